From an optimization exercise on the open Yosys and OpenROAD flow, aimed at a short achievable clock period and few clock cycles; shortcuts taken in it are not production practice. In this exercise RTL edits were held to simulation tests only and were not proved equivalent to the original. Order is by start time. A run may have started before the one above it ended, and the first run may already hold edits. The series may have gaps, and a smaller design here may also do less where the tests do not look.

==> flow/design.v <==
module isp_result_encoder (
    input  wire       c_inv,
    input  wire       c_tmo,
    input  wire       c_flt,
    output reg  [1:0] result
);
    localparam [1:0] R_SUCCESS = 2'd0,
                     R_TIMEOUT = 2'd1,
                     R_HWFAULT = 2'd2,
                     R_INVALID = 2'd3;
    always @(*) begin
        if (c_inv)
            result = R_INVALID;
        else if (c_tmo)
            result = R_TIMEOUT;
        else if (c_flt)
            result = R_HWFAULT;
        else
            result = R_SUCCESS;
    end
endmodule
module isp_flash_programmer (
    input  wire        clk,
    input  wire        rst,           
    input  wire        req_valid,
    output wire        req_ready,
    input  wire [2:0]  req_op,
    input  wire [31:0] req_addr,
    input  wire [31:0] req_arg,
    output wire        rsp_valid,
    input  wire        rsp_ready,
    output wire [1:0]  rsp_result,
    output wire [31:0] rsp_rdata,
    output wire [1:0]  rsp_verdict,
    output wire        busy,
    output wire        bus_en,
    output wire        bus_we,
    output wire [2:0]  bus_reg,
    output wire [31:0] bus_wdata,
    input  wire [31:0] bus_rdata
);
    localparam [2:0]      N_MAX                = 3'd4;
    localparam [31:0]     GO_VALUE             = 32'h0000_0001;
    localparam [31:0]     C_PAGE_ERASE         = 32'h0000_0022;
    localparam [31:0]     C_PAGE_ERASE_SPECIAL = 32'h0000_0022;
    localparam [31:0]     C_READ               = 32'h0000_0000;
    localparam [31:0]     C_PROGRAM            = 32'h0000_0021;
    localparam [31:0]     C_RUN_CKSUM          = 32'h0000_002D;
    localparam [31:0]     C_READ_CKSUM         = 32'h0000_000D;
    localparam [31:0]     C_RUN_ALL1           = 32'h0000_0028;
    localparam [31:0]     C_READ_ALL1          = 32'h0000_0008;
    localparam [31:0]     SPECIAL_ERASE_ADDR   = 32'h0020_0000;
    localparam [31:0]     ERASE_UNLOCK_KEY     = 32'h0055_AA03;
    localparam [31:0]     ALL1_YES             = 32'hA11F_FFFF;
    localparam [31:0]     ALL1_NO              = 32'hA110_0000;
    localparam [31:0]     SENTINEL             = 32'hFFFF_FFFF;
    localparam            BUSY_BIT             = 0;    
    localparam            FAIL_BIT             = 6;    
    localparam [2:0] OP_ERASE   = 3'd0,
                     OP_READ    = 3'd1,
                     OP_PROGRAM = 3'd2,
                     OP_CKSUM   = 3'd3,
                     OP_VERIFY  = 3'd4;
    localparam [2:0] REG_CMD     = 3'd0,
                     REG_ADDR    = 3'd1,
                     REG_DATA    = 3'd2,
                     REG_TRIG    = 3'd3,
                     REG_STATUS  = 3'd4,
                     REG_FAILCTL = 3'd5;
    localparam [1:0] V_NONE       = 2'd0,
                     V_ALLONES    = 2'd1,
                     V_NOTALLONES = 2'd2;
    localparam [3:0] S_IDLE  = 4'd0,
                     S_WCMD  = 4'd1,
                     S_WADDR = 4'd2,
                     S_WDATA = 4'd3,
                     S_TRIG  = 4'd4,
                     S_POLL  = 4'd5,
                     S_RFAIL = 4'd6,    
                     S_CFAIL = 4'd7,    
                     S_RDATA = 4'd8,    
                     S_VDATA = 4'd9,    
                     S_RESP  = 4'd10;   
    reg [3:0]  st;
    reg [2:0]  op;
    reg [31:0] addr;
    reg [31:0] arg;
    reg        phase;
    reg [2:0]  cnt;
    reg        idle_r;      
    reg        fast_r;      
    reg        en_r;        
    reg        we_r;
    reg [2:0]  reg_r;
    reg [31:0] wdata_r;
    reg        v_r;         
    reg        rdsel_r;     
    reg [31:0] rdata_r;
    reg [1:0]  res_r;
    reg [1:0]  verdict_r;
    function arg_ok_f(input [2:0] o, input [31:0] a, input [31:0] g);
        case (o)
            OP_ERASE:   arg_ok_f = (a[8:0] == 9'd0);
            OP_READ:    arg_ok_f = (a[1:0] == 2'd0);
            OP_PROGRAM: arg_ok_f = (a[1:0] == 2'd0);
            OP_CKSUM:   arg_ok_f = (a[8:0] == 9'd0) && (g[8:0] == 9'd0);
            OP_VERIFY:  arg_ok_f = (a[8:0] == 9'd0) && (g[8:0] == 9'd0);
            default:    arg_ok_f = 1'b0;
        endcase
    endfunction
    function [31:0] sub_code_f(input [2:0] o, input ph, input special);
        case (o)
            OP_ERASE:   sub_code_f = special ? C_PAGE_ERASE_SPECIAL : C_PAGE_ERASE;
            OP_READ:    sub_code_f = C_READ;
            OP_PROGRAM: sub_code_f = C_PROGRAM;
            OP_CKSUM:   sub_code_f = ph ? C_READ_CKSUM : C_RUN_CKSUM;
            OP_VERIFY:  sub_code_f = ph ? C_READ_ALL1 : C_RUN_ALL1;
            default:    sub_code_f = 32'd0;
        endcase
    endfunction
    wire is_special  = (addr == SPECIAL_ERASE_ADDR);
    wire req_special = (req_addr == SPECIAL_ERASE_ADDR);
    reg has_data;
    always @(*) begin
        case (op)
            OP_ERASE:   has_data = is_special;
            OP_PROGRAM: has_data = 1'b1;
            OP_CKSUM:   has_data = ~phase;
            OP_VERIFY:  has_data = ~phase;
            default:    has_data = 1'b0;
        endcase
    end
    wire [31:0] data_val    = (op == OP_ERASE) ? ERASE_UNLOCK_KEY : arg;
    wire        verify_read = (op == OP_VERIFY) && phase;
    wire        rd_busy     = bus_rdata[BUSY_BIT];
    wire        rd_fail     = bus_rdata[FAIL_BIT];
    wire        rd_yes      = (bus_rdata == ALL1_YES);
    wire        rd_no       = (bus_rdata == ALL1_NO);
    wire        cnt_last    = (cnt == 3'd1);
    wire        accept      = idle_r & req_valid;
    wire        req_ok      = arg_ok_f(req_op, req_addr, req_arg);
    assign req_ready   = idle_r;
    assign busy        = ~idle_r;
    assign bus_en      = ~rst & (en_r | (fast_r & req_valid));
    assign bus_we      = we_r;
    assign bus_reg     = reg_r;
    assign bus_wdata   = wdata_r;
    assign rsp_valid   = v_r;
    assign rsp_rdata   = rdsel_r ? bus_rdata : rdata_r;
    assign rsp_verdict = verdict_r;
    assign rsp_result  = res_r;
    wire consume = rsp_valid & rsp_ready;
    reg [3:0]  nst;
    reg        phase_n;
    reg [2:0]  cnt_n;
    reg        c_inv_n, c_tmo_n, c_flt_n;    
    reg        set_verdict;
    reg [1:0]  verdict_n;
    always @(*) begin
        nst         = st;
        phase_n     = phase;
        cnt_n       = cnt;
        c_inv_n     = 1'b0;
        c_tmo_n     = 1'b0;
        c_flt_n     = 1'b0;
        set_verdict = 1'b0;
        verdict_n   = V_NONE;
        case (st)
            S_IDLE: begin
                if (req_valid) begin
                    phase_n = 1'b0;
                    if (!req_ok) begin
                        c_inv_n = 1'b1;
                        nst     = S_RESP;
                    end else if (fast_r) begin
                        nst = S_WADDR;       
                    end else begin
                        nst = S_WCMD;
                    end
                end
            end
            S_WCMD:  nst = S_WADDR;
            S_WADDR: nst = has_data ? S_WDATA : S_TRIG;
            S_WDATA: nst = S_TRIG;
            S_TRIG: begin
                if (!verify_read)
                    cnt_n = N_MAX;
                nst = S_POLL;
            end
            S_POLL: begin
                if (!rd_busy) begin
                    case (op)
                        OP_ERASE, OP_PROGRAM: nst = S_RFAIL;
                        OP_READ:              nst = S_RDATA;
                        OP_CKSUM: begin
                            if (phase) begin
                                nst = S_RDATA;
                            end else begin
                                phase_n = 1'b1;
                                nst     = S_WCMD;
                            end
                        end
                        default: begin  
                            if (phase) begin
                                nst = S_VDATA;
                            end else begin
                                phase_n = 1'b1;
                                cnt_n   = N_MAX;
                                nst     = S_WCMD;
                            end
                        end
                    endcase
                end else if (cnt_last) begin
                    if (verify_read) c_flt_n = 1'b1;
                    else             c_tmo_n = 1'b1;
                    nst = S_RESP;
                end else begin
                    cnt_n = cnt - 1'b1;
                end
            end
            S_RFAIL: begin
                if (rd_fail) begin
                    c_flt_n = 1'b1;
                    nst     = S_CFAIL;
                end else begin
                    nst = S_RESP;
                end
            end
            S_CFAIL: nst = rsp_ready ? S_IDLE : S_RESP;
            S_RDATA: nst = rsp_ready ? S_IDLE : S_RESP;
            S_VDATA: begin
                if (rd_yes) begin
                    set_verdict = 1'b1;
                    verdict_n   = V_ALLONES;
                    nst         = S_RESP;
                end else if (rd_no) begin
                    set_verdict = 1'b1;
                    verdict_n   = V_NOTALLONES;
                    nst         = S_RESP;
                end else if (cnt_last) begin
                    c_flt_n = 1'b1;
                    nst     = S_RESP;
                end else begin
                    cnt_n = cnt - 1'b1;
                    nst   = S_WCMD;
                end
            end
            S_RESP: if (rsp_ready) nst = S_IDLE;
            default: nst = S_IDLE;
        endcase
        if (rst)
            nst = S_IDLE;
    end
    wire [1:0] res_n;
    isp_result_encoder u_enc (
        .c_inv  (c_inv_n),
        .c_tmo  (c_tmo_n),
        .c_flt  (c_flt_n),
        .result (res_n)
    );
    wire [2:0] op_n = accept ? req_op : op;
    always @(posedge clk) begin
        st      <= nst;
        phase   <= phase_n;
        cnt     <= cnt_n;
        if (accept && !rst) begin
            op        <= req_op;
            addr      <= req_addr;
            arg       <= req_arg;
            rdata_r   <= SENTINEL;
            verdict_r <= V_NONE;
        end
        if (st == S_RDATA)
            rdata_r <= bus_rdata;
        if (set_verdict)
            verdict_r <= verdict_n;
        idle_r  <= (nst == S_IDLE);
        fast_r  <= (nst == S_IDLE) & ~rst & req_valid & ~accept & req_ok;
        en_r    <= (nst != S_IDLE) && (nst != S_RESP);
        v_r     <= (nst == S_RESP) || (nst == S_CFAIL) || (nst == S_RDATA);
        rdsel_r <= (nst == S_RDATA);
        if (!v_r)
            res_r <= res_n;
        case (nst)
            S_WCMD:  begin we_r <= 1'b1; reg_r <= REG_CMD;
                           wdata_r <= accept ? sub_code_f(req_op, 1'b0, req_special)
                                             : sub_code_f(op, phase_n, is_special); end
            S_WADDR: begin we_r <= 1'b1; reg_r <= REG_ADDR;    wdata_r <= accept ? req_addr : addr; end
            S_WDATA: begin we_r <= 1'b1; reg_r <= REG_DATA;    wdata_r <= data_val; end
            S_TRIG:  begin we_r <= 1'b1; reg_r <= REG_TRIG;    wdata_r <= GO_VALUE; end
            S_POLL:  begin we_r <= 1'b0; reg_r <= REG_STATUS;  end
            S_RFAIL: begin we_r <= 1'b0; reg_r <= REG_FAILCTL; end
            S_CFAIL: begin we_r <= 1'b1; reg_r <= REG_FAILCTL; wdata_r <= bus_rdata; end
            S_RDATA, S_VDATA:
                     begin we_r <= 1'b0; reg_r <= REG_DATA;    end
            default: begin  
                           we_r <= 1'b1; reg_r <= REG_CMD;
                           wdata_r <= sub_code_f(req_op, 1'b0, req_special); end
        endcase
    end
endmodule
==> flow/run.sh <==
#!/bin/bash
# synth_recipe.tcl (not shown) runs the flow's synth.tcl, then flattens the netlist and writes it again
# the make line also repeats each setting of config.mk as NAME=value (left out here)
make -C /OpenROAD-flow-scripts/flow DESIGN_CONFIG=/design/flow/config.mk WORK_HOME=/design/flow/orfs CLKGATE_MAP_FILE= SYNTH_SCRIPT=/design/flow/synth_recipe.tcl finish
==> flow/config.mk <==
export PLATFORM = sky130hd
export DESIGN_NAME = isp_flash_programmer
export DESIGN_NICKNAME = isp_flash_programmer
export VERILOG_FILES = /design/flow/design.v
export SDC_FILE = /design/flow/constraint.sdc
export NUM_CORES = 4
export LEC_CHECK = 0
export ABC_CLOCK_PERIOD_IN_PS = 2500
export CAP_MARGIN = 20
export CORE_MARGIN = 2
export CORE_UTILIZATION = 40
export SETUP_SLACK_MARGIN = 2.5
export SLEW_MARGIN = 20
==> flow/constraint.sdc <==
create_clock -name core_clock -period 5.0 [get_ports {clk}]
set_input_delay 1.0000 -clock core_clock [delete_from_list [all_inputs] [get_ports {clk}]]
set_output_delay 1.0000 -clock core_clock [all_outputs]
set_load 0.01 [all_outputs]
==> results of run 1 <==
-- cells in the mapped netlist (all sizes together) (2+ instances only) --
| cell | n | share of area |
|---|---|---|
| a21oi | 33 | 0.023 |
| nand4 | 10 | 0.0086 |
| nor2b | 7 | 0.0060 |
| o211a | 2 | 0.0027 |
| and2 | 4 | 0.0034 |
| a221o | 19 | 0.026 |
| a221oi | 2 | 0.0024 |
| o2111ai | 3 | 0.0036 |
| nor2 | 35 | 0.018 |
| buf | 16 | 0.014 |
| dfxtp | 14 | 0.038 |
| xnor2 | 2 | 0.0024 |
| o41ai | 2 | 0.0024 |
| o21ai | 13 | 0.0094 |
| a211o | 2 | 0.0024 |
| and4bb | 2 | 0.0034 |
| o211ai | 5 | 0.0052 |
| o221ai | 9 | 0.011 |
| nand3b | 2 | 0.0021 |
| nor4b | 3 | 0.0057 |
| nor4 | 19 | 0.016 |
| a31oi | 4 | 0.0034 |
| nor3 | 13 | 0.010 |
| inv | 9 | 0.0046 |
| or3 | 7 | 0.0060 |
| nand3 | 13 | 0.0089 |
| o31a | 2 | 0.0024 |
| and3 | 4 | 0.0034 |
| o21ba | 2 | 0.0027 |
| mux2 | 33 | 0.051 |
| mux2i | 15 | 0.021 |
| nand2 | 67 | 0.035 |
| ha | 2 | 0.0034 |
| nand2b | 38 | 0.033 |
| a2bb2oi | 4 | 0.0048 |
| clkbuf | 19 | 0.0098 |
| a21o | 3 | 0.0031 |
| o32ai | 3 | 0.0062 |
| edfxtp | 138 | 0.57 |
| or2 | 2 | 0.0017 |
-- how the worst max path moves through the flow --
stage	start	endpoint	slack [ps]	depth (start not counted)
3_5_place_dp	req_arg[4]	wdata_r[19]	480	10
6_report	req_arg[4]	wdata_r[0]	1720	11
2_1_floorplan	req_addr[4]	wdata_r[0]	1580	8
5_1_grt	req_arg[4]	wdata_r[0]	1670	11
4_1_cts	req_arg[8]	wdata_r[0]	1860	11
3_3_place_gp	req_arg[4]	wdata_r[19]	450	10
-- routing by layer --
layer / part of all wire / global-route usage / vias to the layer above
met3: 0.066 / 0.0487 / 24
met2: 0.46 / 0.372 / 274
met4: 0.016 / 0.0734 / 0
met5: 0 / 0 / -
met1: 0.46 / 0.373 / 3081
li1: - / - / 2763
-- worst register-to-register path, stage by stage (launching register included) --
cell,delay [ps]
edfxtp_1,560
or3_1,430
a21boi_1,140
o311a_1,380
o32ai_4,240
nand2_2,240
inv_2,210
nand2_4,70
a21oi_4,150
o21ai_4,70
buf_12,190
clkbuf_16,160
-- cell families (layout without fill, tap and decap cells) --
kind of cell             after synthesis  in the layout  share of synthesized area
AND/OR/NAND/NOR                      228            231                      0.164
flip-flops                           152            152                      0.607
AO/OA/AOI/OAI                        117            117                      0.122
multiplexers                          48             48                     0.0716
buffers and inverters                 44            283                     0.0282
XOR/XNOR                               3              3                    0.00361
adder cells (fa/ha/maj)                2              2                    0.00343
other                                  0              1                          0
-- through the flow --
stage          instances  hold slack (ps)  setup slack, ps
3_5_place_dp         978              503              483
2_1_floorplan        594              503             1580
3_3_place_gp         978              485              451
4_1_cts             1041              529             1860
6_report            1066              525             1720
5_1_grt             1066              553             1670
-- state kept, by name, summed over array words and instances (netlist names) --
name,count
we_r,1
arg,32
rdata_r,32
reg_r,3
fast_r,1
cnt,3
wdata_r,32
verdict_r,2
addr,32
en_r,1
res_r,2
phase,1
st,4
rdsel_r,1
op,3
idle_r,1
v_r,1
-- repair_timing --
item / CTS / global route
cloned: 6 / 6
setup buffers: 25 / 18
pin swaps: 30 / 28
setup endpoints to repair: 193 / 99
resized for setup: 543 / 54
-- area by class of cell --
cell class,instances,area share
antenna,1,0.000219
multi-input combinational,401,0.305
timing repair buffer,242,0.231
clock buffer,17,0.0372
sequential,152,0.388
tap,229,0.0251
clock inverter,15,0.0104
inverter,9,0.00296
==> out/summary.md, run 1 <==
Setup path
* **R2R depth** 11
* **cell family with the largest share of critical-path delay** compound AO/OA/AOI/OAI gates
* **cell at the slowest stage of the critical path** or3_4
* **Reg2Reg Capture Point** wdata_r[7]
* **kind of end point of the critical path** flip-flop
* **largest stage delay on the critical path** 430 ps
* **most repeated library cell on the critical path** buf_6
* **setup slack of the worst register-to-register path** 1930 ps
* **startpoint of the worst register-to-register path** op[2]
* **highest fanout seen on the critical path** 8
* **data required time at the worst endpoint** 5170 ps
* **start-to-end type of the worst setup path** input port to flip-flop
* **Data arrival, critical path** 3440 ps
* **cell-by-cell trace of the critical path** buf_6, nor4_4, a31oi_4, or3_4, o31a_1, o211a_4, nand4_1, buf_6, buf_12, o2bb2ai_4, a221o_1
* **launching element type of the critical path** input port
* **number of buffers and inverters on the critical path** 3

Placed design
* **cell area after placement** 0.00946 mm2
* **HPWL after detailed placement** 16900 um
* **port bufs** 178
* **placer's final routability congestion estimate** 0.908

STA
* **final hold violations** 0
* **Final Slew Violations** 0
* **Setup Skew** 12.4 ps
* **Highest Clock Rate** 305 MHz
* **actual transition at the worst max-transition pin** 737 ps
* **crit share post-route** 0.655
* **min cycle time layout** 3280 ps
* **Final setup violation count** 0
* **setup_tns** 0 ps
* **relative slew slack** 0.509
* **unrepaired setup endpoints after global routing** yes

Detailed routing
* **1st-iter DRT viols** 477
* **Via Count** 6142
* **# DRC** 0
* **per-cell routed wire length** 23.8 um
* **Detailed Route WL** 25300 um
* **number of optimization iterations in the first detailed-route pass** 5
* **antenna viol nets, final** 0
* **detailed-route vias per instance** 5.76

Clock network
* **number of buffers created by CTS** 17
* **TritonCTS clock tree** done
* **hold_buf cts** 0
* **clock latency reported for the late side of the worst-skew pair** 430 ps
* **count of clock tree sinks** 152
* **Clk pin slew, worst setup/hold paths** 60 ps
* **maximum level of the CTS H-tree** 4
* **cell chosen for the clock root** clkbuf_16
* **clock buffer depth** 2

Yosys
* **count of unique library cells instantiated by Yosys** 64
* **number of enable flip-flop cells after synthesis** 138
* **per-instance average area after synthesis** 12.3 um2
* **synthesized netlist net count** 699
* **gate count after technology mapping** 594
* **flops & latches, synth** 152
* **sequential-to-total area share from yosys stat** 0.607
* **Most used DFF post-synth** edfxtp_1
* **yosys warns** 2
* **cell area after synthesis** 0.00729 mm2
* **fraction of registers with async set/reset** 0

Status
* **outcome** complete, no violations

Flow run
* **max capacitance violation total** 0

Final layout
* **footprint of the multi-input gates** 0.00349 mm2
* **proportion of layout cells with a drive suffix above 1** 0.367
* **highest-count cells in the layout ignoring fill and taps** edfxtp_1 (138), clkdlybuf4s50_1 (90), buf_6 (74)
* **Final Util** 0.638
* **fin nets** 928
* **final design instance area without fill** 0.0114 mm2
* **most common library cell in the layout ignoring fill and taps** edfxtp_1
* **filler cell count** 1362
* **Area growth syn-to-layout** 56.7%
* **register cell area after layout** 0.00443 mm2

Floorplanning
* **effective utilization at floorplan** 0.407
* **die extent in y** 139 um
* **I/O pin count** 179
* **die width** 139 um
* **Core Footprint** 0.0179 mm2
* **number of core rows** 49
* **Die Outline Area** 0.0193 mm2

Worst hold path
* **Worst Hold Class** flip-flop to flip-flop
* **end point of the worst hold path** res_r[1]
* **Min-Delay Startpoint** v_r
* **worst hold path cell count** 1

Global route
* **antenna violations before repair** 1
* **maximum number of pins on one net before global-route repair** 44
* **first-pass GRT wire length** 36600 um
* **global-route usage over all layers** 0.250
* **total overflow reported by the global router** 0
* **number of global-route vias before repair** 5932

Testbench counts, summed over its fixed seeds: cycles 19,317.
Power of run 1 is not shown: the default activity estimate is doubtful for this run.
==> inputs of run 2 (changes only) <==
--- a/flow/config.mk
+++ b/flow/config.mk
@@ -6,8 +6,8 @@
 export NUM_CORES = 4
 export LEC_CHECK = 0
-export ABC_CLOCK_PERIOD_IN_PS = 2500
+export ABC_CLOCK_PERIOD_IN_PS = 1800
 export CAP_MARGIN = 20
 export CORE_MARGIN = 2
 export CORE_UTILIZATION = 40
-export SETUP_SLACK_MARGIN = 2.5
+export SETUP_SLACK_MARGIN = 3.2
 export SLEW_MARGIN = 20
==> run 2 against run 1 <==
Net effect:
- still clean on timing, DRC and antenna
- clock skew decreased by 1.0 ps
- fmax fell by 2.3%
- sequential share of layout area down 2.2 points
- first-iteration DRC count rose by 24%
- cell area is 6.1% higher
- critical path depth rose by 2
- synthesized area unchanged
- final cell count up 4.6%
- register-to-register slack worse by 180 ps
- count of clock-buffer cells in the layout unchanged
- highest routed layer unchanged
==> out/summary.md, run 2 <==
Worst hold path
* **Worst Hold Class** flip-flop to flip-flop
* **Min-Delay Startpoint** v_r

Final layout
* **fin nets** 978, +5.4%
* **Area growth syn-to-layout** 66.2%
* **most common library cell in the layout ignoring fill and taps** edfxtp_1
* **highest-count cells in the layout ignoring fill and taps** edfxtp_1 (138), buf_4 (64), nand2_1 (61)
* **filler cell count** 1283, -5.8%
* **proportion of layout cells with a drive suffix above 1** 0.475, +0.108
* **footprint of the multi-input gates** 0.00369 mm2, +6.0%
* **register cell area after layout** 0.00444 mm2, +0.11%
* **ant diodes** 0, -1

Detailed routing
* **# DRC** 0, unchanged
* **antenna viol nets, final** 0, unchanged
* **detailed-route vias per instance** 5.78, +0.35%
* **number of optimization iterations in the first detailed-route pass** 5, unchanged
* **Detailed Route WL** 26600 um, +5.2%
* **per-cell routed wire length** 23.9 um, +0.57%
* **1st-iter DRT viols** 590, +24%
* **Via Count** 6447, +5.0%

Setup path
* **startpoint of the worst register-to-register path** op[2]
* **start-to-end type of the worst setup path** input port to flip-flop
* **data required time at the worst endpoint** 5210 ps, +40 ps
* **Data arrival, critical path** 3560 ps, +120 ps
* **origin of the worst setup path** req_arg[1]
* **launching element type of the critical path** input port
* **kind of end point of the critical path** flip-flop
* **highest fanout seen on the critical path** 4, -4

Floorplanning
* **die width** 139 um, unchanged
* **I/O pin count** 179, unchanged
* **number of core rows** 49, unchanged
* **die extent in y** 139 um, unchanged
* **Core Footprint** 0.0179 mm2, unchanged
* **effective utilization at floorplan** 0.407, unchanged
* **Die Outline Area** 0.0193 mm2, unchanged

Yosys
* **Area contributors post-synth** edfxtp_1 (57%), mux2_2 (5.1%), dfxtp_1 (3.8%)
* **post-synthesis share of cell area spent on xor and xnor gates** 0.00361, unchanged
* **yosys warns** 2, unchanged
* **number of enable flip-flop cells after synthesis** 138, unchanged
* **sequential-to-total area share from yosys stat** 0.607, unchanged
* **post-synthesis adder-cell area fraction** 0.00343, unchanged
* **mux cell area share after synthesis** 0.0716, unchanged
* **dominant cell type by area after synthesis** edfxtp_1
* **count of unique library cells instantiated by Yosys** 64, unchanged
* **per-instance average area after synthesis** 12.3 um2, unchanged
* **gate count after technology mapping** 594, unchanged
* **top-area cell type share of the netlist area** 0.569, unchanged
* **library cell with the highest instance count after synthesis** edfxtp_1
* **most frequent cells after synthesis** edfxtp_1 (138), nand2_1 (67), nand2b_1 (38)
* **cell area after synthesis** 0.00729 mm2, unchanged
* **fraction of registers with async set/reset** 0, unchanged
* **Most used DFF post-synth** edfxtp_1
* **flops & latches, synth** 152, unchanged
* **fraction of the mapped netlist area in simple logic gates** 0.164, unchanged
* **complex-gate fraction of the synthesized area** 0.122, unchanged
* **combinational family with the most area after synthesis** simple AND/OR/NAND/NOR gates
* **synthesized netlist net count** 699, unchanged

Global route
* **number of global-route vias before repair** 6145, +3.6%
* **first-pass GRT wire length** 38200 um, +4.5%
* **maximum number of pins on one net before global-route repair** 67, +52%
* **total overflow reported by the global router** 0, unchanged
* **antenna violations before repair** 0, -1
* **global-route usage over all layers** 0.264, +0.0138

STA
* **relative slew slack** 0.312, -0.197
* **Setup Skew** 11.4 ps, -1.02 ps
* **min cycle time layout** 3350 ps, +77.9 ps
* **unrepaired setup endpoints after global routing** yes
* **Highest Clock Rate** 298 MHz, -2.3%
* **smallest setup slack after layout** 1650 ps, -77.9 ps
* **crit share post-route** 0.671, +0.0156
* **actual transition at the worst max-transition pin** 1030 ps, +295 ps
* **final hold violations** 0, unchanged
* **Final Slew Violations** 0, unchanged
* **Final setup violation count** 0, unchanged
* **setup_tns** 0 ps, unchanged
* **worst hold-check slack** 522 ps, -2.46 ps

Clock network
* **clock latency reported for the late side of the worst-skew pair** 430 ps, about the same
* **hold_buf cts** 0, unchanged
* **maximum level of the CTS H-tree** 4, unchanged
* **count of clock tree sinks** 152, unchanged
* **number of buffers created by CTS** 17, unchanged
* **clock buffer depth** 2, unchanged
* **Clk pin slew, worst setup/hold paths** 70 ps, about the same
* **TritonCTS clock tree** done
* **cell chosen for the clock root** clkbuf_16

Placed design
* **setup slack at placement** 527 ps, +44.9 ps
* **placer's final routability congestion estimate** 0.869, -4.3%
* **HPWL after detailed placement** 16400 um, -3.1%
* **port bufs** 178, unchanged

Flow run
* **max capacitance violation total** 0, unchanged

Status
* **outcome** complete, no violations

==> run 2: final timing paths <==
path | end | cells past startpoint | slack [ps]
max | wdata_r[28] | 13 | 1650
min | res_r[0] | 1 | 520
max reg2reg | wdata_r[28] | 12 | 1750
min reg2reg | res_r[0] | 1 | 520
==> run 2: timing repair <==
item | in CTS | in global routing
resized for setup | 736 | 79
pin swaps | 44 | 32
hold endpoints to repair | 0 | 0
cloned | 10 | 5
setup buffers | 61 | 29
setup endpoints to repair | 265 | 261
==> run 2: metrics by stage <==
stage               std cells   util  instance area [um2]
floorplan                 594      -                 7710
detailed placement        978  0.539                 9660
global placement          977  0.538                 9630
global route             1115  0.677                12100
CTS                      1081  0.639                11400
finish                   1115  0.677                12100
==> run 2: critical path, cell delays in order <==
cell and delay, ps:
clkdlybuf4s15_1 220, nor3_4 260, a31oi_4 120, buf_6 140
or3_4 320, o31a_1 320, o211ai_1 220, nand2_1 150
a21oi_2 260, o21ai_4 80, buf_12 190, buf_12 130
clkbuf_16 140
==> run 2: layer usage <==
metal,part of all wire,track usage,up-vias
met5,0,0,-
met4,0.019,0.0750,0
met3,0.065,0.0539,39
met2,0.47,0.400,306
met1,0.45,0.387,3234
li1,-,-,2868
==> run 2: cell families after synthesis <==
| kind of cell | after synthesis |
|---|---|
| muxes | 48 |
| xor gates and xnor gates | 3 |
| adders and majority gates | 2 |
| and+or+nand+nor | 228 |
| buffers and inverters | 44 |
| AOI/OAI and AO/OA | 117 |
| DFF | 152 |
==> run 2: layout make-up <==
type | count | share of cell area
inverter | 9 | 0.00299
sequential | 152 | 0.366
multi-input combinational | 404 | 0.305
clock buffer | 17 | 0.0351
timing repair buffer | 289 | 0.254
tap | 229 | 0.0236
clock inverter | 15 | 0.0129
Power of run 2 is not shown: the default activity estimate is doubtful for this run.
==> inputs of run 3 (changes only) <==
==> flow/design.v (replaced) <==
module isp_result_encoder (
    input  wire       c_inv,
    input  wire       c_tmo,
    input  wire       c_flt,
    output reg  [1:0] result
);
    localparam [1:0] R_SUCCESS = 2'd0,
                     R_TIMEOUT = 2'd1,
                     R_HWFAULT = 2'd2,
                     R_INVALID = 2'd3;
    always @(*) begin
        if (c_inv)
            result = R_INVALID;
        else if (c_tmo)
            result = R_TIMEOUT;
        else if (c_flt)
            result = R_HWFAULT;
        else
            result = R_SUCCESS;
    end
endmodule
module isp_flash_programmer (
    input  wire        clk,
    input  wire        rst,           
    input  wire        req_valid,
    output wire        req_ready,
    input  wire [2:0]  req_op,
    input  wire [31:0] req_addr,
    input  wire [31:0] req_arg,
    output wire        rsp_valid,
    input  wire        rsp_ready,
    output wire [1:0]  rsp_result,
    output wire [31:0] rsp_rdata,
    output wire [1:0]  rsp_verdict,
    output wire        busy,
    output wire        bus_en,
    output wire        bus_we,
    output wire [2:0]  bus_reg,
    output wire [31:0] bus_wdata,
    input  wire [31:0] bus_rdata
);
    localparam [2:0]      N_MAX                = 3'd4;
    localparam [31:0]     GO_VALUE             = 32'h0000_0001;
    localparam [31:0]     C_PAGE_ERASE         = 32'h0000_0022;
    localparam [31:0]     C_PAGE_ERASE_SPECIAL = 32'h0000_0022;
    localparam [31:0]     C_READ               = 32'h0000_0000;
    localparam [31:0]     C_PROGRAM            = 32'h0000_0021;
    localparam [31:0]     C_RUN_CKSUM          = 32'h0000_002D;
    localparam [31:0]     C_READ_CKSUM         = 32'h0000_000D;
    localparam [31:0]     C_RUN_ALL1           = 32'h0000_0028;
    localparam [31:0]     C_READ_ALL1          = 32'h0000_0008;
    localparam [31:0]     SPECIAL_ERASE_ADDR   = 32'h0020_0000;
    localparam [31:0]     ERASE_UNLOCK_KEY     = 32'h0055_AA03;
    localparam [31:0]     ALL1_YES             = 32'hA11F_FFFF;
    localparam [31:0]     ALL1_NO              = 32'hA110_0000;
    localparam [31:0]     SENTINEL             = 32'hFFFF_FFFF;
    localparam            BUSY_BIT             = 0;    
    localparam            FAIL_BIT             = 6;    
    localparam [2:0] OP_ERASE   = 3'd0,
                     OP_READ    = 3'd1,
                     OP_PROGRAM = 3'd2,
                     OP_CKSUM   = 3'd3,
                     OP_VERIFY  = 3'd4;
    localparam [2:0] REG_CMD     = 3'd0,
                     REG_ADDR    = 3'd1,
                     REG_DATA    = 3'd2,
                     REG_TRIG    = 3'd3,
                     REG_STATUS  = 3'd4,
                     REG_FAILCTL = 3'd5;
    localparam [1:0] V_NONE       = 2'd0,
                     V_ALLONES    = 2'd1,
                     V_NOTALLONES = 2'd2;
    localparam [1:0] R_SUCCESS = 2'd0,
                     R_TIMEOUT = 2'd1,
                     R_HWFAULT = 2'd2,
                     R_INVALID = 2'd3;
    function arg_ok_f(input [2:0] o, input [31:0] a, input [31:0] g);
        case (o)
            OP_ERASE:   arg_ok_f = (a[8:0] == 9'd0);
            OP_READ:    arg_ok_f = (a[1:0] == 2'd0);
            OP_PROGRAM: arg_ok_f = (a[1:0] == 2'd0);
            OP_CKSUM:   arg_ok_f = (a[8:0] == 9'd0) && (g[8:0] == 9'd0);
            OP_VERIFY:  arg_ok_f = (a[8:0] == 9'd0) && (g[8:0] == 9'd0);
            default:    arg_ok_f = 1'b0;
        endcase
    endfunction
    function [31:0] code0_f(input [2:0] o);
        case (o)
            OP_ERASE:   code0_f = C_PAGE_ERASE;    
            OP_READ:    code0_f = C_READ;
            OP_PROGRAM: code0_f = C_PROGRAM;
            OP_CKSUM:   code0_f = C_RUN_CKSUM;
            OP_VERIFY:  code0_f = C_RUN_ALL1;
            default:    code0_f = 32'd0;
        endcase
    endfunction
    reg s_idle, s_check, s_wcmd, s_waddr, s_wdata, s_trig, s_poll,
        s_rfail, s_cfail, s_rdata, s_vdata, s_resp;
    reg [2:0]  op;
    reg [31:0] addr;
    reg [31:0] arg;
    reg        phase;
    reg [2:0]  cnt;
    reg        fast_r;      
    reg        bad_r;       
    reg        ready_r;
    reg        busy_r;
    reg        en_r;
    reg        we_r;
    reg [2:0]  reg_r;
    reg [31:0] wdata_r;
    reg        v_r;
    reg        rdsel_r;
    reg [31:0] rdata_r;
    reg [1:0]  res_r;
    reg [1:0]  verdict_r;
    assign req_ready   = ready_r;
    assign busy        = busy_r;
    assign bus_en      = ~rst & (en_r | (fast_r & req_valid));
    assign bus_we      = we_r;
    assign bus_reg     = reg_r;
    assign bus_wdata   = wdata_r;
    assign rsp_valid   = v_r;
    assign rsp_rdata   = rdsel_r ? bus_rdata : rdata_r;
    assign rsp_verdict = verdict_r;
    isp_result_encoder u_enc (
        .c_inv  (res_r == R_INVALID),
        .c_tmo  (res_r == R_TIMEOUT),
        .c_flt  (res_r == R_HWFAULT),
        .result (rsp_result)
    );
    wire rd_busy = bus_rdata[BUSY_BIT];
    wire rd_fail = bus_rdata[FAIL_BIT];
    wire rd_yes  = (bus_rdata == ALL1_YES);
    wire rd_no   = (bus_rdata == ALL1_NO);
    wire rd_def  = rd_yes | rd_no;
    wire last    = (cnt == 3'd1);
    wire op_erase  = (op == OP_ERASE);
    wire op_read   = (op == OP_READ);
    wire op_prog   = (op == OP_PROGRAM);
    wire op_cksum  = (op == OP_CKSUM);
    wire op_verify = (op == OP_VERIFY);
    wire is_special  = (addr == SPECIAL_ERASE_ADDR);
    wire has_data    = (op_erase & is_special) | op_prog | ((op_cksum | op_verify) & ~phase);
    wire verify_read = op_verify & phase;
    wire two_phase   = (op_cksum | op_verify) & ~phase;       
    wire to_rdata    = op_read | (op_cksum & phase);           
    wire to_rfail    = op_erase | op_prog;                     
    wire ok_latched  = arg_ok_f(op, addr, arg);
    wire ok_req      = arg_ok_f(req_op, req_addr, req_arg);
    wire accept      = s_idle & req_valid;         
    wire answering   = s_cfail | s_rdata | s_resp;  
    wire done        = answering & rsp_ready;
    wire poll_busy = s_poll & rd_busy;
    wire poll_done = s_poll & ~rd_busy;
    wire n_idle  = rst | (s_idle & ~req_valid) | done;
    wire n_check = ~rst & accept & ~fast_r & ~bad_r;
    wire n_wcmd  = ~rst & ((s_check & ok_latched) | (poll_done & two_phase) |
                           (s_vdata & ~rd_def & ~last));
    wire n_waddr = ~rst & ((accept & fast_r) | s_wcmd);
    wire n_wdata = ~rst & s_waddr & has_data;
    wire n_trig  = ~rst & ((s_waddr & ~has_data) | s_wdata);
    wire n_poll  = ~rst & (s_trig | (poll_busy & ~last));
    wire n_rfail = ~rst & poll_done & to_rfail;
    wire n_cfail = ~rst & s_rfail & rd_fail;
    wire n_rdata = ~rst & poll_done & to_rdata;
    wire n_vdata = ~rst & poll_done & verify_read;
    wire n_resp  = ~rst & ((accept & bad_r) | (s_check & ~ok_latched) |
                           (poll_busy & last) | (s_rfail & ~rd_fail) |
                           (s_vdata & (rd_def | last)) | (answering & ~rsp_ready));
    always @(posedge clk) begin
        s_idle  <= n_idle;
        s_check <= n_check;
        s_wcmd  <= n_wcmd;
        s_waddr <= n_waddr;
        s_wdata <= n_wdata;
        s_trig  <= n_trig;
        s_poll  <= n_poll;
        s_rfail <= n_rfail;
        s_cfail <= n_cfail;
        s_rdata <= n_rdata;
        s_vdata <= n_vdata;
        s_resp  <= n_resp;
        ready_r <= n_idle;
        busy_r  <= ~n_idle;
        v_r     <= n_cfail | n_rdata | n_resp;
        rdsel_r <= n_rdata;
        en_r    <= n_wcmd | n_waddr | n_wdata | n_trig | n_poll |
                   n_rfail | n_cfail | n_rdata | n_vdata;
        fast_r  <= ~rst & done & req_valid &  ok_req;
        bad_r   <= ~rst & done & req_valid & ~ok_req;
    end
    always @(posedge clk) begin
        if (accept) begin
            op    <= req_op;
            addr  <= req_addr;
            arg   <= req_arg;
            phase <= 1'b0;
        end else if (poll_done & two_phase) begin
            phase <= 1'b1;
        end
        if (s_trig) begin
            if (!verify_read) cnt <= N_MAX;
        end else if (poll_done & two_phase) begin
            cnt <= N_MAX;
        end else if ((poll_busy & ~last) | (s_vdata & ~rd_def & ~last)) begin
            cnt <= cnt - 1'b1;
        end
    end
    always @(posedge clk) begin
        if (s_idle) begin                        
            we_r <= 1'b1; reg_r <= REG_ADDR;    wdata_r <= req_addr;
        end else if (s_check) begin              
            we_r <= 1'b1; reg_r <= REG_CMD;     wdata_r <= code0_f(op);
        end else if (s_wcmd) begin               
            we_r <= 1'b1; reg_r <= REG_ADDR;    wdata_r <= addr;
        end else if (s_waddr) begin              
            we_r <= 1'b1;
            if (has_data) begin
                reg_r <= REG_DATA; wdata_r <= op_erase ? ERASE_UNLOCK_KEY : arg;
            end else begin
                reg_r <= REG_TRIG; wdata_r <= GO_VALUE;
            end
        end else if (s_wdata) begin              
            we_r <= 1'b1; reg_r <= REG_TRIG;    wdata_r <= GO_VALUE;
        end else if (s_trig) begin               
            we_r <= 1'b0; reg_r <= REG_STATUS;
        end else if (s_poll) begin               
            wdata_r <= op_cksum ? C_READ_CKSUM : C_READ_ALL1;
            if (rd_busy) begin
                we_r <= 1'b0; reg_r <= REG_STATUS;
            end else if (two_phase) begin
                we_r <= 1'b1; reg_r <= REG_CMD;
            end else if (to_rfail) begin
                we_r <= 1'b0; reg_r <= REG_FAILCTL;
            end else begin
                we_r <= 1'b0; reg_r <= REG_DATA;
            end
        end else if (s_rfail) begin              
            we_r <= 1'b1; reg_r <= REG_FAILCTL; wdata_r <= bus_rdata;
        end else if (s_vdata) begin              
            we_r <= 1'b1; reg_r <= REG_CMD;     wdata_r <= C_READ_ALL1;
        end else begin                           
            we_r <= 1'b1; reg_r <= REG_CMD;     wdata_r <= code0_f(req_op);
        end
    end
    always @(posedge clk) begin
        if (accept) begin
            rdata_r   <= SENTINEL;
            verdict_r <= V_NONE;
            res_r     <= R_INVALID;
        end else begin
            if (s_rdata)
                rdata_r <= bus_rdata;
            if (s_check)
                res_r <= R_INVALID;
            else if (s_poll)
                res_r <= ~rd_busy ? R_SUCCESS : (verify_read ? R_HWFAULT : R_TIMEOUT);
            else if (s_rfail)
                res_r <= rd_fail ? R_HWFAULT : R_SUCCESS;
            else if (s_vdata) begin
                res_r     <= rd_def ? R_SUCCESS : R_HWFAULT;
                verdict_r <= {rd_no, rd_yes};
            end
        end
    end
endmodule
--- a/flow/config.mk
+++ b/flow/config.mk
@@ -6,8 +6,8 @@
 export NUM_CORES = 4
 export LEC_CHECK = 0
-export ABC_CLOCK_PERIOD_IN_PS = 1800
+export ABC_CLOCK_PERIOD_IN_PS = 2400
 export CAP_MARGIN = 20
 export CORE_MARGIN = 2
 export CORE_UTILIZATION = 40
-export SETUP_SLACK_MARGIN = 3.2
+export SETUP_SLACK_MARGIN = 2.6
 export SLEW_MARGIN = 20
==> run 3 against run 2 <==
Net effect:
- critical endpoint is now rsp_rdata[0]
- core utilization decreased by 7.7 points
- critical path depth decreased by 10
- flip-flop and latch count increased by 8
- fmax increased by 34%
- sequential share of layout area increased by 4.5 points
- first-iteration DRC count increased by 2.9%
- largest cell class unchanged
- via count decreased by 11%
==> out/summary.md, run 3 <==
Detailed routing
* **detailed-route vias per instance** 5.55, -4.1%
* **# DRC** 0, unchanged
* **length of routed met2 wiring** 9880 um, -21%
* **Via Count** 5752, -11%
* **highest routed metal layer** met4
* **antenna viol nets, final** 0, unchanged
* **number of optimization iterations in the first detailed-route pass** 5, unchanged
* **per-cell routed wire length** 21.3 um, -11%
* **sum of routed wire segments on met1** 10100 um, -16%
* **1st-iter DRT viols** 607, +2.9%
* **total length of routed met3 wires** 1770 um, +2.8%
* **Detailed Route WL** 22100 um, -17%

Setup path
* **start-to-end type of the worst setup path** input port to output port
* **highest fanout seen on the critical path** 8, +4
* **cell-by-cell trace of the critical path** buf_12, mux2_4, buf_6
* **launching element type of the critical path** input port
* **Reg2Reg Capture Point** wdata_r[18]
* **largest stage delay on the critical path** 270 ps, -50 ps
* **cell at the slowest stage of the critical path** mux2_4
* **setup slack of the worst register-to-register path** 2710 ps, +960 ps
* **data required time at the worst endpoint** 4000 ps, -1210 ps
* **kind of end point of the critical path** output port
* **startpoint of the worst register-to-register path** op[1]
* **Data arrival, critical path** 1510 ps, -2050 ps
* **R2R depth** 8, -4

Yosys
* **dominant cell type by area after synthesis** edfxtp_1
* **cell area after synthesis** 0.00696 mm2, -4.4%
* **Most used DFF post-synth** edfxtp_1
* **flops & latches, synth** 160, +5.3%
* **gate count after technology mapping** 599, +0.84%
* **fraction of registers with async set/reset** 0, unchanged
* **number of enable flip-flop cells after synthesis** 102, -26%
* **per-instance average area after synthesis** 11.6 um2, -5.2%
* **sequential-to-total area share from yosys stat** 0.607, about the same
* **top-area cell type share of the netlist area** 0.440, -0.129
* **Area contributors post-synth** edfxtp_1 (44%), dfxtp_1 (17%), mux2_2 (5.2%)
* **synthesized netlist net count** 704, +0.72%
* **yosys warns** 2, unchanged
* **most frequent cells after synthesis** edfxtp_1 (102), dfxtp_1 (58), nand2_1 (51)
* **library cell with the highest instance count after synthesis** edfxtp_1
* **count of unique library cells instantiated by Yosys** 55, -14%

Final layout
* **proportion of layout cells with a drive suffix above 1** 0.252, -0.224
* **fin nets** 903, -7.7%
* **Area growth syn-to-layout** 47.9%
* **non-filler cells, final** 1037, -7.0%
* **most common library cell in the layout ignoring fill and taps** clkdlybuf4s50_1
* **filler cell count** 1445, +13%
* **final design instance area without fill** 0.0103 mm2, -15%
* **highest-count cells in the layout ignoring fill and taps** clkdlybuf4s50_1 (103), edfxtp_1 (102), dfxtp_1 (55)

Flow run
* **max capacitance violation total** 0, unchanged

STA
* **Final Slew Violations** 0, unchanged
* **actual transition at the worst max-transition pin** 883 ps, -149 ps
* **relative slew slack** 0.410, +0.0980
* **min cycle time layout** 2510 ps, -848 ps
* **unrepaired setup endpoints after global routing** yes
* **Final setup violation count** 0, unchanged
* **crit share post-route** 0.501, -0.170
* **Setup Skew** 6.72 ps, -4.71 ps
* **setup_tns** 0 ps, unchanged
* **Highest Clock Rate** 399 MHz, +34%
* **final hold violations** 0, unchanged

Worst hold path
* **end point of the worst hold path** s_check
* **Worst Hold Class** flip-flop to flip-flop
* **Min-Delay Startpoint** bad_r
* **worst hold path cell count** 1, unchanged

Floorplanning
* **Die Outline Area** 0.0185 mm2, -4.3%
* **number of core rows** 48, -2.0%
* **die extent in y** 136 um, -2.2%
* **effective utilization at floorplan** 0.405, -0.00167
* **Core Footprint** 0.0172 mm2, -4.1%
* **I/O pin count** 179, unchanged
* **die width** 136 um, -2.2%

Placed design
* **placed cell count** 968, -1.0%
* **cell area after placement** 0.00892 mm2, -7.7%
* **port bufs** 178, unchanged
* **HPWL after detailed placement** 14800 um, -9.7%
* **placer's final routability congestion estimate** 0.919, +5.8%

Clock network
* **clock latency reported for the late side of the worst-skew pair** 420 ps, about the same
* **TritonCTS clock tree** done
* **clock buffer depth** 2, unchanged
* **count of clock tree sinks** 160, +5.3%
* **Clk pin slew, worst setup/hold paths** 60 ps, about the same
* **maximum level of the CTS H-tree** 4, unchanged
* **number of buffers created by CTS** 17, unchanged
* **hold_buf cts** 0, unchanged
* **cell chosen for the clock root** clkbuf_16

Status
* **outcome** complete, no violations

Global route
* **maximum number of pins on one net before global-route repair** 75, +12%
* **first-pass GRT wire length** 32700 um, -14%
* **antenna violations before repair** 1, +1
* **number of global-route vias before repair** 5463, -11%
* **global-route usage over all layers** 0.239, -0.0256
* **total overflow reported by the global router** 0, unchanged

## run 3: cell count changes after synthesis, moves of 18 or more
cell	before	now
a22o_1	1	27
o21ai_1	1	26
edfxtp_1	138	102
dfxtp_1	14	58
a22oi_1	1	21
a221o_1	19	1
## run 3: final cells by class
type                       instances  area [um2]  area share
antenna                            1        2.50    0.000243
clock buffer                      23         532      0.0516
clock inverter                     9        63.8     0.00619
inverter                          10        50.0     0.00486
multi-input combinational        390        2780       0.270
sequential                       160        4230       0.411
tap                              225         282      0.0273
timing repair buffer             219        2360       0.229
## run 3: stage by stage
stage | setup WS [ps] | hold WS, ps | util
3_3_place_gp | 1540 | 411 | 0.519
6_report | 2490 | 426 | 0.600
4_1_cts | 2420 | 426 | 0.591
3_5_place_dp | 1540 | 414 | 0.519
2_1_floorplan | 2610 | 394 | -
5_1_grt | 2470 | 441 | 0.600
## run 3: routing by layer
metal,GRT usage,vias to the layer above
met5,0,-
met4,0.0741,0
met3,0.0593,23
met2,0.355,242
met1,0.343,2822
li1,-,2665
## run 3: how the worst max path moves through the flow
stage	start	to	slack (ps)
global route	s_rdata	rsp_rdata[11]	2470
global placement	rst	bus_en	1540
finish	bus_rdata[0]	rsp_rdata[0]	2490
CTS	bus_rdata[0]	rsp_rdata[0]	2420
floorplan	req_valid	v_r	2610
detailed placement	bus_rdata[0]	rsp_rdata[0]	1540
## run 3: cell families (layout without fill, tap and decap cells)
family                   count (synthesis)  count (layout)  share of synthesized area
flip-flops                             160             160                      0.607
multiplexers                            33              33                     0.0532
other                                    0               1                          0
AND/OR/NAND/NOR                        201             201                      0.154
adder cells (fa/ha/maj)                  2               2                    0.00359
XOR/XNOR                                 1               1                    0.00126
AO/OA/AOI/OAI                          151             153                      0.151
buffers and inverters                   51             261                     0.0313
## run 3: worst max-delay path: cells and delay by family
kind / cells / cell delay, ps
multiplexers: 1 / 270
buffers and inverters: 2 / 230
## run 3: what timing repair did
item                                    CTS  global route
pin swaps                                10             5
endpoints found under the hold margin     0             0
setup buffers                            24             6
resized for setup                       459            17
cloned                                    5             1
endpoints found under the setup margin   78            51
Testbench counts for the RTL of run 3, summed over its fixed seeds: cycles 19,325.
Power of run 3 is not shown: the default activity estimate is doubtful for this run.
==> inputs of run 4 (changes only) <==
--- a/flow/config.mk
+++ b/flow/config.mk
@@ -6,8 +6,8 @@
 export NUM_CORES = 4
 export LEC_CHECK = 0
-export ABC_CLOCK_PERIOD_IN_PS = 2400
+export ABC_CLOCK_PERIOD_IN_PS = 2000
 export CAP_MARGIN = 20
 export CORE_MARGIN = 2
 export CORE_UTILIZATION = 40
-export SETUP_SLACK_MARGIN = 2.6
+export SETUP_SLACK_MARGIN = 3.0
 export SLEW_MARGIN = 20
==> run 4 against run 3 <==
Net effect:
- clock skew increased by 9.2 ps
- still clean
- critical path type unchanged
- first-iteration DRC count fell by 17%
- global-route usage up 2.0 points
==> out/summary.md, run 4 <==
Status
* **outcome** complete, no violations

Clock network
* **Clk pin slew, worst setup/hold paths** 60 ps, about the same
* **maximum level of the CTS H-tree** 4, unchanged
* **cell chosen for the clock root** clkbuf_16
* **number of buffers created by CTS** 17, unchanged
* **TritonCTS clock tree** done
* **count of clock tree sinks** 160, unchanged
* **clock latency reported for the late side of the worst-skew pair** 440 ps, +20 ps
* **clock buffer depth** 2, unchanged

Detailed routing
* **detailed-route vias per instance** 5.58, +0.59%
* **number of optimization iterations in the first detailed-route pass** 5, unchanged
* **Detailed Route WL** 24300 um, +10%
* **1st-iter DRT viols** 504, -17%
* **per-cell routed wire length** 22.4 um, +5.0%
* **antenna viol nets, final** 0, unchanged
* **# DRC** 0, unchanged
* **Via Count** 6065, +5.4%

Setup path
* **number of buffers and inverters on the critical path** 2, unchanged
* **cell at the slowest stage of the critical path** mux2_4
* **most repeated library cell on the critical path** buf_6
* **Data arrival, critical path** 1490 ps, -20 ps
* **cell-by-cell trace of the critical path** buf_6, mux2_4, buf_6
* **launching element type of the critical path** input port
* **highest fanout seen on the critical path** 3, -5
* **data required time at the worst endpoint** 4000 ps, about the same
* **start-to-end type of the worst setup path** input port to output port
* **largest stage delay on the critical path** 260 ps, about the same
* **cell family with the largest share of critical-path delay** multiplexers
* **kind of end point of the critical path** output port

Placed design
* **placer's final routability congestion estimate** 0.861, -6.3%
* **HPWL after detailed placement** 15000 um, +1.7%
* **port bufs** 178, unchanged

Global route
* **first-pass GRT wire length** 34900 um, +6.7%
* **global-route usage over all layers** 0.258, +0.0200
* **antenna violations before repair** 2, +1
* **total overflow reported by the global router** 0, unchanged
* **number of global-route vias before repair** 5960, +9.1%
* **maximum number of pins on one net before global-route repair** 38, -49%

Yosys
* **yosys warns** 2, unchanged
* **cell area after synthesis** 0.00696 mm2, unchanged
* **dominant cell type by area after synthesis** edfxtp_1
* **gate count after technology mapping** 599, unchanged
* **number of enable flip-flop cells after synthesis** 102, unchanged
* **count of unique library cells instantiated by Yosys** 55, unchanged
* **per-instance average area after synthesis** 11.6 um2, unchanged
* **library cell with the highest instance count after synthesis** edfxtp_1
* **Most used DFF post-synth** edfxtp_1
* **most frequent cells after synthesis** edfxtp_1 (102), dfxtp_1 (58), nand2_1 (51)
* **sequential-to-total area share from yosys stat** 0.607, unchanged
* **Area contributors post-synth** edfxtp_1 (44%), dfxtp_1 (17%), mux2_2 (5.2%)
* **fraction of registers with async set/reset** 0, unchanged
* **flops & latches, synth** 160, unchanged
* **synthesized netlist net count** 704, unchanged
* **top-area cell type share of the netlist area** 0.440, unchanged

STA
* **unrepaired setup endpoints after global routing** yes
* **actual transition at the worst max-transition pin** 609 ps, -274 ps
* **final hold violations** 0, unchanged
* **crit share post-route** 0.499, -0.00248
* **Setup Skew** 15.9 ps, +9.22 ps
* **min cycle time layout** 2490 ps, -12.4 ps
* **setup_tns** 0 ps, unchanged
* **worst hold-check slack** 478 ps, +52.5 ps
* **Final setup violation count** 0, unchanged
* **Highest Clock Rate** 401 MHz, +0.50%
* **Final Slew Violations** 0, unchanged
* **relative slew slack** 0.593, +0.184

Floorplanning
* **Die Outline Area** 0.0185 mm2, unchanged
* **Core Footprint** 0.0172 mm2, unchanged
* **effective utilization at floorplan** 0.405, unchanged
* **number of core rows** 48, unchanged
* **I/O pin count** 179, unchanged
* **die width** 136 um, unchanged
* **die extent in y** 136 um, unchanged

Final layout
* **fin nets** 953, +5.5%
* **Area growth syn-to-layout** 58.7%
* **highest-count cells in the layout ignoring fill and taps** edfxtp_1 (102), buf_6 (68), clkdlybuf4s50_1 (60)
* **proportion of layout cells with a drive suffix above 1** 0.417, +0.165
* **most common library cell in the layout ignoring fill and taps** edfxtp_1

Worst hold path
* **Worst Hold Class** flip-flop to flip-flop

Flow run
* **max capacitance violation total** 0, unchanged

run 4: changes by cell type in the layout (fill, tap and decap cells not counted), moves of 4 or more:
cell	change
clkdlybuf4s50_1	-43
buf_2	+38
buf_6	+25
a22oi_1	-20
a22oi_2	+20
buf_4	+16
o221ai_1	-9
o221ai_2	+9
buf_8	+8
nand2_1	-5
inv_6	+4
nand2_4	+4
run 4: kinds of logic (layout without fill, tap and decap cells):
family | Yosys count | in the layout | share of synthesized area
multiplexers | 33 | 33 | 0.0532
adder cells (fa/ha/maj) | 2 | 2 | 0.00359
XOR/XNOR | 1 | 1 | 0.00126
other | 0 | 1 | 0
AND/OR/NAND/NOR | 201 | 203 | 0.154
AO/OA/AOI/OAI | 151 | 153 | 0.151
buffers and inverters | 51 | 309 | 0.0313
flip-flops | 160 | 160 | 0.607
run 4: final timing paths:
kind,from,endpoint,depth (start not counted),slack [ps]
max,bus_rdata[27],rsp_rdata[27],3,2510
min,res_r[0],res_r[0],1,480
max reg2reg,op[2],en_r,7,2750
min reg2reg,res_r[0],res_r[0],1,480
run 4: what timing repair did:
action	CTS	global route
hold buffers	0	0
endpoints found under the setup margin	229	120
setup buffers	67	11
cloned	7	2
pin swaps	50	42
gates resized for setup	719	42
run 4: final cells by class:
cell class                      instances  area, um2
Clock buffer                           19        475
Timing Repair inverter                  1       16.3
Timing Repair Buffer                  266       2700
Clock inverter                         13       95.1
Fill cell                            1349       6130
Inverter                               10       63.8
Sequential cell                       160       4240
Antenna cell                            1       2.50
Multi-Input combinational cell        392       3180
Tap cell                              225        282
run 4: worst register-to-register path: stages (launching register included):
cell	delay, ps
edfxtp_1	490
buf_6	170
buf_6	110
or3b_1	340
a221o_1	380
nor3b_2	280
a311oi_2	80
a31oi_1	290
run 4: routing by layer:
layer	up-vias	global-route usage	share of wire
met1	2968	0.358	0.43
met4	2	0.0752	0.021
li1	2778	-	-
met2	275	0.399	0.46
met3	42	0.0708	0.081
met5	-	0	0.00053
run 4: through the flow:
stage | setup slack [ps] | cells | util | cell area (um2)
finish | 2510 | 1087 | 0.643 | 11100
global route | 2480 | 1086 | 0.643 | 11000
CTS | 2500 | 1073 | 0.631 | 10800
detailed placement | 1550 | 967 | 0.525 | 9010
global placement | 1560 | 967 | 0.525 | 9010
floorplan | 2720 | 599 | - | 7100
Power of run 4 is not shown: the default activity estimate is doubtful for this run.
==> inputs of run 5 (changes only) <==
--- a/flow/design.v
+++ b/flow/design.v
@@ -122,5 +122,5 @@
     assign bus_wdata   = wdata_r;
     assign rsp_valid   = v_r;
-    assign rsp_rdata   = rdsel_r ? bus_rdata : rdata_r;
+    assign rsp_rdata   = rdata_r | (bus_rdata & {32{rdsel_r}});
     assign rsp_verdict = verdict_r;
     isp_result_encoder u_enc (
@@ -251,5 +251,7 @@
             res_r     <= R_INVALID;
         end else begin
-            if (s_rdata)
+            if (poll_done & to_rdata)
+                rdata_r <= 32'd0;
+            else if (s_rdata)
                 rdata_r <= bus_rdata;
             if (s_check)
==> run 5 against run 4 <==
Net effect:
- die area up 1.8%
- non-clock buffer count is 4 lower
- highest routed layer is now met4
- synthesized area grew 1.8%
==> out/summary.md, run 5 <==
Detailed routing
* **Via Count** 6493, +7.1%
* **1st-iter DRT viols** 805, +60%
* **Detailed Route WL** 24500 um, +0.86%
* **# DRC** 0, unchanged
* **number of optimization iterations in the first detailed-route pass** 5, unchanged
* **antenna viol nets, final** 0, unchanged
* **detailed-route vias per instance** 5.83, +4.6%
* **per-cell routed wire length** 22.0 um, -1.5%

Yosys
* **most frequent cells after synthesis** edfxtp_1 (102), o21ai_0 (64), dfxtp_1 (58)
* **per-instance average area after synthesis** 11.1 um2, -4.5%
* **sequential-to-total area share from yosys stat** 0.596, -0.0109
* **synthesized netlist net count** 744, +5.7%
* **number of enable flip-flop cells after synthesis** 102, unchanged
* **cell area after synthesis** 0.00709 mm2, +1.8%
* **Most used DFF post-synth** edfxtp_1
* **library cell with the highest instance count after synthesis** edfxtp_1
* **flops & latches, synth** 160, unchanged
* **fraction of registers with async set/reset** 0, unchanged
* **count of unique library cells instantiated by Yosys** 63, +15%
* **Area contributors post-synth** edfxtp_1 (43%), dfxtp_1 (16%), o21ai_0 (4.5%)
* **top-area cell type share of the netlist area** 0.432, -0.00791
* **gate count after technology mapping** 639, +6.7%
* **yosys warns** 2, unchanged
* **dominant cell type by area after synthesis** edfxtp_1

STA
* **setup_tns** 0 ps, unchanged
* **min cycle time layout** 2400 ps, -95.0 ps
* **Highest Clock Rate** 417 MHz, +4.0%
* **Final Slew Violations** 0, unchanged
* **unrepaired setup endpoints after global routing** yes
* **actual transition at the worst max-transition pin** 611 ps, +1.61 ps
* **relative slew slack** 0.592, -0.00108
* **crit share post-route** 0.480, -0.0190
* **Final setup violation count** 0, unchanged
* **Setup Skew** 8.22 ps, -7.72 ps
* **final hold violations** 0, unchanged

Floorplanning
* **Core Footprint** 0.0173 mm2, +0.70%
* **number of core rows** 48, unchanged
* **die width** 137 um, +0.88%
* **Die Outline Area** 0.0188 mm2, +1.8%
* **effective utilization at floorplan** 0.410, +0.00456
* **I/O pin count** 179, unchanged
* **die extent in y** 137 um, +0.88%

Global route
* **first-pass GRT wire length** 36100 um, +3.3%
* **antenna violations before repair** 1, -1
* **total overflow reported by the global router** 0, unchanged
* **number of global-route vias before repair** 6310, +5.9%
* **maximum number of pins on one net before global-route repair** 75, +97%
* **global-route usage over all layers** 0.258, -0.000620

Setup path
* **kind of end point of the critical path** output port
* **Reg2Reg Capture Point** wdata_r[15]
* **number of buffers and inverters on the critical path** 2, unchanged
* **number of cells on the critical path** 3, unchanged
* **largest stage delay on the critical path** 170 ps, -90 ps
* **highest fanout seen on the critical path** 4, +1
* **setup slack of the worst register-to-register path** 2820 ps, +70 ps
* **start-to-end type of the worst setup path** input port to output port
* **cell at the slowest stage of the critical path** a21o_1
* **Data arrival, critical path** 1400 ps, -90 ps
* **R2R depth** 6, -1
* **cell-by-cell trace of the critical path** buf_8, a21o_1, buf_6
* **cell family with the largest share of critical-path delay** buffers and inverters
* **launching element type of the critical path** input port
* **data required time at the worst endpoint** 4000 ps, about the same
* **startpoint of the worst register-to-register path** s_wcmd

Clock network
* **hold_buf cts** 0, unchanged
* **maximum level of the CTS H-tree** 4, unchanged
* **number of buffers created by CTS** 17, unchanged
* **clock buffer depth** 2, unchanged
* **cell chosen for the clock root** clkbuf_16
* **clock latency reported for the late side of the worst-skew pair** 430 ps, about the same
* **Clk pin slew, worst setup/hold paths** 60 ps, about the same
* **TritonCTS clock tree** done
* **count of clock tree sinks** 160, unchanged

Final layout
* **most common library cell in the layout ignoring fill and taps** edfxtp_1
* **highest-count cells in the layout ignoring fill and taps** edfxtp_1 (102), buf_2 (64), o21ai_0 (60)
* **filler cell count** 1336, -0.96%
* **proportion of layout cells with a drive suffix above 1** 0.346, -0.0708
* **fin nets** 979, +2.7%
* **Area growth syn-to-layout** 54.8%

Worst hold path
* **worst hold path cell count** 2, +1
* **end point of the worst hold path** res_r[1]
* **Min-Delay Startpoint** res_r[1]
* **Worst Hold Class** flip-flop to flip-flop

Placed design
* **port bufs** 178, unchanged
* **placer's final routability congestion estimate** 0.875, +1.6%
* **HPWL after detailed placement** 15400 um, +2.7%

Status
* **outcome** complete, no violations

Flow run
* **max capacitance violation total** 0, unchanged

==> run 5: cell count changes after synthesis, moves of 4 or more <==
cell and change:
mux2i_1 +30, a21o_1 +31, a22o_1 -19, o21ai_1 -8, a21oi_1 +4, o21ai_0 +51
a22oi_1 -18, nand2b_1 -31, a221oi_1 +20, mux2_2 -32, a211oi_1 +4, clkbuf_1 +6
==> run 5: what timing repair did <==
| action | CTS | global route |
|---|---|---|
| cloned | 6 | 2 |
| setup buffers | 54 | 15 |
| pin swaps | 45 | 75 |
| setup endpoints to repair | 259 | 123 |
| resized for setup | 629 | 71 |
==> run 5: worst max path at each step <==
stage | start | end
finish | bus_rdata[2] | rsp_rdata[2]
global route | bus_rdata[29] | rsp_rdata[29]
CTS | bus_rdata[23] | rsp_rdata[23]
detailed placement | bus_rdata[0] | rsp_rdata[0]
global placement | bus_rdata[0] | rsp_rdata[0]
floorplan | bus_rdata[6] | cnt[0]
==> run 5: logic make-up (layout without fill, tap and decap cells) <==
| kind of cell | Yosys count | after routing | synth area share |
|---|---|---|---|
| buffers and inverters | 61 | 309 | 0.0358 |
| adder cells (fa/ha/maj) | 2 | 2 | 0.00353 |
| flip-flops | 160 | 160 | 0.596 |
| AND/OR/NAND/NOR | 165 | 165 | 0.117 |
| AO/OA/AOI/OAI | 218 | 218 | 0.202 |
| other | 0 | 1 | 0 |
| XOR/XNOR | 2 | 2 | 0.00247 |
| multiplexers | 31 | 31 | 0.0438 |
==> run 5: routing by layer <==
layer  global-route usage  vias up  wire [um]
met5                    0        -          0
met4               0.0848        0        468
met3               0.0756       41       2420
met2                0.386      358      11200
met1                0.359     3172      10400
li1                     -     2922          -
==> run 5: cell type report <==
type                       count  area (um2)  area share
multi-input combinational    418        3280       0.298
timing repair buffer         262        2540       0.231
tap                          225         282      0.0256
sequential                   160        4230       0.386
antenna                        1        2.50    0.000228
timing repair inverter         2        18.8     0.00171
clock buffer                  20         437      0.0398
clock inverter                12         110      0.0100
inverter                      13        78.8     0.00718
==> run 5: worst reg2reg max path, cell delays in order, from the launching register on <==
cell and delay (ps):
dfxtp_1 340, buf_8 430, clkinvlp_4 270, buf_4 240, o22ai_1 270, o221ai_4 150, a22o_1 230
==> run 5: metrics by stage <==
step | hold slack [ps] | utilization | setup slack [ps] | cells | area, um2
5_1_grt | 489 | 0.635 | 2590 | 1113 | 11000
4_1_cts | 478 | 0.603 | 2580 | 1095 | 10400
3_5_place_dp | 462 | 0.527 | 1550 | 1003 | 9120
3_3_place_gp | 454 | 0.527 | 1560 | 1003 | 9120
2_1_floorplan | 423 | - | 2540 | 639 | 7240
6_report | 462 | 0.635 | 2600 | 1113 | 11000
Testbench counts for the RTL of run 5, summed over its fixed seeds: cycles 19,325.
Power of run 5 is not shown: the default activity estimate is doubtful for this run.
==> inputs of run 6 (changes only) <==
--- a/flow/design.v
+++ b/flow/design.v
@@ -112,5 +112,5 @@
     reg        v_r;
     reg        rdsel_r;
-    reg [31:0] rdata_r;
+    reg [31:0] rdata_n;
     reg [1:0]  res_r;
     reg [1:0]  verdict_r;
@@ -122,5 +122,5 @@
     assign bus_wdata   = wdata_r;
     assign rsp_valid   = v_r;
-    assign rsp_rdata   = rdata_r | (bus_rdata & {32{rdsel_r}});
+    assign rsp_rdata   = ~(rdata_n & ~(bus_rdata & {32{rdsel_r}}));
     assign rsp_verdict = verdict_r;
     isp_result_encoder u_enc (
@@ -247,12 +247,12 @@
     always @(posedge clk) begin
         if (accept) begin
-            rdata_r   <= SENTINEL;
+            rdata_n   <= ~SENTINEL;
             verdict_r <= V_NONE;
             res_r     <= R_INVALID;
         end else begin
             if (poll_done & to_rdata)
-                rdata_r <= 32'd0;
+                rdata_n <= 32'hFFFF_FFFF;
             else if (s_rdata)
-                rdata_r <= bus_rdata;
+                rdata_n <= ~bus_rdata;
             if (s_check)
                 res_r <= R_INVALID;
==> run 6 against run 5 <==
Net effect:
- global-route usage grew 2.4 points
- critical path type is now flip-flop to output port
- final cell count grew 7.5%
- still clean
- via count grew 5.8%
- worst setup slack lost 71 ps
==> out/summary.md, run 6 <==
Status
* **outcome** complete, no violations

Setup path
* **R2R depth** 7, +1
* **Data arrival, critical path** 1470 ps, +70 ps
* **origin of the worst setup path** s_rdata
* **end point of the critical path** rsp_rdata[19]
* **highest fanout seen on the critical path** 7, +3
* **Reg2Reg Capture Point** wdata_r[12]
* **data required time at the worst endpoint** 4000 ps, about the same
* **setup slack of the worst register-to-register path** 2760 ps, -60 ps
* **startpoint of the worst register-to-register path** op[2]
* **start-to-end type of the worst setup path** flip-flop to output port
* **launching element type of the critical path** flip-flop
* **kind of end point of the critical path** output port

Yosys
* **number of enable flip-flop cells after synthesis** 102, unchanged
* **post-synthesis adder-cell area fraction** 0.00352, -0.0000106
* **mux cell area share after synthesis** 0.00141, -0.0423
* **count of unique library cells instantiated by Yosys** 61, -3.2%
* **library cell with the highest instance count after synthesis** nand2_1
* **Area contributors post-synth** edfxtp_1 (43%), dfxtp_1 (16%), nand2_1 (6.2%)
* **post-synthesis share of cell area spent on xor and xnor gates** 0.00246, -0.00000739
* **Most used DFF post-synth** edfxtp_1
* **per-instance average area after synthesis** 10.5 um2, -5.3%
* **synthesized netlist net count** 782, +5.1%
* **dominant cell type by area after synthesis** edfxtp_1
* **gate count after technology mapping** 677, +5.9%
* **cell area after synthesis** 0.00711 mm2, +0.30%
* **fraction of the mapped netlist area in simple logic gates** 0.185, +0.0681
* **sequential-to-total area share from yosys stat** 0.594, -0.00178
* **combinational family with the most area after synthesis** simple AND/OR/NAND/NOR gates
* **most frequent cells after synthesis** nand2_1 (118), edfxtp_1 (102), dfxtp_1 (58)
* **fraction of registers with async set/reset** 0, unchanged
* **complex-gate fraction of the synthesized area** 0.177, -0.0247
* **top-area cell type share of the netlist area** 0.431, -0.00129
* **yosys warns** 2, unchanged
* **flops & latches, synth** 160, unchanged

Detailed routing
* **per-cell routed wire length** 22.6 um, +2.6%
* **# DRC** 0, unchanged
* **antenna viol nets, final** 0, unchanged
* **Via Count** 6872, +5.8%
* **detailed-route vias per instance** 5.74, -1.6%
* **1st-iter DRT viols** 613, -24%
* **Detailed Route WL** 27100 um, +10%
* **number of optimization iterations in the first detailed-route pass** 6, +1

Global route
* **number of global-route vias before repair** 6669, +5.7%
* **maximum number of pins on one net before global-route repair** 46, -39%
* **first-pass GRT wire length** 39000 um, +8.0%
* **global-route usage over all layers** 0.282, +0.0244
* **total overflow reported by the global router** 0, unchanged
* **antenna violations before repair** 0, -1

Flow run
* **max capacitance violation total** 0, unchanged

Clock network
* **number of buffers created by CTS** 17, unchanged
* **hold_buf cts** 0, unchanged
* **cell chosen for the clock root** clkbuf_16
* **TritonCTS clock tree** done
* **clock buffer depth** 2, unchanged
* **clock latency reported for the late side of the worst-skew pair** 430 ps, about the same
* **maximum level of the CTS H-tree** 4, unchanged
* **Clk pin slew, worst setup/hold paths** 70 ps, about the same
* **count of clock tree sinks** 160, unchanged

Worst hold path
* **Worst Hold Class** flip-flop to flip-flop
* **worst hold path cell count** 1, -1

STA
* **actual transition at the worst max-transition pin** 790 ps, +179 ps
* **relative slew slack** 0.474, -0.119
* **worst hold-check slack** 420 ps, -41.8 ps
* **min cycle time layout** 2470 ps, +70.9 ps
* **setup_tns** 0 ps, unchanged
* **final hold violations** 0, unchanged
* **smallest setup slack after layout** 2530 ps, -70.9 ps
* **Highest Clock Rate** 405 MHz, -2.9%
* **Final setup violation count** 0, unchanged
* **Final Slew Violations** 0, unchanged
* **crit share post-route** 0.494, +0.0142
* **unrepaired setup endpoints after global routing** yes
* **Setup Skew** 9.60 ps, +1.38 ps

Floorplanning
* **I/O pin count** 179, unchanged
* **Die Outline Area** 0.0189 mm2, +0.29%
* **effective utilization at floorplan** 0.410, about the same
* **die extent in y** 137 um, +0.15%
* **number of core rows** 48, unchanged
* **Core Footprint** 0.0174 mm2, +0.35%
* **die width** 137 um, +0.15%

Placed design
* **port bufs** 178, unchanged
* **placer's final routability congestion estimate** 0.913, +4.3%
* **cell area after placement** 0.00982 mm2, +7.7%
* **setup slack at placement** 1510 ps, -41.0 ps
* **HPWL after detailed placement** 16500 um, +7.3%

Final layout
* **highest-count cells in the layout ignoring fill and taps** edfxtp_1 (102), buf_4 (80), buf_6 (68)
* **fin nets** 1064, +8.7%
* **footprint of the multi-input gates** 0.00376 mm2, +15%
* **proportion of layout cells with a drive suffix above 1** 0.424, +0.0778
* **register cell area after layout** 0.00424 mm2, +0.12%
* **most common library cell in the layout ignoring fill and taps** edfxtp_1
* **final design instance area without fill** 0.0120 mm2, +9.6%
* **filler cell count** 1237, -7.4%
* **ant diodes** 0, -1
* **Area growth syn-to-layout** 69.2%

run 6: logic make-up (layout without fill, tap and decap cells):
logic type / after synthesis / in the layout
xor gates and xnor gates: 2 / 2
DFF: 160 / 160
AOI/OAI and AO/OA: 192 / 194
and+or+nand+nor: 265 / 266
buffers and inverters: 55 / 347
muxes: 1 / 1
adders and majority gates: 2 / 2
run 6: how the worst min path moves through the flow:
stage	from	to	slack, ps
global route	bad_r	s_check	450
detailed placement	bad_r	s_check	420
global placement	bad_r	s_check	420
CTS	bad_r	s_check	420
floorplan	bad_r	s_check	390
finish	bad_r	s_check	420
run 6: cell type report:
class                      instances  area share
tap                              225      0.0234
clock inverter                    15      0.0112
timing repair buffer             305       0.262
inverter                           9     0.00312
sequential                       160       0.352
timing repair inverter             1    0.000416
multi-input combinational        465       0.312
clock buffer                      17      0.0353
run 6: worst max-delay path, cell delays in order (launching register included):
cell	delay [ps]
dfxtp_4	390
buf_8	150
buf_16	160
buf_12	110
nand2_8	40
nand2_4	70
buf_6	100
run 6: through the flow:
step                      cells  utilization
after floorplan             677            -
after global placement     1044        0.566
after CTS                  1162        0.660
after global routing       1197        0.693
after detailed placement   1044        0.566
final                      1197        0.693
run 6: repair_timing:
item,4_1_cts,5_1_grt
pin swaps,76,37
cloned,9,0
setup endpoints to repair,262,120
gates resized for setup,670,76
setup buffers,77,35
run 6: per-layer routing:
| layer | vias up | track usage | routed length, um | part of all wire |
|---|---|---|---|---|
| met4 | 0 | 0.0979 | 513 | 0.019 |
| met2 | 359 | 0.434 | 12700 | 0.47 |
| li1 | 3114 | - | - | - |
| met3 | 34 | 0.0684 | 2270 | 0.084 |
| met1 | 3365 | 0.390 | 11600 | 0.43 |
| met5 | - | 0 | 0 | 0 |
Testbench counts for the RTL of run 6, summed over its fixed seeds: cycles 19,325.
Power of run 6 is not shown: the default activity estimate is doubtful for this run.
==> inputs of run 7 (changes only) <==
--- a/flow/design.v
+++ b/flow/design.v
@@ -204,5 +204,5 @@
         end else if (poll_done & two_phase) begin
             cnt <= N_MAX;
-        end else if ((poll_busy & ~last) | (s_vdata & ~rd_def & ~last)) begin
+        end else if ((poll_busy | s_vdata) & ~last) begin
             cnt <= cnt - 1'b1;
         end
--- a/flow/config.mk
+++ b/flow/config.mk
@@ -6,5 +6,5 @@
 export NUM_CORES = 4
 export LEC_CHECK = 0
-export ABC_CLOCK_PERIOD_IN_PS = 2000
+export ABC_CLOCK_PERIOD_IN_PS = 1000
 export CAP_MARGIN = 20
 export CORE_MARGIN = 2
==> run 7 against run 6 <==
Net effect:
- die area down 0.46%
- final cell count up 0.17%
- worst setup slack worse by 19 ps
- sequential share of layout area down 0.39 points
- synthesized cell count up 0.74%
- routed wire length up 3.7%
- fmax down 0.74%
- clock skew up 1.6 ps
- non-clock buffer count down 8
- hold slack better by 51 ps
- largest cell class unchanged
- highest routed layer unchanged
==> out/summary.md, run 7 <==
Global route
* **number of global-route vias before repair** 6763, +1.4%
* **global-route usage over all layers** 0.294, +0.0120
* **first-pass GRT wire length** 40500 um, +3.9%
* **maximum number of pins on one net before global-route repair** 82, +78%
* **total overflow reported by the global router** 0, unchanged
* **antenna violations before repair** 0, unchanged

Yosys
* **post-synthesis adder-cell area fraction** 0.00353, +0.0000168
* **top-area cell type share of the netlist area** 0.433, +0.00205
* **dominant cell type by area after synthesis** edfxtp_1
* **gate count after technology mapping** 682, +0.74%
* **per-instance average area after synthesis** 10.4 um2, -1.2%
* **Area contributors post-synth** edfxtp_1 (43%), dfxtp_1 (16%), nand2_1 (6.4%)
* **library cell with the highest instance count after synthesis** nand2_1
* **most frequent cells after synthesis** nand2_1 (121), edfxtp_1 (102), dfxtp_1 (58), o21ai_0 (58), a31oi_1 (38)
* **yosys warns** 2, unchanged
* **cell area after synthesis** 0.00708 mm2, -0.47%
* **Most used DFF post-synth** edfxtp_1
* **fraction of registers with async set/reset** 0, unchanged
* **combinational family with the most area after synthesis** simple AND/OR/NAND/NOR gates
* **sequential-to-total area share from yosys stat** 0.597, +0.00283
* **post-synthesis share of cell area spent on xor and xnor gates** 0.00124, -0.00123
* **synthesized netlist net count** 787, +0.64%
* **fraction of the mapped netlist area in simple logic gates** 0.189, +0.00371
* **flops & latches, synth** 160, unchanged
* **mux cell area share after synthesis** 0.00159, +0.000183
* **count of unique library cells instantiated by Yosys** 62, +1.6%
* **number of enable flip-flop cells after synthesis** 102, unchanged
* **complex-gate fraction of the synthesized area** 0.174, -0.00269

Setup path
* **Reg2Reg Capture Point** wdata_r[5]
* **kind of end point of the critical path** output port
* **cell family with the largest share of critical-path delay** buffers and inverters
* **data required time at the worst endpoint** 4000 ps, about the same
* **cell-by-cell trace of the critical path** buf_4, buf_12, buf_6, nand2_8, nand2_4, buf_6
* **largest stage delay on the critical path** 440 ps, +50 ps
* **highest fanout seen on the critical path** 7, unchanged
* **number of buffers and inverters on the critical path** 4, unchanged
* **startpoint of the worst register-to-register path** op[0]
* **most repeated library cell on the critical path** buf_6
* **cell at the slowest stage of the critical path** dfxtp_4
* **Data arrival, critical path** 1490 ps, +20 ps
* **launching element type of the critical path** flip-flop
* **setup slack of the worst register-to-register path** 2830 ps, +70 ps
* **R2R depth** 8, +1
* **start-to-end type of the worst setup path** flip-flop to output port

Detailed routing
* **Detailed Route WL** 28100 um, +3.7%
* **detailed-route vias per instance** 5.83, +1.5%
* **antenna viol nets, final** 0, unchanged
* **Via Count** 6989, +1.7%
* **# DRC** 0, unchanged
* **per-cell routed wire length** 23.4 um, +3.5%
* **1st-iter DRT viols** 698, +14%
* **number of optimization iterations in the first detailed-route pass** 5, -1

Floorplanning
* **Core Footprint** 0.0173 mm2, -0.35%
* **Die Outline Area** 0.0188 mm2, -0.46%
* **die width** 137 um, -0.23%
* **die extent in y** 137 um, -0.23%
* **I/O pin count** 179, unchanged
* **number of core rows** 48, unchanged
* **effective utilization at floorplan** 0.409, -0.000530

Worst hold path
* **end point of the worst hold path** s_check
* **Worst Hold Class** flip-flop to flip-flop
* **Min-Delay Startpoint** bad_r
* **worst hold path cell count** 1, unchanged

STA
* **unrepaired setup endpoints after global routing** yes
* **smallest setup slack after layout** 2510 ps, -18.5 ps
* **setup_tns** 0 ps, unchanged
* **Setup Skew** 11.2 ps, +1.55 ps
* **Final setup violation count** 0, unchanged
* **Final Slew Violations** 0, unchanged
* **Highest Clock Rate** 402 MHz, -0.74%
* **crit share post-route** 0.498, +0.00370
* **min cycle time layout** 2490 ps, +18.5 ps
* **relative slew slack** 0.557, +0.0833
* **final hold violations** 0, unchanged
* **worst hold-check slack** 471 ps, +51.4 ps
* **actual transition at the worst max-transition pin** 664 ps, -126 ps

Final layout
* **proportion of layout cells with a drive suffix above 1** 0.448, +0.0242
* **Area growth syn-to-layout** 71.9%
* **highest-count cells in the layout ignoring fill and taps** edfxtp_1 (102), buf_6 (73), buf_4 (73)
* **non-filler cells, final** 1199, +0.17%
* **most common library cell in the layout ignoring fill and taps** edfxtp_1
* **fin nets** 1065, +0.094%

Clock network
* **count of clock tree sinks** 160, unchanged
* **Clk pin slew, worst setup/hold paths** 70 ps, about the same
* **maximum level of the CTS H-tree** 4, unchanged
* **clock buffer depth** 2, unchanged
* **number of buffers created by CTS** 17, unchanged
* **hold_buf cts** 0, unchanged
* **cell chosen for the clock root** clkbuf_16
* **clock latency reported for the late side of the worst-skew pair** 440 ps, about the same
* **TritonCTS clock tree** done

Placed design
* **placed cell count** 1048, +0.38%
* **setup slack at placement** 1580 ps, +73.9 ps
* **port bufs** 178, unchanged
* **placer's final routability congestion estimate** 0.886, -2.9%
* **HPWL after detailed placement** 16700 um, +1.1%

Flow run
* **max capacitance violation total** 0, unchanged

Status
* **outcome** complete, no violations

[run 7: logic make-up (layout without fill, tap and decap cells)]
kind of cell / count (synthesis) / count (layout)
and+or+nand+nor: 267 / 270
other: 0 / 1
DFF: 160 / 160
muxes: 1 / 1
AOI/OAI and AO/OA: 193 / 196
adders and majority gates: 2 / 2
buffers and inverters: 58 / 343
xor gates and xnor gates: 1 / 1
[run 7: what timing repair did]
action	CTS	global route
setup buffers	79	25
setup endpoints to repair	258	126
gates cloned	13	1
pin swaps	67	64
hold endpoints to repair	0	0
resized for setup	698	80
[run 7: how the worst max path moves through the flow]
stage	startpoint	to	slack (ps)	cells after the start
floorplan	rst	bus_en	2620	3
global placement	bus_rdata[5]	rsp_rdata[5]	1600	4
detailed placement	bus_rdata[5]	rsp_rdata[5]	1580	4
CTS	s_rdata	rsp_rdata[28]	2460	6
global route	s_rdata	rsp_rdata[15]	2490	6
finish	s_rdata	rsp_rdata[10]	2510	6
[run 7: layer usage]
| metal | vias up | global-route usage | part of all wire |
|---|---|---|---|
| met5 | - | 0 | 0 |
| met4 | 0 | 0.0848 | 0.021 |
| met1 | 3433 | 0.405 | 0.41 |
| li1 | 3139 | - | - |
| met2 | 372 | 0.456 | 0.47 |
| met3 | 45 | 0.0800 | 0.097 |
[run 7: stage by stage]
stage | cell area, um2 | utilization
floorplan | 7950 | -
global placement | 9820 | 0.568
detailed placement | 9820 | 0.568
CTS | 11700 | 0.676
global route | 12200 | 0.704
finish | 12200 | 0.704
[run 7: cell type report]
cell class	instances	area, um2
timing repair inverter	2	12.5
sequential	160	4240
fill	1246	5120
timing repair buffer	297	2950
tap	225	282
clock inverter	15	134
clock buffer	17	425
antenna	1	2.50
inverter	12	53.8
multi-input combinational	470	4080
Testbench counts for the RTL of run 7, summed over its fixed seeds: cycles 19,325.
Power of run 7 is not shown: the default activity estimate is doubtful for this run.
==> inputs of run 8 (changes only) <==
--- a/flow/design.v
+++ b/flow/design.v
@@ -111,6 +111,6 @@
     reg [31:0] wdata_r;
     reg        v_r;
-    reg        rdsel_r;
-    reg [31:0] rdata_n;
+    reg [31:0] rd_a;
+    reg [31:0] rd_b;
     reg [1:0]  res_r;
     reg [1:0]  verdict_r;
@@ -122,5 +122,5 @@
     assign bus_wdata   = wdata_r;
     assign rsp_valid   = v_r;
-    assign rsp_rdata   = ~(rdata_n & ~(bus_rdata & {32{rdsel_r}}));
+    assign rsp_rdata   = (bus_rdata | rd_b) & rd_a;
     assign rsp_verdict = verdict_r;
     isp_result_encoder u_enc (
@@ -185,5 +185,4 @@
         busy_r  <= ~n_idle;
         v_r     <= n_cfail | n_rdata | n_resp;
-        rdsel_r <= n_rdata;
         en_r    <= n_wcmd | n_waddr | n_wdata | n_trig | n_poll |
                    n_rfail | n_cfail | n_rdata | n_vdata;
@@ -247,12 +246,15 @@
     always @(posedge clk) begin
         if (accept) begin
-            rdata_n   <= ~SENTINEL;
+            rd_a      <= SENTINEL;
+            rd_b      <= SENTINEL;
             verdict_r <= V_NONE;
             res_r     <= R_INVALID;
         end else begin
-            if (poll_done & to_rdata)
-                rdata_n <= 32'hFFFF_FFFF;
-            else if (s_rdata)
-                rdata_n <= ~bus_rdata;
+            if (s_poll & to_rdata)             
+                rd_b <= {32{rd_busy}};
+            else if (s_rdata) begin
+                rd_a <= bus_rdata;
+                rd_b <= bus_rdata;
+            end
             if (s_check)
                 res_r <= R_INVALID;
==> run 8 against run 7 <==
Net effect:
- still clean
- clock skew is 0.80 ps higher
- via count up 12%
- worst setup slack improved by 61 ps
- synthesized cell count is 22% higher
- cell area grew 0.96%
==> out/summary.md, run 8 <==
Yosys
* **flops & latches, synth** 192, +20%
* **yosys warns** 2, unchanged
* **gate count after technology mapping** 832, +22%
* **top-area cell type share of the netlist area** 0.360, -0.0727
* **fraction of registers with async set/reset** 0, unchanged
* **library cell with the highest instance count after synthesis** nand2_1
* **number of enable flip-flop cells after synthesis** 102, unchanged
* **count of unique library cells instantiated by Yosys** 63, +1.6%
* **most frequent cells after synthesis** nand2_1 (119), edfxtp_1 (102), dfxtp_1 (90)
* **per-instance average area after synthesis** 10.2 um2, -1.5%
* **dominant cell type by area after synthesis** edfxtp_1
* **synthesized netlist net count** 937, +19%
* **Most used DFF post-synth** edfxtp_1
* **Area contributors post-synth** edfxtp_1 (36%), dfxtp_1 (21%), nand2_1 (5.3%)
* **sequential-to-total area share from yosys stat** 0.572, -0.0249
* **cell area after synthesis** 0.00851 mm2, +20%

Detailed routing
* **Detailed Route WL** 30000 um, +7.0%
* **# DRC** 0, unchanged
* **Via Count** 7821, +12%
* **number of optimization iterations in the first detailed-route pass** 5, unchanged
* **per-cell routed wire length** 22.1 um, -5.4%
* **1st-iter DRT viols** 721, +3.3%
* **antenna viol nets, final** 0, unchanged
* **detailed-route vias per instance** 5.77, -0.98%

Floorplanning
* **Die Outline Area** 0.0225 mm2, +20%
* **Core Footprint** 0.0210 mm2, +21%
* **I/O pin count** 179, unchanged
* **die extent in y** 150 um, +9.3%
* **die width** 150 um, +9.3%
* **effective utilization at floorplan** 0.406, -0.00327
* **number of core rows** 53, +10%

Clock network
* **count of clock tree sinks** 192, +20%
* **Clk pin slew, worst setup/hold paths** 70 ps, about the same
* **maximum level of the CTS H-tree** 4, unchanged
* **TritonCTS clock tree** done
* **hold_buf cts** 0, unchanged
* **cell chosen for the clock root** clkbuf_16
* **clock latency reported for the late side of the worst-skew pair** 440 ps, about the same
* **clock buffer depth** 2, unchanged
* **number of buffers created by CTS** 17, unchanged

Setup path
* **Data arrival, critical path** 1430 ps, -60 ps
* **launching element type of the critical path** input port
* **data required time at the worst endpoint** 4000 ps, about the same
* **highest fanout seen on the critical path** 2, -5
* **start-to-end type of the worst setup path** input port to output port
* **kind of end point of the critical path** output port

Global route
* **number of global-route vias before repair** 7256, +7.3%
* **maximum number of pins on one net before global-route repair** 63, -23%
* **global-route usage over all layers** 0.258, -0.0358
* **total overflow reported by the global router** 0, unchanged
* **antenna violations before repair** 3, +3
* **first-pass GRT wire length** 43600 um, +7.5%

Placed design
* **port bufs** 178, unchanged
* **HPWL after detailed placement** 18100 um, +7.9%
* **placer's final routability congestion estimate** 0.856, -3.4%
* **cell area after placement** 0.0106 mm2, +7.5%

STA
* **crit share post-route** 0.486, -0.0122
* **setup_tns** 0 ps, unchanged
* **final hold violations** 0, unchanged
* **actual transition at the worst max-transition pin** 689 ps, +24.7 ps
* **min cycle time layout** 2430 ps, -60.8 ps
* **Final Slew Violations** 0, unchanged
* **Final setup violation count** 0, unchanged
* **unrepaired setup endpoints after global routing** yes
* **Highest Clock Rate** 412 MHz, +2.5%
* **relative slew slack** 0.541, -0.0159
* **Setup Skew** 12.0 ps, +0.803 ps

Final layout
* **Area growth syn-to-layout** 44.4%
* **register cell area after layout** 0.00488 mm2, +15%
* **fin nets** 1168, +9.7%
* **footprint of the multi-input gates** 0.00378 mm2, -7.2%
* **filler cell count** 1840, +48%
* **highest-count cells in the layout ignoring fill and taps** nand2_1 (117), edfxtp_1 (102), dfxtp_1 (79)
* **final design instance area without fill** 0.0123 mm2, +0.96%
* **most common library cell in the layout ignoring fill and taps** nand2_1
* **proportion of layout cells with a drive suffix above 1** 0.325, -0.123

Flow run
* **max capacitance violation total** 0, unchanged

Worst hold path
* **Worst Hold Class** flip-flop to flip-flop

Status
* **outcome** complete, no violations

[run 8: path summary, 6_finish.rpt]
check	from	endpoint	slack, ps	cells after the start
hold reg to reg	verdict_r[0]	verdict_r[0]	470	2
setup reg to reg	op[2]	wdata_r[8]	2920	9
setup / recovery	bus_rdata[30]	rsp_rdata[30]	2570	3
hold / removal	verdict_r[0]	verdict_r[0]	470	2
[run 8: what timing repair did]
item	in CTS	in global routing
resized for setup	626	79
setup buffers	58	20
setup endpoints to repair	287	129
pin swaps	59	93
cloned	5	3
[run 8: cells by family after synthesis]
| family | Yosys count | share of synthesized area |
|---|---|---|
| AOI/OAI and AO/OA | 295 | 0.243 |
| xor gates and xnor gates | 1 | 0.00103 |
| muxes | 1 | 0.00118 |
| adders and majority gates | 2 | 0.00294 |
| buffers and inverters | 110 | 0.0534 |
| and+or+nand+nor | 231 | 0.127 |
| DFF | 192 | 0.572 |
[run 8: critical path, stage by stage]
cell    delay (ps)
buf_8          100
o21a_1         180
buf_2          140
[run 8: routing by layer]
layer  global-route usage  vias to the layer above  share of wire  routed length (um)
met4               0.0726                        2          0.021                 630
met5                    0                        -        0.00017                   5
met3               0.0561                       45          0.085                2550
met2                0.390                      389           0.46               13800
li1                     -                     3588              -                   -
met1                0.374                     3797           0.43               13000
[run 8: metrics by stage]
step	setup slack (ps)	util	instances	hold slack (ps)
finish	2570	0.586	1355	465
global route	2560	0.586	1353	474
CTS	2560	0.562	1328	455
detailed placement	1520	0.504	1233	443
global placement	1490	0.504	1233	451
floorplan	2140	-	832	399
[run 8: layout make-up]
type | count | area share
Timing Repair Buffer | 271 | 0.203
Antenna cell | 4 | 0.000815
Clock buffer | 22 | 0.0403
Inverter | 48 | 0.0150
Multi-Input combinational cell | 532 | 0.308
Tap cell | 275 | 0.0280
Sequential cell | 192 | 0.397
Clock inverter | 10 | 0.00794
Timing Repair inverter | 1 | 0.000407
Testbench counts for the RTL of run 8, summed over its fixed seeds: cycles 19,325.
Power of run 8 is not shown: the default activity estimate is doubtful for this run.
==> inputs of run 9 (changes only) <==
--- a/flow/design.v
+++ b/flow/design.v
@@ -111,6 +111,6 @@
     reg [31:0] wdata_r;
     reg        v_r;
-    reg [31:0] rd_a;
-    reg [31:0] rd_b;
+    reg [31:0] rd_x;
+    reg [31:0] rd_y;
     reg [1:0]  res_r;
     reg [1:0]  verdict_r;
@@ -122,5 +122,5 @@
     assign bus_wdata   = wdata_r;
     assign rsp_valid   = v_r;
-    assign rsp_rdata   = (bus_rdata | rd_b) & rd_a;
+    assign rsp_rdata   = ~(rd_y & ~(bus_rdata & rd_x));
     assign rsp_verdict = verdict_r;
     isp_result_encoder u_enc (
@@ -246,14 +246,14 @@
     always @(posedge clk) begin
         if (accept) begin
-            rd_a      <= SENTINEL;
-            rd_b      <= SENTINEL;
+            rd_x      <= SENTINEL;
+            rd_y      <= ~SENTINEL;
             verdict_r <= V_NONE;
             res_r     <= R_INVALID;
         end else begin
             if (s_poll & to_rdata)             
-                rd_b <= {32{rd_busy}};
+                rd_y <= {32{~rd_busy}};
             else if (s_rdata) begin
-                rd_a <= bus_rdata;
-                rd_b <= bus_rdata;
+                rd_x <= bus_rdata;
+                rd_y <= ~bus_rdata;
             end
             if (s_check)
--- a/flow/config.mk
+++ b/flow/config.mk
@@ -6,5 +6,5 @@
 export NUM_CORES = 4
 export LEC_CHECK = 0
-export ABC_CLOCK_PERIOD_IN_PS = 1000
+export ABC_CLOCK_PERIOD_IN_PS = 2000
 export CAP_MARGIN = 20
 export CORE_MARGIN = 2
==> run 9 against run 8 <==
Net effect:
- still clean
- sequential share of layout area decreased by 1.8 points
- fmax increased by 1.5%
- cell area increased by 4.6%
- critical endpoint is now bus_en
==> out/summary.md, run 9 <==
Yosys
* **number of enable flip-flop cells after synthesis** 102, unchanged
* **combinational family with the most area after synthesis** simple AND/OR/NAND/NOR gates
* **dominant cell type by area after synthesis** edfxtp_1
* **library cell with the highest instance count after synthesis** nand2_1
* **fraction of the mapped netlist area in simple logic gates** 0.197, +0.0704
* **synthesized netlist net count** 950, +1.4%
* **complex-gate fraction of the synthesized area** 0.173, -0.0693
* **Area contributors post-synth** edfxtp_1 (37%), dfxtp_1 (22%), nand2_1 (9.7%)
* **cell area after synthesis** 0.00824 mm2, -3.2%
* **gate count after technology mapping** 845, +1.6%
* **sequential-to-total area share from yosys stat** 0.591, +0.0188
* **top-area cell type share of the netlist area** 0.372, +0.0118
* **post-synthesis share of cell area spent on xor and xnor gates** 0.00106, +0.0000338
* **per-instance average area after synthesis** 9.75 um2, -4.7%
* **fraction of registers with async set/reset** 0, unchanged
* **mux cell area share after synthesis** 0, -0.00118
* **most frequent cells after synthesis** nand2_1 (213), edfxtp_1 (102), dfxtp_1 (90)
* **count of unique library cells instantiated by Yosys** 60, -4.8%
* **yosys warns** 2, unchanged
* **post-synthesis adder-cell area fraction** 0.00304, +0.0000965
* **flops & latches, synth** 192, unchanged
* **Most used DFF post-synth** edfxtp_1

Detailed routing
* **per-cell routed wire length** 21.8 um, -1.4%
* **1st-iter DRT viols** 677, -6.1%
* **Via Count** 7569, -3.2%
* **antenna viol nets, final** 0, unchanged
* **detailed-route vias per instance** 5.55, -3.9%
* **Detailed Route WL** 29800 um, -0.74%
* **number of optimization iterations in the first detailed-route pass** 7, +2
* **# DRC** 0, unchanged

Final layout
* **most common library cell in the layout ignoring fill and taps** nand2_1
* **highest-count cells in the layout ignoring fill and taps** nand2_1 (141), edfxtp_1 (102), dfxtp_1 (83)
* **Final Util** 0.635, +0.0491
* **proportion of layout cells with a drive suffix above 1** 0.364, +0.0385
* **fin nets** 1186, +1.5%
* **ant diodes** 0, -4
* **Area growth syn-to-layout** 56.1%

STA
* **relative slew slack** 0.547, +0.00553
* **actual transition at the worst max-transition pin** 680 ps, -8.29 ps
* **smallest setup slack after layout** 2610 ps, +36.6 ps
* **setup_tns** 0 ps, unchanged
* **Final setup violation count** 0, unchanged
* **min cycle time layout** 2390 ps, -36.6 ps
* **Highest Clock Rate** 418 MHz, +1.5%
* **Setup Skew** 12.4 ps, +0.408 ps
* **final hold violations** 0, unchanged
* **unrepaired setup endpoints after global routing** yes
* **Final Slew Violations** 0, unchanged
* **crit share post-route** 0.478, -0.00733
* **worst hold-check slack** 447 ps, -18.1 ps

Clock network
* **TritonCTS clock tree** done
* **maximum level of the CTS H-tree** 4, unchanged
* **clock buffer depth** 2, unchanged
* **number of buffers created by CTS** 17, unchanged
* **count of clock tree sinks** 192, unchanged
* **hold_buf cts** 0, unchanged
* **clock latency reported for the late side of the worst-skew pair** 440 ps, about the same
* **cell chosen for the clock root** clkbuf_16
* **Clk pin slew, worst setup/hold paths** 70 ps, about the same

Setup path
* **cell family with the largest share of critical-path delay** buffers and inverters
* **cell-by-cell trace of the critical path** buf_12, a21oi_4, nor2_4, buf_6
* **launching element type of the critical path** input port
* **Data arrival, critical path** 1390 ps, -40 ps
* **start-to-end type of the worst setup path** input port to output port
* **number of buffers and inverters on the critical path** 2, unchanged
* **cell at the slowest stage of the critical path** a21oi_4
* **data required time at the worst endpoint** 4000 ps, about the same
* **largest stage delay on the critical path** 140 ps, -40 ps
* **kind of end point of the critical path** output port
* **highest fanout seen on the critical path** 2, unchanged

Worst hold path
* **Worst Hold Class** flip-flop to flip-flop

Global route
* **global-route usage over all layers** 0.260, +0.00163
* **total overflow reported by the global router** 0, unchanged
* **maximum number of pins on one net before global-route repair** 69, +9.5%
* **number of global-route vias before repair** 6951, -4.2%
* **antenna violations before repair** 2, -1
* **first-pass GRT wire length** 42700 um, -1.9%

Floorplanning
* **Die Outline Area** 0.0218 mm2, -3.1%
* **I/O pin count** 179, unchanged
* **Core Footprint** 0.0202 mm2, -3.4%
* **number of core rows** 52, -1.9%
* **die width** 148 um, -1.6%
* **die extent in y** 148 um, -1.6%
* **effective utilization at floorplan** 0.407, +0.00110

Flow run
* **max capacitance violation total** 0, unchanged

Placed design
* **port bufs** 178, unchanged
* **placer's final routability congestion estimate** 0.926, +8.2%
* **setup slack at placement** 1550 ps, +31.5 ps
* **HPWL after detailed placement** 17900 um, -1.1%

Status
* **outcome** complete, no violations

run 9: cell types whose count changed after synthesis, sizes merged, moves of 4 or more:
cell    before  now
o21ai       48   79
nor3        15   20
nand3       14   38
a21oi       53   59
a221o        2   13
nand2      119  213
o21a        34    1
o211ai      33    3
buf         19   15
inv         48   11
a22oi       27    7
a22o        16   12
o22ai       35    8
run 9: repair_timing:
action,in CTS,in global routing
endpoints found under the hold margin,0,0
cloned,2,6
pin swaps,51,37
gates resized for setup,704,76
endpoints found under the setup margin,293,177
setup buffers,52,26
run 9: final timing paths:
check,slack [ps],start,cells after the start,end
worst max-delay path,2610,req_valid,4,bus_en
worst min-delay path,450,bad_r,1,s_check
worst max register to register,2880,arg[8],6,v_r
worst min register to register,450,bad_r,1,s_check
run 9: per-stage QoR:
stage               instances  area [um2]
finish                   1364       12900
global route             1364       12900
CTS                      1332       12200
detailed placement       1246       10800
global placement         1246       10800
floorplan                 845        8870
run 9: logic make-up (layout without fill, tap and decap cells):
group,count (synthesis),after routing
fa+ha+maj,2,2
compound gates,222,223
simple gates,359,360
flops,192,192
xor+xnor,1,1
buf+inv,69,316
run 9: cell type report:
type                    count  area [um2]
fillers                  1617        7380
flip-flops and latches    192        4880
multi-input cells         586        4130
repair buffers            272        2890
clock buffers              19         433
well taps                 270         338
clock inverters            13         135
inverters                  12        52.6
run 9: per-layer routing:
layer | vias up | wire [um] | global-route usage
li1 | 3570 | - | -
met1 | 3613 | 13100 | 0.384
met2 | 337 | 13700 | 0.385
met3 | 47 | 2380 | 0.0608
met4 | 2 | 590 | 0.0678
met5 | - | 12 | 0
Testbench counts for the RTL of run 9, summed over its fixed seeds: cycles 19,325.
Power of run 9 is not shown: the default activity estimate is doubtful for this run.
==> inputs of run 10 (changes only) <==
--- a/flow/design.v
+++ b/flow/design.v
@@ -107,4 +107,5 @@
     reg        busy_r;
     reg        en_r;
+    reg        go_r;        
     reg        we_r;
     reg [2:0]  reg_r;
@@ -117,5 +118,5 @@
     assign req_ready   = ready_r;
     assign busy        = busy_r;
-    assign bus_en      = ~rst & (en_r | (fast_r & req_valid));
+    assign bus_en      = ~rst & go_r & (en_r | req_valid);
     assign bus_we      = we_r;
     assign bus_reg     = reg_r;
@@ -188,4 +189,7 @@
                    n_rfail | n_cfail | n_rdata | n_vdata;
         fast_r  <= ~rst & done & req_valid &  ok_req;
+        go_r    <= (n_wcmd | n_waddr | n_wdata | n_trig | n_poll |
+                    n_rfail | n_cfail | n_rdata | n_vdata) |
+                   (~rst & done & req_valid & ok_req);
         bad_r   <= ~rst & done & req_valid & ~ok_req;
     end
==> run 10 against run 9 <==
Net effect:
- worst setup slack got worse by 51 ps
- first-iteration DRC count rose by 6.8%
- sequential share of layout area fell by 1.7 points
- critical path depth fell by 1
- register-to-register slack got worse by 200 ps
- critical endpoint unchanged
- largest cell class unchanged
==> out/summary.md, run 10 <==
Status
* **outcome** complete, no violations

Clock network
* **number of buffers created by CTS** 17, unchanged
* **clock buffer depth** 2, unchanged
* **cell chosen for the clock root** clkbuf_16
* **clock latency reported for the late side of the worst-skew pair** 450 ps, about the same
* **count of clock tree sinks** 193, +0.52%
* **hold_buf cts** 0, unchanged
* **TritonCTS clock tree** done
* **Clk pin slew, worst setup/hold paths** 70 ps, about the same
* **maximum level of the CTS H-tree** 4, unchanged

Final layout
* **most common library cell in the layout ignoring fill and taps** nand2_1
* **register cell area after layout** 0.00490 mm2, +0.44%
* **Area growth syn-to-layout** 64.5%
* **filler cell count** 1499, -7.3%
* **proportion of layout cells with a drive suffix above 1** 0.395, +0.0316
* **footprint of the multi-input gates** 0.00451 mm2, +9.1%
* **highest-count cells in the layout ignoring fill and taps** nand2_1 (144), edfxtp_1 (102), dfxtp_1 (83)
* **fin nets** 1215, +2.4%

Yosys
* **Most used DFF post-synth** edfxtp_1
* **number of enable flip-flop cells after synthesis** 102, unchanged
* **gate count after technology mapping** 847, +0.24%
* **Area contributors post-synth** edfxtp_1 (37%), dfxtp_1 (22%), nand2_1 (9.7%)
* **flops & latches, synth** 193, +0.52%
* **fraction of registers with async set/reset** 0, unchanged
* **synthesized netlist net count** 952, +0.21%
* **count of unique library cells instantiated by Yosys** 59, -1.7%
* **top-area cell type share of the netlist area** 0.373, +0.00130
* **yosys warns** 2, unchanged
* **most frequent cells after synthesis** nand2_1 (213), edfxtp_1 (102), dfxtp_1 (91)
* **library cell with the highest instance count after synthesis** nand2_1
* **cell area after synthesis** 0.00821 mm2, -0.35%
* **per-instance average area after synthesis** 9.69 um2, -0.58%
* **dominant cell type by area after synthesis** edfxtp_1
* **sequential-to-total area share from yosys stat** 0.595, +0.00451

Global route
* **maximum number of pins on one net before global-route repair** 75, +8.7%
* **global-route usage over all layers** 0.267, +0.00664
* **antenna violations before repair** 1, -1
* **number of global-route vias before repair** 7286, +4.8%
* **total overflow reported by the global router** 0, unchanged
* **first-pass GRT wire length** 43600 um, +2.0%

Setup path
* **data required time at the worst endpoint** 4000 ps, about the same
* **launching element type of the critical path** input port
* **highest fanout seen on the critical path** 5, +3
* **cell-by-cell trace of the critical path** buf_12, o211a_1, buf_2
* **cell family with the largest share of critical-path delay** buffers and inverters
* **Data arrival, critical path** 1440 ps, +50 ps
* **cell at the slowest stage of the critical path** o211a_1
* **startpoint of the worst register-to-register path** op[1]
* **largest stage delay on the critical path** 200 ps, +60 ps
* **number of buffers and inverters on the critical path** 2, unchanged
* **kind of end point of the critical path** output port
* **origin of the worst setup path** req_valid
* **start-to-end type of the worst setup path** input port to output port

Floorplanning
* **I/O pin count** 179, unchanged
* **effective utilization at floorplan** 0.407, about the same
* **die width** 147 um, -0.17%
* **number of core rows** 52, unchanged
* **die extent in y** 147 um, -0.17%
* **Core Footprint** 0.0202 mm2, -0.32%
* **Die Outline Area** 0.0217 mm2, -0.35%

STA
* **relative slew slack** 0.386, -0.160
* **Final Slew Violations** 0, unchanged
* **actual transition at the worst max-transition pin** 921 ps, +241 ps
* **Final setup violation count** 0, unchanged
* **crit share post-route** 0.489, +0.0103
* **Highest Clock Rate** 409 MHz, -2.1%
* **final hold violations** 0, unchanged
* **unrepaired setup endpoints after global routing** yes
* **min cycle time layout** 2440 ps, +51.4 ps
* **setup_tns** 0 ps, unchanged
* **Setup Skew** 11.3 ps, -1.02 ps

Placed design
* **HPWL after detailed placement** 17700 um, -0.75%
* **port bufs** 178, unchanged
* **placer's final routability congestion estimate** 0.921, -0.58%

Detailed routing
* **Detailed Route WL** 31200 um, +4.7%
* **number of optimization iterations in the first detailed-route pass** 5, -2
* **# DRC** 0, unchanged
* **antenna viol nets, final** 0, unchanged
* **Via Count** 7918, +4.6%
* **detailed-route vias per instance** 5.68, +2.4%
* **1st-iter DRT viols** 723, +6.8%
* **per-cell routed wire length** 22.4 um, +2.4%

Flow run
* **max capacitance violation total** 0, unchanged

Worst hold path
* **Min-Delay Startpoint** fast_r
* **Worst Hold Class** flip-flop to flip-flop

==> run 10: cell types whose count changed after synthesis, moves of 4 or more <==
cell      change
o31ai_2       -4
nor2b_1       -5
o21ai_1      -31
a221o_1      -12
clkbuf_1      +8
a21oi_1       -7
o31ai_1      +10
o21ai_0      +24
buf_2         -5
a221oi_1     +18
inv_1         +6
==> run 10: layout make-up <==
| cell class | count | share of cell area |
|---|---|---|
| Sequential cell | 193 | 0.363 |
| Multi-Input combinational cell | 587 | 0.334 |
| Timing Repair Buffer | 293 | 0.228 |
| Clock buffer | 17 | 0.0315 |
| Tap cell | 270 | 0.0250 |
| Clock inverter | 15 | 0.0119 |
| Inverter | 17 | 0.00667 |
| Timing Repair inverter | 1 | 0.000371 |
| Antenna cell | 1 | 0.000185 |
==> run 10: kinds of logic (layout without fill, tap and decap cells) <==
logic type,after synthesis,after routing,synth area share
XOR/XNOR,2,2,0.00213
flip-flops,193,193,0.595
adder cells (fa/ha/maj),2,2,0.00305
buffers and inverters,75,343,0.0367
AO/OA/AOI/OAI,217,223,0.169
other,0,1,0
AND/OR/NAND/NOR,358,360,0.194
==> run 10: repair_timing <==
action                                  in CTS  in global routing
pin swaps                                   69                 75
gates cloned                                 9                  7
endpoints found under the setup margin     295                192
setup buffers                               69                 33
gates resized for setup                    757                 87
==> run 10: per-stage QoR <==
stage | worst slack, ps | std cells | utilization | cell area [um2] | hold WS (ps)
after floorplan | 2640 | 847 | - | 8840 | 399
after global placement | 1490 | 1243 | 0.532 | 10700 | 412
after detailed placement | 1480 | 1243 | 0.532 | 10700 | 411
after CTS | 2560 | 1353 | 0.629 | 12700 | 413
after global routing | 2550 | 1393 | 0.670 | 13500 | 431
final | 2560 | 1394 | 0.670 | 13500 | 413
==> run 10: routing by layer <==
metal  GRT usage  vias to the layer above  share of wire
li1            -                     3633              -
met1       0.365                     3825           0.42
met2       0.412                      398           0.47
met3      0.0674                       60          0.084
met4      0.0947                        2          0.022
met5           0                        -        0.00022
==> run 10: final timing paths <==
path / slack, ps / end / cells past startpoint
max: 2560 / bus_en / 3
min reg2reg: 410 / s_check / 1
min: 410 / s_check / 1
max reg2reg: 2680 / v_r / 8
Testbench counts for the RTL of run 10, summed over its fixed seeds: cycles 19,325.
Power of run 10 is not shown: the default activity estimate is doubtful for this run.
==> inputs of run 11 (changes only) <==
--- a/flow/design.v
+++ b/flow/design.v
@@ -107,5 +107,4 @@
     reg        busy_r;
     reg        en_r;
-    reg        go_r;        
     reg        we_r;
     reg [2:0]  reg_r;
@@ -118,5 +117,5 @@
     assign req_ready   = ready_r;
     assign busy        = busy_r;
-    assign bus_en      = ~rst & go_r & (en_r | req_valid);
+    assign bus_en      = ~rst & (en_r | (fast_r & req_valid));
     assign bus_we      = we_r;
     assign bus_reg     = reg_r;
@@ -189,7 +188,4 @@
                    n_rfail | n_cfail | n_rdata | n_vdata;
         fast_r  <= ~rst & done & req_valid &  ok_req;
-        go_r    <= (n_wcmd | n_waddr | n_wdata | n_trig | n_poll |
-                    n_rfail | n_cfail | n_rdata | n_vdata) |
-                   (~rst & done & req_valid & ok_req);
         bad_r   <= ~rst & done & req_valid & ~ok_req;
     end
--- a/flow/config.mk
+++ b/flow/config.mk
@@ -10,4 +10,4 @@
 export CORE_MARGIN = 2
 export CORE_UTILIZATION = 40
-export SETUP_SLACK_MARGIN = 3.0
+export SETUP_SLACK_MARGIN = 2.7
 export SLEW_MARGIN = 20
==> run 11 against run 10 <==
Net effect:
- routed wire length decreased by 10%
- still clean on timing, DRC and antenna
- largest cell class unchanged
- final cell count down 4.1%
- register-to-register slack improved by 50 ps
- global-route usage decreased by 1.4 points
- critical endpoint unchanged
- via count fell by 7.2%
==> out/summary.md, run 11 <==
Setup path
* **data required time at the worst endpoint** 4000 ps, about the same
* **Data arrival, critical path** 1400 ps, -40 ps
* **kind of end point of the critical path** output port
* **startpoint of the worst register-to-register path** phase
* **highest fanout seen on the critical path** 2, -3
* **setup slack of the worst register-to-register path** 2730 ps, +50 ps
* **R2R depth** 5, -3
* **origin of the worst setup path** req_valid
* **start-to-end type of the worst setup path** input port to output port
* **launching element type of the critical path** input port
* **Reg2Reg Capture Point** wdata_r[30]

Final layout
* **Area growth syn-to-layout** 44.0%
* **highest-count cells in the layout ignoring fill and taps** nand2_1 (159), edfxtp_1 (102), dfxtp_1 (87)
* **most common library cell in the layout ignoring fill and taps** nand2_1
* **fin nets** 1159, -4.6%
* **non-filler cells, final** 1337, -4.1%
* **proportion of layout cells with a drive suffix above 1** 0.242, -0.154
* **ant diodes** 0, -1

Floorplanning
* **die extent in y** 148 um, +0.17%
* **Core Footprint** 0.0202 mm2, +0.32%
* **I/O pin count** 179, unchanged
* **die width** 148 um, +0.17%
* **effective utilization at floorplan** 0.407, about the same
* **Die Outline Area** 0.0218 mm2, +0.35%
* **number of core rows** 52, unchanged

Global route
* **global-route usage over all layers** 0.253, -0.0136
* **number of global-route vias before repair** 6947, -4.7%
* **maximum number of pins on one net before global-route repair** 67, -11%
* **antenna violations before repair** 0, -1
* **first-pass GRT wire length** 41900 um, -3.9%
* **total overflow reported by the global router** 0, unchanged

Yosys
* **yosys warns** 2, unchanged
* **top-area cell type share of the netlist area** 0.372, -0.00130
* **cell area after synthesis** 0.00824 mm2, +0.35%
* **library cell with the highest instance count after synthesis** nand2_1
* **Most used DFF post-synth** edfxtp_1
* **number of enable flip-flop cells after synthesis** 102, unchanged
* **gate count after technology mapping** 845, -0.24%
* **sequential-to-total area share from yosys stat** 0.591, -0.00451
* **count of unique library cells instantiated by Yosys** 60, +1.7%
* **synthesized netlist net count** 950, -0.21%
* **flops & latches, synth** 192, -0.52%
* **most frequent cells after synthesis** nand2_1 (213), edfxtp_1 (102), dfxtp_1 (90)
* **Area contributors post-synth** edfxtp_1 (37%), dfxtp_1 (22%), nand2_1 (9.7%)
* **per-instance average area after synthesis** 9.75 um2, +0.59%
* **fraction of registers with async set/reset** 0, unchanged
* **dominant cell type by area after synthesis** edfxtp_1

STA
* **crit share post-route** 0.480, -0.00908
* **relative slew slack** 0.266, -0.120
* **setup_tns** 0 ps, unchanged
* **worst hold-check slack** 450 ps, +37.2 ps
* **smallest setup slack after layout** 2600 ps, +45.4 ps
* **Highest Clock Rate** 417 MHz, +1.9%
* **Setup Skew** 13.0 ps, +1.62 ps
* **unrepaired setup endpoints after global routing** yes
* **actual transition at the worst max-transition pin** 1100 ps, +180 ps
* **final hold violations** 0, unchanged
* **Final setup violation count** 0, unchanged
* **min cycle time layout** 2400 ps, -45.4 ps
* **Final Slew Violations** 0, unchanged

Detailed routing
* **Detailed Route WL** 28000 um, -10%
* **per-cell routed wire length** 20.9 um, -6.5%
* **Via Count** 7345, -7.2%
* **1st-iter DRT viols** 735, +1.7%
* **# DRC** 0, unchanged
* **detailed-route vias per instance** 5.49, -3.3%
* **antenna viol nets, final** 0, unchanged
* **number of optimization iterations in the first detailed-route pass** 5, unchanged

Placed design
* **placer's final routability congestion estimate** 0.910, -1.2%
* **port bufs** 178, unchanged
* **HPWL after detailed placement** 17900 um, +1.2%
* **placed cell count** 1248, +0.40%
* **setup slack at placement** 1530 ps, +52.6 ps

Clock network
* **count of clock tree sinks** 192, -0.52%
* **maximum level of the CTS H-tree** 4, unchanged
* **clock latency reported for the late side of the worst-skew pair** 440 ps, about the same
* **cell chosen for the clock root** clkbuf_16
* **TritonCTS clock tree** done
* **clock buffer depth** 2, unchanged
* **number of buffers created by CTS** 17, unchanged
* **Clk pin slew, worst setup/hold paths** 70 ps, about the same

Worst hold path
* **Worst Hold Class** flip-flop to flip-flop
* **end point of the worst hold path** s_check
* **Min-Delay Startpoint** bad_r
* **worst hold path cell count** 1, unchanged

Status
* **outcome** complete, no violations

Flow run
* **max capacitance violation total** 0, unchanged

run 11: cell count changes after synthesis, moves of 4 or more:
cell and change:
buf_2 +5, inv_1 -6, a221oi_1 -18, nor2b_1 +5, o21ai_1 +31, clkbuf_1 -8, o21ai_0 -24, a221o_1 +12
o31ai_2 +4, o31ai_1 -10, a21oi_1 +7
run 11: per-layer routing:
metal | vias to the layer above | wire, um | part of all wire | GRT usage
met2 | 300 | 12700 | 0.45 | 0.387
met4 | 0 | 459 | 0.016 | 0.0659
li1 | 3496 | - | - | -
met3 | 33 | 2040 | 0.073 | 0.0481
met5 | - | 0 | 0 | 0
met1 | 3516 | 12800 | 0.46 | 0.370
run 11: cell families after synthesis:
logic type	share of synthesized area
flops	0.591
compound gates	0.173
fa+ha+maj	0.00304
simple gates	0.197
buf+inv	0.0346
xor+xnor	0.00106
run 11: how the worst max path moves through the flow:
stage | end | slack [ps] | cells past startpoint
3_5_place_dp | rsp_rdata[0] | 1530 | 4
3_3_place_gp | rsp_rdata[0] | 1560 | 4
5_1_grt | bus_en | 2590 | 4
2_1_floorplan | v_r | 2150 | 5
6_report | bus_en | 2600 | 4
4_1_cts | rsp_rdata[0] | 2470 | 4
run 11: stage by stage:
| stage | util | cell area [um2] |
|---|---|---|
| after floorplan | - | 8280 |
| after global placement | 0.506 | 10200 |
| after detailed placement | 0.506 | 10200 |
| after CTS | 0.568 | 11500 |
| after global routing | 0.586 | 11900 |
| final | 0.586 | 11900 |
run 11: timing repair:
item                                    4_1_cts  5_1_grt
endpoints found under the setup margin      188       92
hold buffers                                  0        0
cloned                                        3        0
pin swaps                                    69        5
setup buffers                                43       11
resized for setup                           502       73
run 11: layout make-up:
class | instances | area, um2
Clock inverter | 15 | 144
Tap cell | 270 | 338
Sequential cell | 192 | 4870
Inverter | 12 | 48.8
Fill cell | 1746 | 8370
Clock buffer | 17 | 425
Multi-Input combinational cell | 585 | 3480
Timing Repair Buffer | 246 | 2560
run 11: worst max-delay path, stage by stage:
cell,delay (ps)
buf_8,100
a21oi_4,120
nor2_2,40
buf_2,130
Testbench counts for the RTL of run 11, summed over its fixed seeds: cycles 19,325.
Power of run 11 is not shown: the default activity estimate is doubtful for this run.
==> inputs of run 12 (changes only) <==
--- a/flow/config.mk
+++ b/flow/config.mk
@@ -10,4 +10,4 @@
 export CORE_MARGIN = 2
 export CORE_UTILIZATION = 40
-export SETUP_SLACK_MARGIN = 2.7
+export SETUP_SLACK_MARGIN = 2.4
 export SLEW_MARGIN = 20
==> run 12 against run 11 <==
Net effect:
- largest cell class unchanged
- flip-flop and latch count stayed put
- final cell count is 3.6% lower
- synthesized area stayed put
==> out/summary.md, run 12 <==
Clock network
* **clock buffer depth** 2, unchanged
* **Clk pin slew, worst setup/hold paths** 70 ps, about the same
* **clock latency reported for the late side of the worst-skew pair** 430 ps, about the same
* **maximum level of the CTS H-tree** 4, unchanged
* **count of clock tree sinks** 192, unchanged
* **number of buffers created by CTS** 17, unchanged
* **cell chosen for the clock root** clkbuf_16
* **hold_buf cts** 0, unchanged
* **TritonCTS clock tree** done

Final layout
* **Final Util** 0.537, -0.0492
* **most common library cell in the layout ignoring fill and taps** nand2_1
* **non-filler cells, final** 1289, -3.6%
* **highest-count cells in the layout ignoring fill and taps** nand2_1 (211), clkdlybuf4s50_1 (107), edfxtp_1 (102)
* **filler cell count** 1820, +4.2%
* **Area growth syn-to-layout** 31.9%
* **footprint of the multi-input gates** 0.00318 mm2, -8.6%
* **fin nets** 1111, -4.1%
* **register cell area after layout** 0.00487 mm2, about the same
* **proportion of layout cells with a drive suffix above 1** 0.122, -0.120
* **ant diodes** 0, unchanged

Setup path
* **cell-by-cell trace of the critical path** buf_2, nand2_1, nand2_1, clkdlybuf4s15_1
* **Data arrival, critical path** 1590 ps, +190 ps
* **launching element type of the critical path** input port
* **largest stage delay on the critical path** 260 ps, +130 ps
* **most repeated library cell on the critical path** nand2_1
* **cell at the slowest stage of the critical path** clkdlybuf4s15_1
* **setup slack of the worst register-to-register path** 2540 ps, -190 ps
* **kind of end point of the critical path** output port
* **data required time at the worst endpoint** 4000 ps, about the same
* **start-to-end type of the worst setup path** input port to output port
* **highest fanout seen on the critical path** 9, +7

STA
* **Final setup violation count** 0, unchanged
* **final hold violations** 0, unchanged
* **crit share post-route** 0.519, +0.0394
* **relative slew slack** 0.537, +0.271
* **Setup Skew** 11.1 ps, -1.84 ps
* **Final Slew Violations** 0, unchanged
* **unrepaired setup endpoints after global routing** yes
* **actual transition at the worst max-transition pin** 689 ps, -412 ps
* **setup_tns** 0 ps, unchanged
* **Highest Clock Rate** 385 MHz, -7.6%
* **min cycle time layout** 2590 ps, +197 ps
* **smallest setup slack after layout** 2410 ps, -197 ps

Floorplanning
* **Core Footprint** 0.0202 mm2, unchanged
* **die width** 148 um, unchanged
* **I/O pin count** 179, unchanged
* **die extent in y** 148 um, unchanged
* **number of core rows** 52, unchanged
* **Die Outline Area** 0.0218 mm2, unchanged
* **effective utilization at floorplan** 0.407, unchanged

Placed design
* **placer's final routability congestion estimate** 0.918, +0.88%
* **port bufs** 178, unchanged
* **HPWL after detailed placement** 17600 um, -1.6%
* **placed cell count** 1249, +0.080%
* **setup slack at placement** 1570 ps, +40.0 ps

Yosys
* **yosys warns** 2, unchanged
* **synthesized netlist net count** 950, unchanged
* **dominant cell type by area after synthesis** edfxtp_1
* **cell area after synthesis** 0.00824 mm2, unchanged
* **flops & latches, synth** 192, unchanged
* **count of unique library cells instantiated by Yosys** 60, unchanged
* **Area contributors post-synth** edfxtp_1 (37%), dfxtp_1 (22%), nand2_1 (9.7%)
* **library cell with the highest instance count after synthesis** nand2_1
* **top-area cell type share of the netlist area** 0.372, unchanged
* **sequential-to-total area share from yosys stat** 0.591, unchanged
* **most frequent cells after synthesis** nand2_1 (213), edfxtp_1 (102), dfxtp_1 (90)
* **Most used DFF post-synth** edfxtp_1
* **gate count after technology mapping** 845, unchanged
* **number of enable flip-flop cells after synthesis** 102, unchanged
* **fraction of registers with async set/reset** 0, unchanged
* **per-instance average area after synthesis** 9.75 um2, unchanged

Detailed routing
* **# DRC** 0, unchanged
* **per-cell routed wire length** 20.1 um, -4.0%
* **detailed-route vias per instance** 5.49, about the same
* **Detailed Route WL** 25900 um, -7.4%
* **number of optimization iterations in the first detailed-route pass** 7, +2
* **Via Count** 7077, -3.6%
* **antenna viol nets, final** 0, unchanged
* **1st-iter DRT viols** 596, -19%

Global route
* **number of global-route vias before repair** 6627, -4.6%
* **global-route usage over all layers** 0.236, -0.0173
* **antenna violations before repair** 0, unchanged
* **first-pass GRT wire length** 39100 um, -6.6%
* **total overflow reported by the global router** 0, unchanged
* **maximum number of pins on one net before global-route repair** 67, unchanged

Flow run
* **max capacitance violation total** 0, unchanged

Status
* **outcome** complete, no violations

Worst hold path
* **Worst Hold Class** flip-flop to flip-flop

run 12: logic make-up after synthesis:
group | after synthesis | share of synthesized area
simple gates | 359 | 0.197
compound gates | 222 | 0.173
flops | 192 | 0.591
buf+inv | 69 | 0.0346
fa+ha+maj | 2 | 0.00304
xor+xnor | 1 | 0.00106
run 12: cell type report:
class,instances,share of cell area
Sequential cell,192,0.448
Tap cell,270,0.0311
Timing Repair Buffer,198,0.169
Clock buffer,19,0.0418
Inverter,12,0.00449
Clock inverter,13,0.0131
Multi-Input combinational cell,585,0.293
run 12: stage by stage:
stage	hold slack (ps)	cell area, um2
2_1_floorplan	419	8260
3_3_place_gp	438	10300
3_5_place_dp	447	10300
4_1_cts	457	10800
5_1_grt	468	10900
6_report	454	10900
run 12: worst max-delay path, delay by kind of cell:
kind / cells / cell delay (ps)
buffers and inverters: 2 / 450
AND/OR/NAND/NOR: 2 / 140
run 12: path summary, 6_finish.rpt:
path / startpoint / end / depth (start not counted)
max: bus_rdata[0] / rsp_rdata[0] / 4
min: bad_r / s_check / 1
max reg2reg: op[2] / wdata_r[14] / 5
min reg2reg: bad_r / s_check / 1
run 12: metal layers:
metal / global-route usage / part of all wire / wire [um] / vias to the layer above
met5: 0 / 0 / 0 / -
met2: 0.347 / 0.44 / 11300 / 311
met4: 0.0764 / 0.022 / 564 / 0
met3: 0.0599 / 0.087 / 2250 / 35
met1: 0.341 / 0.46 / 11800 / 3329
li1: - / - / - / 3402
run 12: repair_timing:
item                       in CTS  in global routing
cloned                          2                  0
pin swaps                       6                  3
resized for setup             225                 17
setup buffers                   2                  4
setup endpoints to repair     139                 54
Power of run 12 is not shown: the default activity estimate is doubtful for this run.

## separate check: timing with driven ports
In the flow no input, the clock included, has a driving cell. The finished layouts below were timed again as built, in two steps.
Step 1: set_driving_cell puts a clkbuf_16 on clk and a buf_2 on each other input, an assumption about the parent block.
Step 2, shift: input delay + t, output delay - t, t = (earliest + latest rising clock arrival at the registers) / 2. This alone moves slack from input paths to output paths.
Slacks: no drivers / after step 1 / after step 2; pairs: no drivers / after step 1.
run	t, ns	setup slack, ns	hold WS [ns]	slew at the worst register clock pin (ns)	cell pins on the clock port's net
run 1	0.469	1.723 / 1.735 / 1.266	0.525 / 0.525 / 0.525	0.07 / 0.07	1
run 2	0.476	1.645 / 1.658 / 1.182	0.522 / 0.522 / 0.522	0.07 / 0.07	1
run 3	0.462	2.493 / 2.446 / 2.232	0.426 / 0.426 / 0.426	0.07 / 0.07	1
run 4	0.478	2.505 / 2.448 / 2.304	0.478 / 0.478 / 0.478	0.07 / 0.07	1
run 5	0.463	2.600 / 2.556 / 2.232	0.462 / 0.462 / 0.462	0.07 / 0.07	1
run 6	0.483	2.530 / 2.477 / 2.250	0.420 / 0.420 / 0.420	0.07 / 0.07	1
run 7	0.476	2.511 / 2.466 / 2.219	0.471 / 0.471 / 0.471	0.07 / 0.07	1
run 8	0.479	2.572 / 2.516 / 2.367	0.465 / 0.465 / 0.465	0.08 / 0.08	1
run 9	0.482	2.609 / 2.562 / 2.266	0.447 / 0.447 / 0.447	0.08 / 0.08	1
run 10	0.486	2.557 / 2.510 / 2.165	0.413 / 0.413 / 0.413	0.08 / 0.08	1
run 11	0.476	2.602 / 2.563 / 2.281	0.450 / 0.450 / 0.450	0.08 / 0.08	1
run 12	0.473	2.405 / 2.376 / 2.028	0.454 / 0.454 / 0.454	0.08 / 0.08	1
After both steps every run listed still meets setup and hold. The setup slack of run 2, which loses most, moves by +0.013 ns with the drivers and by -0.463 ns with both steps.
